What follows belongs to an exercise in optimizing a design on an open flow for small area, a short achievable clock period and few clock cycles per item; a production flow would make more cautious choices. Function was checked by simulation only, so behaviour that the tests miss may differ from the original. Order is by start time. A run may have started before the one above it ended, and the first run may already hold edits. Some runs may be left out. An edit can pass the tests and still lose a function that they never use.

<file path="flow/config.mk">
export PLATFORM = sky130hd
export DESIGN_NAME = polyval_acc
export DESIGN_NICKNAME = polyval_acc
export VERILOG_FILES = /design/flow/design.v
export SDC_FILE = /design/flow/constraint.sdc
export NUM_CORES = 4
export LEC_CHECK = 0
export CAP_MARGIN = 20
export CORE_MARGIN = 2
export CORE_UTILIZATION = 40
export SLEW_MARGIN = 20
</file>
<file path="flow/constraint.sdc">
create_clock -name core_clock -period 5.0 [get_ports {clk}]
set_input_delay 1.0000 -clock core_clock [delete_from_list [all_inputs] [get_ports {clk}]]
set_output_delay 1.0000 -clock core_clock [all_outputs]
set_load 0.01 [all_outputs]
</file>
<file path="flow/run.sh">
#!/bin/bash
# synth_recipe.tcl (not shown) runs the flow's synth.tcl, then flattens the netlist and writes it again
# the make line also repeats each setting of config.mk as NAME=value (left out here)
make -C /OpenROAD-flow-scripts/flow DESIGN_CONFIG=/design/flow/config.mk WORK_HOME=/design/flow/orfs CLKGATE_MAP_FILE= SYNTH_SCRIPT=/design/flow/synth_recipe.tcl finish
</file>
<file path="flow/design.v">
module polyval_acc (
    input  wire         clk,
    input  wire         rst,
    input  wire         in_valid,
    output wire         in_ready,
    input  wire [1:0]   in_op,
    input  wire [127:0] in_data,
    output reg          done,
    output reg          err,
    output wire [127:0] result
);
    localparam [1:0] OP_SEED = 2'd0;
    localparam [1:0] OP_CLR  = 2'd1;
    localparam [1:0] OP_BLK  = 2'd2;
    localparam [1:0] OP_LEN  = 2'd3;
    function [127:0] mulx;
        input [127:0] a;
        begin
            mulx = {1'b0, a[127:1]} ^ (a[0] ? {8'he1, 120'd0} : 128'd0);
        end
    endfunction
    reg [127:0] acc;      
    reg [127:0] mul_h;    
    reg         seeded;   
    reg         busy;
    reg [6:0]   bit_cnt;
    reg [127:0] x_sr;
    reg [127:0] z;
    reg [127:0] v;
    wire         accept = in_valid && in_ready;
    wire [127:0] len_blk = {in_data[124:64], 3'b000, in_data[60:0], 3'b000};
    wire [127:0] fold_in = (in_op == OP_LEN) ? len_blk : in_data;
    wire [127:0] z_next  = x_sr[127] ? (z ^ v) : z;
    assign in_ready = !busy;
    assign result   = acc;
    always @(posedge clk) begin
        if (rst) begin
            acc     <= 128'd0;
            seeded  <= 1'b0;
            busy    <= 1'b0;
            bit_cnt <= 7'd0;
            done    <= 1'b0;
            err     <= 1'b0;
        end else begin
            done <= 1'b0;
            err  <= 1'b0;
            if (busy) begin
                z       <= z_next;
                v       <= mulx(v);
                x_sr    <= {x_sr[126:0], 1'b0};
                bit_cnt <= bit_cnt + 7'd1;
                if (bit_cnt == 7'd127) begin
                    acc  <= z_next;
                    busy <= 1'b0;
                    done <= 1'b1;
                end
            end else if (accept) begin
                case (in_op)
                    OP_SEED: begin
                        mul_h  <= mulx(in_data);
                        seeded <= 1'b1;
                        done   <= 1'b1;
                    end
                    OP_CLR: begin
                        acc  <= 128'd0;
                        done <= 1'b1;
                    end
                    default: begin
                        if (seeded) begin
                            x_sr    <= acc ^ fold_in;
                            z       <= 128'd0;
                            v       <= mul_h;
                            bit_cnt <= 7'd0;
                            busy    <= 1'b1;
                        end else begin
                            done <= 1'b1;
                            err  <= 1'b1;
                        end
                    end
                endcase
            end
        end
    end
endmodule
</file>
==> results of run 1 <==
[cells in the mapped netlist]
cell        n  area (um2)
o211ai_1    1       7.510
nand4_1     1       6.260
mux2i_1   123        1231
or2_2       1       6.260
clkbuf_1   75       281.5
a22oi_1     1       7.510
and3_1      1       6.260
or3_1       2       12.51
buf_2      64       320.3
nand3_1   258        1291
ha_1        1       12.51
dfxtp_1   139        2783
nand3b_1    1       7.510
xnor2_1   131        1147
mux2_2    125        1408
xor2_1    131        1147
a31oi_1     1       6.260
nand2_1   268        1006
nor3_1      4       20.02
o21bai_1    1       7.510
edfxtp_1  512       15370
buf_1      14       52.55
buf_4       5       37.54
nor2b_1     1       6.260
a21oi_1   138       690.7
nand3_2     1       10.01
o2111a_1    1       11.26
o21ai_0   128       640.6
and4b_1     1       10.01
inv_1       2       7.510
nor2_1     10       37.54
and2_1    128       800.8
[routing by layer]
metal | vias up | part of all wire | global-route usage
met5 | - | 0 | 0
met4 | 0 | 0.025 | 0.06121
met3 | 105 | 0.043 | 0.02596
met2 | 436 | 0.48 | 0.3086
met1 | 8960 | 0.45 | 0.2503
li1 | 8476 | - | -
[kinds of logic (layout without fill, tap and decap cells)]
family | after synthesis | after routing | share of synthesized area
multiplexers | 248 | 248 | 0.09293
AND/OR/NAND/NOR | 677 | 677 | 0.1134
adder cells (fa/ha/maj) | 1 | 1 | 0.0004406
flip-flops | 651 | 651 | 0.6395
AO/OA/AOI/OAI | 271 | 271 | 0.04829
XOR/XNOR | 262 | 262 | 0.08081
other | 0 | 2 | 0
buffers and inverters | 160 | 416 | 0.02463
[metrics by stage]
step | area [um2] | setup TNS, ns | cells | setup WS, ns | util
after floorplan | 28440 | -909.48 | 2270 | -2.368 | -
after global placement | 31860 | 0 | 3337 | 1.595 | 0.4542
after detailed placement | 31860 | 0 | 3337 | 1.555 | 0.4542
after CTS | 34180 | 0 | 3466 | 2.033 | 0.4873
after global routing | 34190 | 0 | 3468 | 1.894 | 0.4873
final | 34190 | 0 | 3468 | 2.099 | 0.4873
[worst paths after layout]
kind	end	slack, ns	startpoint
max	acc[41]$_SDFFE_PP0P_	2.10	bit_cnt[0]$_SDFFE_PP0P_
min	acc[15]$_SDFFE_PP0P_	0.49	acc[15]$_SDFFE_PP0P_
max reg2reg	acc[41]$_SDFFE_PP0P_	2.10	bit_cnt[0]$_SDFFE_PP0P_
min reg2reg	acc[15]$_SDFFE_PP0P_	0.49	acc[15]$_SDFFE_PP0P_
[cell usage in the layout, fill, tap and decap left out, drive strengths merged]
master,count
or2,1
dfxtp,139
nor2b,1
xnor2,131
xor2,131
buf,23
and3,1
clkdlybuf4s50,262
and4b,1
a21oi,138
a31oi,1
diode,2
nor2,10
and2,128
nand3b,1
nand3,259
clkinv,15
edfxtp,512
nand2,268
bufinv,3
ha,1
inv,5
mux2i,123
o21ai,128
mux2,125
o211ai,1
nand4,1
clkinvlp,1
o2111a,1
nor3,4
or3,2
clkbuf,107
o21bai,1
a22oi,1
[worst max-delay path, cell delays in order (launching register included)]
cell     delay (ns)
dfxtp_1        0.33
ha_1           0.23
nand3_2        0.14
or3_4          0.72
buf_4          0.94
nand3_1        0.18
a21oi_1        0.21
[cell type report]
type,count,area (um2),area share
clock buffer,107,2127,0.06222
tap,940,1176,0.03440
timing repair buffer,285,2945,0.08615
multi-input combinational,1459,9574,0.2801
sequential,651,18160,0.5312
inverter,2,7.507,0.0002196
antenna,2,5.005,0.0001464
clock inverter,22,190.2,0.005563
[sequential cells by signal, indices dropped and copies added (netlist names)]
register	flops
acc	128
bit_cnt	7
busy	1
done	1
err	1
mul_h	128
seeded	1
v	128
x_sr	128
z	128
==> results.txt, run 1 <==
The buffer cell driving the clock tree root is clkbuf_16. The floorplan die area came out at 0.07314 mm2. The clock slew seen by the registers of the worst setup and hold paths is 0.06 ns.

The net count after synthesis is 2404. The worst clock skew on the final layout came out at 0.01941 ns. The data arrival time at the worst-slack endpoint is 3.41 ns. Along the worst hold path, the cell count comes to 2.

STA classifies the critical path startpoint as a flop. The total of flip-flops plus latches after synthesis is 651. The via count of the first global-routing pass is 18160.

The final layout net count is 2605. After detailed routing, the total wire length is 68.97 mm. The global-route congestion overflow total is 0. In this run the vertical extent of the chip is 270.4 um. The tightest slew margin relative to the limit came out at 0.2860. The average cell area after synthesis came out at 12.51 um2. The count of synthesis-stage warnings from yosys is 1.

The core region area came out at 0.07015 mm2. The worst path in the final design needs a cycle of 2.901 ns, including I/O delays and setup. The number of distinct library cells after synthesis came out at 32. At the end of routability-driven placement, the weighted congestion stood at 0.7566. The row count is 97. The first global-routing pass estimated 107.6 mm of wire. The final count of hold timing violations is 0. The per-cell routed wire length is 19.89 um. The type of destination of the critical path is a flop. The fraction of layout instances using a drive strength above 1 came out at 0.1029. The vias per cell came out at 5.184.

The tightest hold margin is 0.4947 ns. The largest fanout on the critical path came out at 73. Setup repair after global routing left no endpoint under its margin.

The total half-perimeter wirelength after legalization and detailed placement is 40.08 mm. The number of cells on the worst reg-to-reg path is 6. The clock tree from TritonCTS is built. The iteration count of the initial detailed-routing pass came out at 7. The mapped cell area is 0.02839 mm2. Static timing analysis puts the maximum clock frequency at 344.7 MHz. The H-tree level count came out at 3. The path category of the worst min-delay check is reg -> reg.

The number of antenna violations at the first check in global routing is 3. The transition time of the tightest slew-check pin is 1.071 ns. The count of buffers inserted at the top-level ports came out at 263. The largest net degree at the start of global routing is 216.

The critical path required time came out at 5.51 ns. The overall track demand over capacity in global routing is 0.1856. The final count of pins violating max slew came out at 0.

At the later pin of the worst-skew pair, clock insertion delay measures 0.61 ns. Clock tree synthesis found a total of 651 sinks. Max-cap violations in this run came to 0. The vias after detailed routing is 17980. The layout-stage area growth over the synthesis result came out at 20.40%. The total CTS buffers came out at 72.

The post-cts resize count came out at 0. The number of failing setup endpoints in the final timing report came out at 0. The number of buffers inserted for hold repair after clock tree synthesis came out at 0. The starting density of the core came out at 0.4048. The flow ran to the end and the layout has no timing, DRC or antenna violations. After filler insertion, the fill cell instance count of the layout stands at 6275. The part of the Yosys area used for sequential elements came out at 0.6395. The cell count after synthesis came out at 2270. After detailed routing, the number of remaining DRC violations is 0. The ratio of final minimum period to clock period is 0.5802. During I/O placement, the number of pins put on the boundary was 264. The first routing iteration left 1298 violations. The number of buffers inserted by post-CTS setup repair is 0. The clock passes through at most 3 buffers. The worst setup path is of the reg -> reg kind. The die outline width is 270.4 um.

The number of nets still failing antenna checks after routing is 0.
Testbench counts, summed over its fixed seeds: cycles 218,984, commands 1,888.
Power of run 1 is not shown: the default activity estimate is doubtful for this run.
==> run 2: changes to the inputs <==
==> flow/design.v (replaced) <==
module polyval_acc (
    input  wire         clk,
    input  wire         rst,
    input  wire         in_valid,
    output wire         in_ready,
    input  wire [1:0]   in_op,
    input  wire [127:0] in_data,
    output reg          done,
    output reg          err,
    output wire [127:0] result
);
    localparam [1:0] OP_SEED = 2'd0;
    localparam [1:0] OP_CLR  = 2'd1;
    function [127:0] mulx;
        input [127:0] a;
        begin
            mulx = {1'b0, a[127:1]} ^ (a[0] ? {8'he1, 120'd0} : 128'd0);
        end
    endfunction
    function [127:0] rev128;
        input [127:0] a;
        integer i;
        begin
            for (i = 0; i < 128; i = i + 1) rev128[i] = a[127 - i];
        end
    endfunction
    function [14:0] clmul8;
        input [7:0] a, b;
        integer i;
        begin
            clmul8 = 15'd0;
            for (i = 0; i < 8; i = i + 1)
                if (a[i]) clmul8 = clmul8 ^ ({7'd0, b} << i);
        end
    endfunction
    function [30:0] clmul16;
        input [15:0] a, b;
        reg [14:0] l, h, m;
        begin
            l = clmul8(a[7:0], b[7:0]);
            h = clmul8(a[15:8], b[15:8]);
            m = clmul8(a[7:0] ^ a[15:8], b[7:0] ^ b[15:8]) ^ l ^ h;
            clmul16 = {16'd0, l} ^ ({16'd0, m} << 8) ^ ({16'd0, h} << 16);
        end
    endfunction
    function [62:0] clmul32;
        input [31:0] a, b;
        reg [30:0] l, h, m;
        begin
            l = clmul16(a[15:0], b[15:0]);
            h = clmul16(a[31:16], b[31:16]);
            m = clmul16(a[15:0] ^ a[31:16], b[15:0] ^ b[31:16]) ^ l ^ h;
            clmul32 = {32'd0, l} ^ ({32'd0, m} << 16) ^ ({32'd0, h} << 32);
        end
    endfunction
    function [126:0] clmul64;
        input [63:0] a, b;
        reg [62:0] l, h, m;
        begin
            l = clmul32(a[31:0], b[31:0]);
            h = clmul32(a[63:32], b[63:32]);
            m = clmul32(a[31:0] ^ a[63:32], b[31:0] ^ b[63:32]) ^ l ^ h;
            clmul64 = {64'd0, l} ^ ({64'd0, m} << 32) ^ ({64'd0, h} << 64);
        end
    endfunction
    function [127:0] step;
        input [127:0] z;
        input [63:0] d;
        input [127:0] h;
        reg [191:0] u;
        reg [63:0] t;
        begin
            u = {z, 64'd0}
                ^ {65'd0, clmul64(d, h[63:0])}
                ^ {1'd0, clmul64(d, h[127:64]), 64'd0}
                ;
            t = u[191:128];
            step = u[127:0] ^ {64'd0, t} ^ {63'd0, t, 1'b0} ^ {62'd0, t, 2'b0} ^ {57'd0, t, 7'b0};
        end
    endfunction
    reg [127:0] acc;      
    reg [127:0] hp;       
    reg [127:0] xs;       
    reg         seeded;   
    reg         busy;     
    reg [0:0]   cnt;      
    wire         accept  = in_valid && in_ready;
    wire [127:0] len_blk = {in_data[124:64], 3'b000, in_data[60:0], 3'b000};
    wire [127:0] fold_in = in_op[0] ? len_blk : in_data;
    wire [127:0] prod    = rev128(step(rev128(acc), xs[127:64], hp));
    assign in_ready = !busy;
    assign result   = acc;
    always @(posedge clk) begin
        if (rst) begin
            acc    <= 128'd0;
            seeded <= 1'b0;
            busy   <= 1'b0;
            cnt    <= 1'd0;
            done   <= 1'b0;
            err    <= 1'b0;
        end else begin
            done <= 1'b0;
            err  <= 1'b0;
            if (busy) begin
                acc <= prod;
                xs  <= {xs[63:0], 64'd0};
                cnt <= cnt + 1'd1;
                if (cnt == 1'd1) begin
                    busy <= 1'b0;
                    cnt  <= 1'd0;
                    done <= 1'b1;
                end
            end else if (accept) begin
                case (in_op)
                    OP_SEED: begin
                        hp     <= rev128(mulx(in_data));
                        seeded <= 1'b1;
                        done   <= 1'b1;
                    end
                    OP_CLR: begin
                        acc  <= 128'd0;
                        done <= 1'b1;
                    end
                    default: begin
                        if (seeded) begin
                            xs   <= rev128(acc ^ fold_in);
                            acc  <= 128'd0;
                            busy <= 1'b1;
                        end else begin
                            done <= 1'b1;
                            err  <= 1'b1;
                        end
                    end
                endcase
            end
        end
    end
endmodule
==> results.txt, run 2 <==
The number of failing setup endpoints in the final timing report is 10 (+10). The worst setup path is captured at a flop. The flow ran to the end, but the layout failed its checks. The final layout net count is 11590 (+340%). The count of synthesis-stage warnings from yosys is 1 (unchanged).

The global-route congestion overflow total came out at 0 (unchanged). The violated checks flagged are setup timing. The total half-perimeter wirelength after legalization and detailed placement is 417.7 mm (+940%). The largest area contributor in the synthesized netlist is xnor2_1. TritonCTS built the clock tree.

By instance count, the cell type seen most on the critical path is xnor2_1. The number of antenna violations at the first check in global routing came out at 21 (+18). The transition time of the tightest slew-check pin came to 1.335 ns (+0.2643 ns).

The final count of pins violating max slew came out at 0 (unchanged). The net count after synthesis came out at 10000 (+320%). The buffer cell driving the clock tree root is clkbuf_16. The tightest slew margin relative to the limit is 0.1004 (-0.1856). The final setup TNS came to -0.5785 ns (-0.5785 ns).

The fraction of layout instances using a drive strength above 1 came out at 0.1820 (+0.07908). The ratio of final minimum period to clock period is 1.024 (+0.4435). The floorplan die area is 0.1931 mm2 (+160%). The cell family contributing the most delay on the critical path is XOR/XNOR gates. The global placer's final weighted congestion came out at 1.120 (+48%). The row count came out at 159 (+64%). The per-cell routed wire length is 36.41 um (+83%). The number of top-level pins came out at 264 (unchanged). The vertical die dimension came to 439.5 um (+63%). The share of flip-flops with an asynchronous set or reset after synthesis came out at 0 (unchanged).

STA classifies the critical path startpoint as a flop. The minimum period implied by the final worst setup slack came out at 5.119 ns (+2.218 ns). The total of flip-flops plus latches after synthesis is 389 (-40%). The stage delay of the slowest cell on the critical path came out at 0.96 ns (+0.02 ns). The vias per cell is 5.691 (+9.8%).

In the final layout, the registers with the most flip-flops are acc: 128 flops, hp: 128 flops, xs: 128 flops. The buffer and inverter count on the worst path came out at 4 (+3). The starting density of the core is 0.4030 (-0.001732). The clock slew seen by the registers of the worst setup and hold paths came out at 0.07 ns (about the same).

The total CTS buffers is 49 (-32%). In the post-synthesis netlist, the biggest area contributors are xnor2_1, nor2_1, xor2_1. The vias after detailed routing came out at 79680 (+340%). Setup repair after global routing left no endpoint under its margin.

The clock sink total was 389 (-40%). The largest net degree at the start of global routing came out at 108 (-50%). Among all stages on the critical path, the largest delay is contributed by xnor2_1. For this run, the leading register cell type out of synthesis is edfxtp_1. The max-cap violation count is 0 (unchanged).

The via count of the first global-routing pass is 73390 (+300%). After synthesis, the most frequently instantiated cells are xnor2_1, nor2_1, nand2_1. The path category of the worst min-delay check is reg -> reg. The count of buffers inserted at the top-level ports is 263 (unchanged). The iteration count of the initial detailed-routing pass is 6 (-1). The part of the Yosys area used for sequential elements came to 0.1364 (-0.5030). The critical path required time was 5.49 ns (-0.02 ns). The overall track demand over capacity in global routing came out at 0.5108 (+0.3252). The gate count of the mapped netlist is 9867 (+330%).

The most common cell in the synthesized netlist is xnor2_1. The final setup slack of the worst path came to -0.1187 ns (-2.218 ns). The die outline width came out at 439.5 um (+63%). The worst clock skew on the final layout came out at 0.04026 ns (+0.02085 ns). The worst setup path is of the reg -> reg kind. The H-tree level count is 2 (-1). The global-route wire length before repair came to 666.3 mm (+520%). The timing-limited maximum frequency came out at 195.4 MHz (-43%).

The violation count after the first detailed-routing iteration came out at 12370 (+850%). The data arrival time at the worst-slack endpoint is 5.61 ns (+2.20 ns). The library cells used most frequently in the layout, excluding fill and tap cells, are xnor2_1, nor2_1, buf_4, nand2_1, xor2_1. The number of remaining DRC errors is 0 (unchanged). The number of distinct library cells after synthesis is 44 (+38%). The largest fanout on the critical path is 8 (-89%). The number of flops mapped to enable cells by yosys came to 256 (-50%). The final wirelength came out at 509.7 mm (+640%). The layout-stage area growth over the synthesis result came out at 27.79%. The final count of hold timing violations was 0 (unchanged). The average cell area after synthesis came to 7.687 um2 (-39%). Walking the worst path, the cells encountered are xnor2_1, buf_4, nor2_1, xnor2_1, xnor2_1, xnor2_1, buf_4, xnor2_1, xnor2_1, xnor2_1, buf_4, buf_4, xnor2_1, xnor2_1, a22oi_1, nor2_1. The mapped cell area was 0.07585 mm2 (+170%).

The core region area came out at 0.1882 mm2 (+170%). The most frequent standard cell in the layout excluding fill and tap cells is xnor2_1. The later-pin clock latency in the skew report came out at 0.68 ns (+0.07 ns). The number of nets still failing antenna checks after routing was 0 (unchanged). The share of Yosys cell area claimed by the top area cell type came to 0.3962 (-0.1453). The number of buffers on the longest clock path was 3 (unchanged).
run 2: cell count changes after synthesis, sizes merged, moves of 112 or more:
cell    change
edfxtp    -256
nand3     -255
xor2      +850
nor2     +2567
buf       +113
xnor3     +234
xnor2    +3414
clkbuf    +280
mux2      -112
nand2     +889
and2      -126
a21oi     -126
run 2: area by class of cell:
class | instances | area, um2
Antenna cell | 11 | 27.53
Timing Repair Buffer | 2086 | 18150
Tap cell | 2495 | 3122
Clock inverter | 27 | 270.3
Sequential cell | 389 | 10350
Clock buffer | 65 | 1410
Multi-Input combinational cell | 8918 | 63560
Inverter | 9 | 33.78
Fill cell | 18310 | 91260
run 2: cell families (layout without fill, tap and decap cells):
kind of cell	Yosys count	count (layout)	synth area share
buffers and inverters	560	2187	0.03086
DFF	389	389	0.1364
xor gates and xnor gates	4762	4762	0.6044
AOI/OAI and AO/OA	239	239	0.02108
muxes	136	136	0.01816
and+or+nand+nor	3781	3781	0.1890
other	0	11	0
run 2: metrics by stage:
step / instance area (um2) / util / setup slack [ns] / cells / hold slack [ns]
floorplan: 75890 / - / 0.008763 / 9867 / 0.4409
global placement: 94740 / 0.5034 / -0.3071 / 13870 / 0.4569
detailed placement: 94780 / 0.5036 / -0.1791 / 13870 / 0.4766
CTS: 96590 / 0.5133 / 0.01900 / 13970 / 0.4865
global route: 96910 / 0.5149 / 0.003595 / 13990 / 0.5293
finish: 96930 / 0.5151 / -0.1187 / 14000 / 0.4886
run 2: what timing repair did:
item	4_1_cts	5_1_grt
gates resized for setup	6	10
setup buffers	10	14
endpoints found under the setup margin	10	16
hold buffers	0	0
gates cloned	0	0
pin swaps	0	1
run 2: metal layers:
| layer | share of wire | track usage | up-vias | routed length (um) |
|---|---|---|---|---|
| met5 | 0.00033 | 0 | - | 170 |
| li1 | - | - | 33430 | - |
| met2 | 0.40 | 0.7189 | 6184 | 202300 |
| met3 | 0.13 | 0.1614 | 1565 | 64610 |
| met1 | 0.36 | 0.6177 | 38480 | 183900 |
| met4 | 0.12 | 0.4632 | 18 | 58730 |
run 2: final timing paths:
| path | from | end | slack (ns) | depth (start not counted) |
|---|---|---|---|---|
| max | xs[91]$_DFFE_PP_ | acc[59]$_SDFFE_PP0P_ | -0.12 | 16 |
| min | seeded$_SDFFE_PP0P_ | err$_SDFF_PP0_ | 0.49 | 1 |
| min reg2reg | seeded$_SDFFE_PP0P_ | err$_SDFF_PP0_ | 0.49 | 1 |
| max reg2reg | xs[91]$_DFFE_PP_ | acc[59]$_SDFFE_PP0P_ | -0.12 | 16 |
Testbench counts for the RTL of run 2, summed over its fixed seeds: cycles 5,288, commands 1,888.
Power of run 2 is not shown: the default activity estimate is doubtful for this run.
==> run 3: changes to the inputs <==
--- a/flow/design.v
+++ b/flow/design.v
@@ -55,25 +55,17 @@
     endfunction
-    function [126:0] clmul64;
-        input [63:0] a, b;
-        reg [62:0] l, h, m;
-        begin
-            l = clmul32(a[31:0], b[31:0]);
-            h = clmul32(a[63:32], b[63:32]);
-            m = clmul32(a[31:0] ^ a[63:32], b[31:0] ^ b[63:32]) ^ l ^ h;
-            clmul64 = {64'd0, l} ^ ({64'd0, m} << 32) ^ ({64'd0, h} << 64);
-        end
-    endfunction
     function [127:0] step;
         input [127:0] z;
-        input [63:0] d;
+        input [31:0] d;
         input [127:0] h;
-        reg [191:0] u;
-        reg [63:0] t;
+        reg [159:0] u;
+        reg [31:0] t;
         begin
-            u = {z, 64'd0}
-                ^ {65'd0, clmul64(d, h[63:0])}
-                ^ {1'd0, clmul64(d, h[127:64]), 64'd0}
+            u = {z, 32'd0}
+                ^ {97'd0, clmul32(d, h[31:0])}
+                ^ {65'd0, clmul32(d, h[63:32]), 32'd0}
+                ^ {33'd0, clmul32(d, h[95:64]), 64'd0}
+                ^ {1'd0, clmul32(d, h[127:96]), 96'd0}
                 ;
-            t = u[191:128];
-            step = u[127:0] ^ {64'd0, t} ^ {63'd0, t, 1'b0} ^ {62'd0, t, 2'b0} ^ {57'd0, t, 7'b0};
+            t = u[159:128];
+            step = u[127:0] ^ {96'd0, t} ^ {95'd0, t, 1'b0} ^ {94'd0, t, 2'b0} ^ {89'd0, t, 7'b0};
         end
@@ -85,3 +77,3 @@
     reg         busy;     
-    reg [0:0]   cnt;      
+    reg [1:0]   cnt;      
     wire         accept  = in_valid && in_ready;
@@ -89,3 +81,3 @@
     wire [127:0] fold_in = in_op[0] ? len_blk : in_data;
-    wire [127:0] prod    = rev128(step(rev128(acc), xs[127:64], hp));
+    wire [127:0] prod    = rev128(step(rev128(acc), xs[127:96], hp));
     assign in_ready = !busy;
@@ -97,3 +89,3 @@
             busy   <= 1'b0;
-            cnt    <= 1'd0;
+            cnt    <= 2'd0;
             done   <= 1'b0;
@@ -105,7 +97,7 @@
                 acc <= prod;
-                xs  <= {xs[63:0], 64'd0};
-                cnt <= cnt + 1'd1;
-                if (cnt == 1'd1) begin
+                xs  <= {xs[95:0], 32'd0};
+                cnt <= cnt + 2'd1;
+                if (cnt == 2'd3) begin
                     busy <= 1'b0;
-                    cnt  <= 1'd0;
+                    cnt  <= 2'd0;
                     done <= 1'b1;
==> results.txt, run 3 <==
The number of antenna violations at the first check in global routing is 17 (-19%). The largest fanout on the critical path is 10 (+2). The clock slew seen by the registers of the worst setup and hold paths came out at 0.07 ns (about the same). TritonCTS built the clock tree. The gate count of the mapped netlist was 6922 (-30%). The via count of the first global-routing pass came out at 46540 (-37%).

The worst register-to-register path ends at acc[117]$_SDFFE_PP0P_. After synthesis, the most frequently instantiated cells are xnor2_1, nor2_1, nand2_1. The vias per cell came out at 5.623 (-1.2%).

The library cells used most frequently in the layout, excluding fill and tap cells, are xnor2_1, nor2_1, nand2_1, xor2_1, buf_4. The filler-free cell count of the finished design is 8900 (-36%). The number of cells after detailed placement came out at 8799 (-37%).

The number of failing setup endpoints in the final timing report is 0 (-10). The vertical die dimension came to 370.6 um (-16%). The minimum period implied by the final worst setup slack came out at 4.767 ns (-0.3517 ns). The net count after synthesis came to 7056 (-29%).

The mapped cell area came out at 0.05376 mm2 (-29%). In the post-synthesis netlist, the biggest area contributors are xnor2_1, edfxtp_1, xor2_1. The layout-stage area growth over the synthesis result came out at 13.96%. The later-pin clock latency in the skew report is 0.70 ns (+0.02 ns). The count of buffers inserted at the top-level ports is 263 (unchanged). The share of flip-flops with an asynchronous set or reset after synthesis is 0 (unchanged).

The fraction of layout instances using a drive strength above 1 is 0.07235 (-0.1097). The met3 usage in global routing came out at 0.1163 (-0.04509). The final setup TNS came out at 0 ns (+0.5785 ns). The largest net degree at the start of global routing is 130 (+20%).

The floorplan die area is 0.1373 mm2 (-29%). The final wirelength is 281.1 mm (-45%). The most frequent standard cell in the layout excluding fill and tap cells is xnor2_1. The ratio of final minimum period to clock period is 0.9534 (-0.07035).

The setup slack of the worst register-to-register path came to 0.23 ns (+0.35 ns). The share of Yosys cell area claimed by the top area cell type is 0.3555 (-0.04068). The tightest min-delay check is of the reg -> reg type.

The die outline width came to 370.6 um (-16%). The vias after detailed routing came out at 50050 (-37%). The hold path startpoint is seeded$_SDFFE_PP0P_.

The total CTS buffers came to 54 (+10%). The cell depth of the worst hold path is 1 (unchanged). The met1 usage in global routing is 0.5139 (-0.1038). The violation count after the first detailed-routing iteration came out at 7706 (-38%). The most congested layer reported by global routing is met2. The global placer's final weighted congestion is 1.113 (-0.61%).

The classification of the worst setup path is reg -> reg. The final count of hold timing violations is 0 (unchanged). The global-route congestion overflow total is 0 (unchanged).

The run finished with no timing, DRC or antenna violations. The tightest slew margin relative to the limit came out at 0.1818 (+0.08142). The startpoint identified for the worst register-to-register timing path is xs[122]$_DFFE_PP_. The core region area came out at 0.1335 mm2 (-29%). The number of nets still failing antenna checks after routing came to 0 (unchanged). The number of remaining DRC errors came out at 0 (unchanged). The routing usage on met2 is 0.5723 (-0.1466). The total inserted antenna cells came to 0 (-11). The nature of the critical path startpoint is a flop. The largest registers in the layout are acc: 128 flops, hp: 128 flops, xs: 128 flops. The post-cts resize count is 0 (-6). The critical path required time is 5.59 ns (+0.10 ns).

The average cell area after synthesis was 7.766 um2 (+1.0%). The H-tree level count was 2 (unchanged). The row count is 134 (-16%). The number of buffers inserted by post-CTS setup repair is 0 (-10).

The total of flip-flops plus latches after synthesis came out at 390 (+0.26%). The number of distinct library cells after synthesis was 49 (+11%). The overall track demand over capacity in global routing came to 0.3997 (-0.1112). In the synthesized netlist the dominant register cell turns out to be edfxtp_1. The most common cell in the synthesized netlist is xnor2_1. The transition time of the tightest slew-check pin is 1.227 ns (-0.1080 ns). The number of buffers inserted for hold repair after clock tree synthesis is 0 (unchanged). The final layout net count is 7221 (-38%). The part of the Yosys area used for sequential elements came out at 0.1929 (+0.05645).

The final count of pins violating max slew is 0 (unchanged). The data arrival time at the worst-slack endpoint is 5.35 ns (-0.26 ns). The starting density of the core came out at 0.4028 (about the same). The worst clock skew on the final layout is 0.03876 ns (-0.001505 ns).

The startpoint of the most critical setup path is xs[122]$_DFFE_PP_. The max-cap violation count is 0 (unchanged). The timing-limited maximum frequency was 209.8 MHz (+7.4%). The number of flops mapped to enable cells by yosys came out at 256 (unchanged). The per-cell routed wire length came out at 31.59 um (-13%). The number of cell instances on the worst register-to-register path came out at 11 (-5). The largest total area in the synthesized netlist belongs to xnor2_1. The total half-perimeter wirelength after legalization and detailed placement came out at 215.6 mm (-48%). The clock sink total came out at 390 (+0.26%). The global-route wire length before repair came out at 383.5 mm (-42%). The worst hold path terminates at err$_SDFF_PP0_. Setup repair after global routing left no endpoint under its margin.

The count of synthesis-stage warnings from yosys came to 1 (unchanged). STA classifies the critical path endpoint as a flop. The number of buffers on the longest clock path came out at 3 (unchanged). The buffer cell driving the clock tree root is clkbuf_16. The iteration count of the initial detailed-routing pass came out at 7 (+1).

The number of top-level pins came out at 264 (unchanged).
## run 3: changes by cell type in the layout (fill, tap and decap cells not counted), moves of 5 or more
cell     delta
mux2_2      -6
o21ai_0    +31
nand2_1    +32
buf_12    -134
nor2_1   -1198
buf_4    -1362
xnor2_2    -82
diode_2    -11
xnor2_4    +11
xnor3_1   -150
inv_1       -5
xnor2_1  -1237
xor2_1    -264
## run 3: metrics by stage
stage | hold slack, ns | setup WS (ns) | util | area (um2)
2_1_floorplan | 0.4409 | 0.02356 | - | 53790
3_3_place_gp | 0.4715 | 0.3400 | 0.4451 | 59410
3_5_place_dp | 0.4792 | 0.4161 | 0.4456 | 59470
4_1_cts | 0.4936 | 0.3882 | 0.4591 | 61270
5_1_grt | 0.5129 | 0.1637 | 0.4591 | 61270
6_report | 0.4923 | 0.2331 | 0.4591 | 61270
## run 3: layer usage
layer  part of all wire  vias up  routed length (um)
met2               0.41     3455              114200
met4              0.086        8               24100
met5            0.00018        -                  51
met3               0.13      741               35650
met1               0.38    24180              107100
li1                   -    21660                   -
## run 3: how the worst max path moves through the flow
stage / to / slack (ns) / cells after the start
after floorplan: hp[0]$_DFFE_PP_ / 0.02 / 4
after global placement: acc[117]$_SDFFE_PP0P_ / 0.34 / 11
after detailed placement: acc[117]$_SDFFE_PP0P_ / 0.42 / 11
after CTS: acc[117]$_SDFFE_PP0P_ / 0.39 / 11
after global routing: acc[117]$_SDFFE_PP0P_ / 0.16 / 11
final: acc[117]$_SDFFE_PP0P_ / 0.23 / 11
## run 3: layout make-up
type                    instances  area [um2]
fillers                     13300       72190
multi-input cells            6049       41630
flip-flops and latches        390       10370
repair buffers                588        5239
well taps                    1768        2212
clock buffers                  70        1473
clock inverters                31       320.3
inverters                       4       15.01
## run 3: cell families after synthesis
family / synth area share
buffers and inverters: 0.03959
XOR/XNOR: 0.5256
AND/OR/NAND/NOR: 0.1848
adder cells (fa/ha/maj): 0.0002327
multiplexers: 0.02476
flip-flops: 0.1929
AO/OA/AOI/OAI: 0.03210
## run 3: worst max-delay path, cell delays in order, from the launching register on
cell,delay [ns]
edfxtp_1,0.78
buf_4,0.37
xnor2_2,0.88
nor2_1,0.11
xor2_1,0.22
xnor3_1,0.48
xnor2_1,0.20
xnor2_1,0.76
xor2_1,0.36
xnor2_1,0.14
xnor2_1,0.13
a22o_1,0.20
Testbench counts for the RTL of run 3, summed over its fixed seeds: cycles 8,680, commands 1,888.
Power of run 3 is not shown: the default activity estimate is doubtful for this run.
==> run 4: changes to the inputs <==
--- a/flow/design.v
+++ b/flow/design.v
@@ -35,4 +35,10 @@
     endfunction
-    function [30:0] clmul16;
-        input [15:0] a, b;
+    function [23:0] kx16;
+        input [15:0] a;
+        begin
+            kx16 = {(a[7:0] ^ a[15:8]), (a[15:8]), (a[7:0])};
+        end
+    endfunction
+    function [30:0] kmul16;
+        input [23:0] a, b;
         reg [14:0] l, h, m;
@@ -41,36 +47,53 @@
             h = clmul8(a[15:8], b[15:8]);
-            m = clmul8(a[7:0] ^ a[15:8], b[7:0] ^ b[15:8]) ^ l ^ h;
-            clmul16 = {16'd0, l} ^ ({16'd0, m} << 8) ^ ({16'd0, h} << 16);
+            m = clmul8(a[23:16], b[23:16]) ^ l ^ h;
+            kmul16 = {16'd0, l} ^ ({16'd0, m} << 8) ^ ({16'd0, h} << 16);
         end
     endfunction
-    function [62:0] clmul32;
-        input [31:0] a, b;
+    function [71:0] kx32;
+        input [31:0] a;
+        begin
+            kx32 = {kx16(a[15:0] ^ a[31:16]), kx16(a[31:16]), kx16(a[15:0])};
+        end
+    endfunction
+    function [62:0] kmul32;
+        input [71:0] a, b;
         reg [30:0] l, h, m;
         begin
-            l = clmul16(a[15:0], b[15:0]);
-            h = clmul16(a[31:16], b[31:16]);
-            m = clmul16(a[15:0] ^ a[31:16], b[15:0] ^ b[31:16]) ^ l ^ h;
-            clmul32 = {32'd0, l} ^ ({32'd0, m} << 16) ^ ({32'd0, h} << 32);
+            l = kmul16(a[23:0], b[23:0]);
+            h = kmul16(a[47:24], b[47:24]);
+            m = kmul16(a[71:48], b[71:48]) ^ l ^ h;
+            kmul32 = {32'd0, l} ^ ({32'd0, m} << 16) ^ ({32'd0, h} << 32);
         end
     endfunction
-    function [127:0] step;
-        input [127:0] z;
-        input [31:0] d;
+    function [287:0] hexp;
         input [127:0] h;
-        reg [159:0] u;
+        begin
+            hexp = {kx32(h[127:96]), kx32(h[95:64]), kx32(h[63:32]), kx32(h[31:0])};
+        end
+    endfunction
+    function [127:0] red;
+        input [159:0] u;
         reg [31:0] t;
         begin
-            u = {z, 32'd0}
-                ^ {97'd0, clmul32(d, h[31:0])}
-                ^ {65'd0, clmul32(d, h[63:32]), 32'd0}
-                ^ {33'd0, clmul32(d, h[95:64]), 64'd0}
-                ^ {1'd0, clmul32(d, h[127:96]), 96'd0}
-                ;
             t = u[159:128];
-            step = u[127:0] ^ {96'd0, t} ^ {95'd0, t, 1'b0} ^ {94'd0, t, 2'b0} ^ {89'd0, t, 7'b0};
+            red = u[127:0] ^ {96'd0, t} ^ {95'd0, t, 1'b0} ^ {94'd0, t, 2'b0} ^ {89'd0, t, 7'b0};
         end
     endfunction
-    reg [127:0] acc;      
-    reg [127:0] hp;       
-    reg [127:0] xs;       
+    function [159:0] step;
+        input [127:0] z;
+        input [71:0] d;
+        input [287:0] hx;
+        begin
+            step = {z, 32'd0}
+                ^ {97'd0, kmul32(d, hx[71:0])}
+                ^ {65'd0, kmul32(d, hx[143:72]), 32'd0}
+                ^ {33'd0, kmul32(d, hx[215:144]), 64'd0}
+                ^ {1'd0, kmul32(d, hx[287:216]), 96'd0}
+                ;
+        end
+    endfunction
+    reg [159:0] u;        
+    reg [287:0] hx;       
+    reg [95:0] xs;       
+    reg [71:0]  dx;       
     reg         seeded;   
@@ -81,3 +104,5 @@
     wire [127:0] fold_in = in_op[0] ? len_blk : in_data;
-    wire [127:0] prod    = rev128(step(rev128(acc), xs[127:96], hp));
+    wire [127:0] acc     = rev128(red(u));    
+    wire [127:0] xp      = rev128(acc ^ fold_in);
+    wire [159:0] prod    = step(red(u), dx, hx);
     assign in_ready = !busy;
@@ -86,3 +111,3 @@
         if (rst) begin
-            acc    <= 128'd0;
+            u      <= 160'd0;
             seeded <= 1'b0;
@@ -96,4 +121,5 @@
             if (busy) begin
-                acc <= prod;
-                xs  <= {xs[95:0], 32'd0};
+                u   <= prod;
+                dx  <= kx32(xs[95:64]);
+                xs  <= {xs[63:0], 32'd0};
                 cnt <= cnt + 2'd1;
@@ -107,3 +133,3 @@
                     OP_SEED: begin
-                        hp     <= rev128(mulx(in_data));
+                        hx     <= hexp(rev128(mulx(in_data)));
                         seeded <= 1'b1;
@@ -112,3 +138,3 @@
                     OP_CLR: begin
-                        acc  <= 128'd0;
+                        u    <= 160'd0;
                         done <= 1'b1;
@@ -117,4 +143,5 @@
                         if (seeded) begin
-                            xs   <= rev128(acc ^ fold_in);
-                            acc  <= 128'd0;
+                            dx   <= kx32(xp[127:96]);
+                            xs   <= xp[95:0];
+                            u    <= 160'd0;
                             busy <= 1'b1;
==> results.txt, run 4 <==
Of all cell types, the one taking the most synthesized area is xnor2_1. The final count of pins violating max slew is 0 (unchanged). The tightest slew margin relative to the limit came out at 0.2086 (+0.02680). The per-cell routed wire length came to 28.52 um (-9.7%).

The H-tree level count came out at 3 (+1). The global-route congestion overflow total came out at 0 (unchanged). The worst setup path is launched from a flop. The minimum period implied by the final worst setup slack was 4.212 ns (-0.5551 ns). The flow ran to the end and the layout has no timing, DRC or antenna violations. The mapped cell area came out at 0.06233 mm2 (+16%).

The ratio of final minimum period to clock period came out at 0.8424 (-0.1110). The number of nets still failing antenna checks after routing is 0 (unchanged). After synthesis, the cell types taking the most area are xnor2_1, edfxtp_1, nand2_1.

The count of synthesis-stage warnings from yosys came out at 1 (unchanged). Counting flops per register, the top entry is hx. The critical path required time came out at 4.00 ns (-1.59 ns). The share of flip-flops with an asynchronous set or reset after synthesis is 0 (unchanged). The wire length on met3 is 32.72 mm (-8.2%). The number of flip-flops under the largest register name came out at 288. The global placer's final weighted congestion was 1.013 (-9.0%).

The number of distinct library cells after synthesis came out at 39 (-20%). The number of failing setup endpoints in the final timing report was 0 (unchanged). The classification of the worst setup path is reg -> out.

The vias per cell came to 5.494 (-2.3%). The most frequent standard cell in the layout excluding fill and tap cells is nand2_1. The layout-stage area growth over the synthesis result came out at 9.284%.

The clock sink total is 622 (+59%). The global-route wire length before repair is 365.0 mm (-4.8%). The overall track demand over capacity in global routing is 0.3261 (-0.07361). The worst clock skew on the final layout came out at 0.04190 ns (+0.003140 ns). By instance count, the leading cell after synthesis is nand2_1. The final layout net count is 7370 (+2.1%). The max-cap violation count is 0 (unchanged). The layout filler cell count is 14930 (+12%). The number of buffers on the longest clock path is 3 (unchanged). The largest net degree at the start of global routing came out at 224 (+72%). The die outline width is 398.7 um (+7.6%). The number of top-level pins is 264 (unchanged).

The tree is rooted in a clkbuf_16. The type of destination of the critical path is a primary output. The path category of the worst min-delay check is reg -> reg. Among all flip-flop cells after synthesis, the most frequent one is edfxtp_1. The cell depth of the worst hold path came out at 2 (+1). The final wirelength came out at 266.7 mm (-5.1%). The total length of routed met2 wires is 112.1 mm (-1.9%). The total CTS buffers is 79 (+46%). The top cell types in the final layout, fill and taps aside, are nand2_1, xnor2_1, xor2_1, edfxtp_1, clkdlybuf4s50_1. The total of flip-flops plus latches after synthesis came out at 622 (+59%).

The destination of the worst hold path is u[29]$_SDFFE_PP0P_. The largest fanout on the critical path is 4 (-6). The number of remaining DRC errors came out at 0 (unchanged).

The worst hold path begins at u[29]$_SDFFE_PP0P_. The timing-limited maximum frequency is 237.4 MHz (+13%). The fraction of layout instances using a drive strength above 1 came to 0.04573 (-0.02662). The number of cell instances on the worst register-to-register path was 8 (-3). The final core area utilization came out at 0.4411 (-0.01792). Counting instances in the post-synthesis netlist gives the leading cell types as nand2_1, xnor2_1, xor2_1.

The number of flops mapped to enable cells by yosys is 456 (+78%). The final count of hold timing violations is 0 (unchanged). The worst register-to-register path begins at dx[26]$_DFFE_PP_. The tightest hold margin is 0.4688 ns (-0.02344 ns). Routed signal wires occupy layers up through met5. The vias after detailed routing came to 51370 (+2.6%). In the final layout, the registers with the most flip-flops are hx: 288 flops, u: 160 flops, xs: 96 flops. The number of cells after detailed placement is 9199 (+4.5%). The number of antenna violations at the first check in global routing came out at 13 (-4).

The setup slack of the worst register-to-register path is 1.12 ns (+0.89 ns). The core region area came to 0.1544 mm2 (+16%). Setup repair after global routing left no endpoint under its margin. The clock slew seen by the registers of the worst setup and hold paths is 0.07 ns (about the same). The post-cts resize count is 0 (unchanged). The gate count of the mapped netlist came out at 7411 (+7.1%). The filler-free cell count of the finished design is 9350 (+5.1%). The part of the Yosys area used for sequential elements came to 0.2730 (+0.08011).

The met1 layer wirelength in the final routing came out at 109.1 mm (+1.9%). The number of buffers inserted by post-CTS setup repair is 0 (unchanged). The floorplan die area came out at 0.1590 mm2 (+16%). The vertical die dimension is 398.7 um (+7.6%). The data arrival time at the worst-slack endpoint came to 3.21 ns (-2.14 ns). The transition time of the tightest slew-check pin is 1.187 ns (-0.04020 ns). The average cell area after synthesis came out at 8.410 um2 (+8.3%). The starting density of the core is 0.4037 (+0.0008447). The row count is 144 (+7.5%).

The via count of the first global-routing pass is 46910 (+0.78%). The share of Yosys cell area claimed by the top area cell type is 0.2698 (-0.08569). The post-route standard cell area excluding fillers was 0.06812 mm2 (+11%). The cell area after placement is 0.06543 mm2 (+10%).

The iteration count of the initial detailed-routing pass came to 9 (+2). The later-pin clock latency in the skew report is 0.73 ns (+0.03 ns). The violation count after the first detailed-routing iteration came out at 8796 (+14%). The net count after synthesis is 7545 (+6.9%).

The count of buffers inserted at the top-level ports came out at 263 (unchanged). The total half-perimeter wirelength after legalization and detailed placement is 207.9 mm (-3.6%). The endpoint identified for the worst register-to-register timing path is u[85]$_SDFFE_PP0P_.

The number of buffers inserted for hold repair after clock tree synthesis is 0 (unchanged). The clock tree from TritonCTS is built.
## run 4: cell type report
type                            instances  area (um2)  share of cell area
Tap cell                             2044        2557             0.03755
Inverter                               18       67.56           0.0009919
Clock inverter                         41       437.9            0.006429
Clock buffer                          107        2227             0.03270
Antenna cell                            3       7.507           0.0001102
Sequential cell                       622       17020              0.2499
Timing Repair Buffer                  432        4010             0.05887
Multi-Input combinational cell       6083       41790              0.6135
## run 4: per-layer routing
| metal | GRT usage | up-vias |
|---|---|---|
| li1 | - | 22420 |
| met1 | 0.4591 | 25250 |
| met2 | 0.4739 | 3242 |
| met3 | 0.07759 | 457 |
| met4 | 0.1374 | 2 |
| met5 | 0 | - |
## run 4: worst max path at each step
stage               slack [ns]  depth (start not counted)                start                 end
floorplan                -4.01                          6             in_op[0]     hx[0]$_DFFE_PP_
global placement          1.23                          8     dx[26]$_DFFE_PP_  u[85]$_SDFFE_PP0P_
detailed placement        1.20                          8             in_op[0]  u[96]$_SDFFE_PP0P_
CTS                       0.84                          4  u[131]$_SDFFE_PP0P_         result[117]
global route              0.88                          4  u[131]$_SDFFE_PP0P_         result[117]
finish                    0.79                          4  u[131]$_SDFFE_PP0P_         result[117]
## run 4: metrics by stage
stage | setup slack [ns] | setup TNS, ns
final | 0.7882 | 0
after global routing | 0.8793 | 0
after CTS | 0.8450 | 0
after detailed placement | 1.204 | 0
after global placement | 1.227 | 0
after floorplan | -4.007 | -1157.60
## run 4: worst max-delay path, cell delays in order (launching register included)
cell and delay, ns:
dfxtp_1 0.71, xnor2_1 0.19, xnor2_1 0.17, xnor2_1 0.73
clkdlybuf4s50_1 0.71
## run 4: cell families (layout without fill, tap and decap cells)
kind of cell / after synthesis / after routing / synth area share
fa+ha+maj: 1 / 1 / 0.0002007
other cells: 0 / 3 / 0
xor+xnor: 2985 / 2985 / 0.4601
mux: 128 / 128 / 0.02068
buf+inv: 706 / 598 / 0.05745
simple gates: 2699 / 2699 / 0.1633
flops: 622 / 622 / 0.2730
compound gates: 270 / 270 / 0.02523
Testbench counts for the RTL of run 4, summed over its fixed seeds: cycles 8,680, commands 1,888.
Power of run 4 is not shown: the default activity estimate is doubtful for this run.
==> run 5: changes to the inputs <==
==> flow/design.v: back to that of run 3 <==
--- a/flow/config.mk
+++ b/flow/config.mk
@@ -10,2 +10,3 @@
 export CORE_UTILIZATION = 40
+export SETUP_SLACK_MARGIN = 1.5
 export SLEW_MARGIN = 20
==> results.txt, run 5 <==
The commonest cells after synthesis are xnor2_1, nor2_1, nand2_1. Among all cell types in the netlist, the one instantiated most often is xnor2_1. The number of distinct library cells after synthesis came out at 49 (+26%). The gate count of the mapped netlist came out at 6922 (-6.6%). The mapped cell area is 0.05376 mm2 (-14%). The largest fanout on the critical path came out at 21 (+17). The post-route standard cell area excluding fillers came out at 0.06669 mm2 (-2.1%). The critical path required time came out at 5.60 ns (+1.60 ns).

The run finished with no timing, DRC or antenna violations. The setup slack of the worst register-to-register path came out at 1.41 ns (+0.29 ns). The number of buffers on the longest clock path came out at 3 (unchanged). The final count of pins violating max slew came out at 0 (unchanged). The startpoint identified for the worst register-to-register timing path is xs[109]$_DFFE_PP_. The transition time of the tightest slew-check pin came out at 1.126 ns (-0.06143 ns). The critical path is of the reg -> reg type. The global placer's final weighted congestion came out at 1.081 (+6.8%).

The net count after synthesis is 7056 (-6.5%). The number of antenna violations at the first check in global routing came out at 12 (-1). The number of cells after detailed placement is 8811 (-4.2%). The count of synthesis-stage warnings from yosys came out at 1 (unchanged). The terminus of the critical flop-to-flop path is acc[125]$_SDFFE_PP0P_. The filler-free cell count of the finished design is 9205 (-1.6%). The average cell area after synthesis came out at 7.766 um2 (-7.7%). The number of buffers inserted for hold repair after clock tree synthesis is 0 (unchanged). The final setup TNS came out at 0 ns (unchanged). By area the synthesized netlist is led by xnor2_1, edfxtp_1, xor2_1. Among all flip-flop cells after synthesis, the most frequent one is edfxtp_1. The buffer and inverter count on the worst path came out at 2 (+1).

The overall track demand over capacity in global routing is 0.4101 (+0.08402). The global-route wire length before repair came out at 392.8 mm (+7.6%). The total half-perimeter wirelength after legalization and detailed placement is 215.6 mm (+3.7%). The library cells used most frequently in the layout, excluding fill and tap cells, are xnor2_1, nor2_1, nand2_1, xor2_1, buf_4. The H-tree level count came to 2 (-1). The per-cell routed wire length came out at 31.89 um (+12%). The worst clock skew on the final layout was 0.04761 ns (+0.005715 ns). The share of Yosys cell area claimed by the top area cell type came to 0.3555 (+0.08569). The largest net degree at the start of global routing is 131 (-42%).

The number of remaining DRC errors came out at 0 (unchanged). In this design, the largest share of critical-path delay is due to XOR/XNOR gates. The vias after detailed routing came to 52120 (+1.5%).

The number of nets still failing antenna checks after routing came to 0 (unchanged). The hold path startpoint is cnt[1]$_SDFFE_PP0P_. The global-route congestion overflow total is 0 (unchanged). The floorplan die area is 0.1373 mm2 (-14%). The critical path goes through buf_4, xnor2_4, buf_6, nor2_1, xnor3_1, xnor2_2, xnor3_1, xnor2_1, xnor3_2, xor2_1, xnor2_1, a22o_1.

The largest individual stage delay along the critical path comes from the cell edfxtp_1. The total of flip-flops plus latches after synthesis is 390 (-37%). The count of buffers inserted at the top-level ports came to 263 (unchanged). In the final layout, the registers with the most flip-flops are acc: 128 flops, hp: 128 flops, xs: 128 flops.

The die outline width came out at 370.6 um (-7.1%). The vertical die dimension is 370.6 um (-7.1%). The area taken by flip-flops and latches came out at 0.01037 mm2 (-39%). The starting density of the core came out at 0.4028 (-0.0008447).

Clock tree synthesis selected as its root buffer the cell clkbuf_16. The number of failing setup endpoints in the final timing report came out at 0 (unchanged). The iteration count of the initial detailed-routing pass came out at 8 (-1). The clock sink total is 390 (-37%).

TritonCTS built the clock tree. The nature of the critical path startpoint is a flop. The minimum period implied by the final worst setup slack came out at 3.594 ns (-0.6175 ns). The footprint of the multi-input gates came to 0.04351 mm2 (+4.1%). The tightest slew margin relative to the limit came to 0.2445 (+0.03592). The row count came to 134 (-6.9%).

Setup repair after global routing could not meet its margin everywhere. The number of flops mapped to enable cells by yosys is 256 (-44%). The layout filler cell count is 12760 (-15%). The later-pin clock latency in the skew report is 0.74 ns (about the same). The number of top-level pins was 264 (unchanged). The area growth from synthesis to layout is 24.06%. STA classifies the critical path endpoint as a flop. The clock slew seen by the registers of the worst setup and hold paths is 0.07 ns (about the same). The total CTS buffers came out at 54 (-32%).

The largest total area in the synthesized netlist belongs to xnor2_1. Leaving out fill and tap cells, the most frequent cell in the layout is xnor2_1. The ratio of final minimum period to clock period came out at 0.7189 (-0.1235). The max-cap violation count is 0 (unchanged). The final wirelength came to 293.5 mm (+10%). The worst hold path terminates at cnt[1]$_SDFFE_PP0P_. The number of cell instances on the worst register-to-register path came out at 12 (+4). The core region area is 0.1335 mm2 (-14%). The violation count after the first detailed-routing iteration is 8237 (-6.4%). The cell depth of the worst hold path is 2 (unchanged). The worst hold path belongs to the class reg -> reg. The stage delay of the slowest cell on the critical path is 0.45 ns (-0.28 ns). The vias per cell is 5.662 (+3.1%). The final count of hold timing violations came to 0 (unchanged).

The part of the Yosys area used for sequential elements came out at 0.1929 (-0.08011). The final layout net count came out at 7514 (+2.0%). The via count of the first global-routing pass came out at 47610 (+1.5%). The fraction of layout instances using a drive strength above 1 is 0.1370 (+0.09122). The share of flip-flops with an asynchronous set or reset after synthesis is 0 (unchanged).

The data arrival time at the worst-slack endpoint is 4.19 ns (+0.98 ns). The cell area after placement came to 0.05960 mm2 (-8.9%). The timing-limited maximum frequency is 278.2 MHz (+17%).
[run 5: worst reg2reg max path: cells and delay by family, from the launching register on]
kind / cells / cell delay (ns)
AOI/OAI and AO/OA: 1 / 0.20
xor gates and xnor gates: 8 / 2.24
buffers and inverters: 2 / 0.48
DFF: 1 / 0.45
and+or+nand+nor: 1 / 0.11
[run 5: worst max-delay path by stage]
stage | slack (ns) | cells after the start | to | start
after floorplan | 0.06 | 4 | hp[0]$_DFFE_PP_ | in_op[0]
after global placement | 0.49 | 11 | acc[118]$_SDFFE_PP0P_ | xs[107]$_DFFE_PP_
after detailed placement | 0.79 | 13 | acc[103]$_SDFFE_PP0P_ | xs[124]$_DFFE_PP_
after CTS | 1.37 | 13 | acc[103]$_SDFFE_PP0P_ | xs[125]$_DFFE_PP_
after global routing | 1.37 | 12 | acc[123]$_SDFFE_PP0P_ | xs[108]$_DFFE_PP_
final | 1.41 | 12 | acc[125]$_SDFFE_PP0P_ | xs[109]$_DFFE_PP_
[run 5: area by class of cell]
class / instances / share of cell area
Antenna cell: 11 / 0.0004127
Clock buffer: 61 / 0.02111
Clock inverter: 41 / 0.007298
Inverter: 4 / 0.0002251
Multi-Input combinational cell: 6049 / 0.6524
Sequential cell: 390 / 0.1555
Tap cell: 1768 / 0.03317
Timing Repair Buffer: 881 / 0.1298
[run 5: cell families after synthesis]
group | share of synthesized area
muxes | 0.02476
xor gates and xnor gates | 0.5256
AOI/OAI and AO/OA | 0.03210
and+or+nand+nor | 0.1848
buffers and inverters | 0.03959
DFF | 0.1929
adders and majority gates | 0.0002327
[run 5: repair_timing]
action | in CTS | in global routing
pin swaps | 25 | 48
endpoints found under the hold margin | 0 | 0
gates resized for setup | 149 | 194
setup buffers | 183 | 91
gates cloned | 1 | 6
setup endpoints to repair | 128 | 76
[run 5: per-layer routing]
layer,up-vias,track usage,wire [um]
met1,24990,0.5321,110700
li1,22280,-,-
met2,3948,0.5809,117500
met5,-,0.01364,322
met3,898,0.1176,38940
met4,12,0.2853,26050
[run 5: stage by stage]
stage | util | hold WS, ns | setup slack [ns]
floorplan | - | 0.4647 | 0.05522
global placement | 0.4461 | 0.4807 | 0.4947
detailed placement | 0.4466 | 0.4935 | 0.7860
CTS | 0.4832 | 0.5099 | 1.365
global route | 0.4997 | 0.5421 | 1.370
finish | 0.4997 | 0.5044 | 1.406
Testbench counts for the RTL of run 5, summed over its fixed seeds: cycles 8,680, commands 1,888.
Power of run 5 is not shown: the default activity estimate is doubtful for this run.
==> run 6: changes to the inputs <==
==> flow/design.v: back to that of run 4 <==
--- a/flow/config.mk
+++ b/flow/config.mk
@@ -10,3 +10,3 @@
 export CORE_UTILIZATION = 40
-export SETUP_SLACK_MARGIN = 1.5
+export SETUP_SLACK_MARGIN = 2.0
 export SLEW_MARGIN = 20
==> results.txt, run 6 <==
The path length in cells of the critical path is 5 (-7). The tightest min-delay check is of the reg -> reg type. The global-route congestion overflow total came out at 0 (unchanged). In the layout the commonest cells are nand2_1, xnor2_1, xor2_1, edfxtp_1, buf_4. The worst setup path is captured at a primary output.

The final setup slack of the worst path was 1.821 ns (+0.4152 ns). The met1 usage in global routing is 0.4610 (-0.07108). The net count after synthesis is 7545 (+6.9%). The timing-limited maximum frequency is 314.6 MHz (+13%). The number of buffers on the longest clock path is 3 (unchanged). Setup repair after global routing could not meet its margin everywhere. The number of remaining DRC errors came out at 0 (unchanged). By instance count, the cell type seen most on the critical path is xnor2_1.

The worst clock skew on the final layout came out at 0.03967 ns (-0.007943 ns). Counting instances in the post-synthesis netlist gives the leading cell types as nand2_1, xnor2_1, xor2_1. The fraction of layout instances using a drive strength above 1 is 0.1248 (-0.01217). The final wirelength is 279.2 mm (-4.9%). The global placer's final weighted congestion came out at 1.031 (-4.6%). The cell family contributing the most delay on the critical path is XOR/XNOR gates. The data arrival time at the worst-slack endpoint was 2.18 ns (-2.01 ns). The number of flip-flops under the largest register name came out at 288. On the critical path, the stage with the largest delay is an instance of dfxtp_4. The minimum period implied by the final worst setup slack came out at 3.179 ns (-0.4152 ns). The startpoint of the most critical setup path is u[131]$_SDFFE_PP0P_. The final count of hold timing violations came out at 0 (unchanged). The routing usage on met2 is 0.4857 (-0.09520). The setup slack of the worst register-to-register path came out at 1.98 ns (+0.57 ns). The most common cell in the synthesized netlist is nand2_1. The violation count after the first detailed-routing iteration is 8459 (+2.7%). Walking the worst path, the cells encountered are buf_4, xnor2_1, xnor2_1, xnor2_2, clkbuf_2. The tightest hold margin came out at 0.4960 ns (-0.008414 ns).

The number of nets still failing antenna checks after routing came out at 0 (unchanged). The H-tree level count was 3 (+1). The largest registers in the layout are hx: 288 flops, u: 160 flops, xs: 96 flops.

The worst-case setup slack after placement came out at 1.286 ns (+0.5000 ns). The critical path required time came out at 4.00 ns (-1.60 ns). The per-cell routed wire length was 29.14 um (-8.6%). For this run, the leading register cell type out of synthesis is edfxtp_1. The part of the Yosys area used for sequential elements is 0.2730 (+0.08011). The tightest slew margin relative to the limit is 0.2216 (-0.02299). The largest area contributor in the synthesized netlist is xnor2_1. The transition time of the tightest slew-check pin is 1.155 ns (+0.02983 ns). The number of distinct library cells after synthesis came to 39 (-20%). The worst register-to-register path begins at dx[61]$_DFFE_PP_.

The vertical die dimension is 398.7 um (+7.6%). In this run the worst setup path terminates at result[117]. In the post-synthesis netlist, the biggest area contributors are xnor2_1, edfxtp_1, nand2_1. The stage delay of the slowest cell on the critical path came out at 0.50 ns (+0.05 ns). The number of failing setup endpoints in the final timing report was 0 (unchanged). The buffer and inverter count on the worst path came out at 2 (unchanged). The floorplan die area is 0.1590 mm2 (+16%). The final layout net count is 7602 (+1.2%). The layout filler cell count is 14460 (+13%).

The later-pin clock latency in the skew report came out at 0.73 ns (about the same). The core region area was 0.1544 mm2 (+16%). The final count of pins violating max slew is 0 (unchanged).

The average cell area after synthesis came out at 8.410 um2 (+8.3%). The most frequent standard cell in the layout excluding fill and tap cells is nand2_1. The global routing stage identified its most utilized layer as met2. The number of antenna violations at the first check in global routing came to 20 (+8).

The gate count of the mapped netlist came out at 7411 (+7.1%). The total of flip-flops plus latches after synthesis came out at 622 (+59%). The total CTS buffers is 78 (+44%). The share of Yosys cell area claimed by the top area cell type came out at 0.2698 (-0.08569). The endpoint identified for the worst register-to-register timing path is u[139]$_SDFFE_PP0P_.

The count of buffers inserted at the top-level ports came out at 263 (unchanged). The vias after detailed routing is 53320 (+2.3%). The layout-stage area growth over the synthesis result is 17.66%. The total half-perimeter wirelength after legalization and detailed placement came out at 207.6 mm (-3.7%). The global-route wire length before repair is 381.5 mm (-2.9%). The number of cell instances on the worst register-to-register path is 9 (-3). TritonCTS built the clock tree.

The overall track demand over capacity in global routing came out at 0.3407 (-0.06943). The largest fanout on the critical path is 3 (-86%). The classification of the worst setup path is reg -> out. The starting density of the core came out at 0.4037 (+0.0008447). The flow ran to the end and the layout has no timing, DRC or antenna violations. The via count of the first global-routing pass came to 49250 (+3.5%). The number of flops mapped to enable cells by yosys is 456 (+78%). The clock sink total came out at 622 (+59%). The number of buffers inserted for hold repair after clock tree synthesis came out at 0 (unchanged).

In this run the clock root is driven by a clkbuf_16. The vias per cell is 5.564 (-1.7%). The share of flip-flops with an asynchronous set or reset after synthesis came to 0 (unchanged). The largest net degree at the start of global routing was 207 (+58%). The number of top-level pins was 264 (unchanged). The count of synthesis-stage warnings from yosys was 1 (unchanged). The max-cap violation count came out at 0 (unchanged). The die outline width is 398.7 um (+7.6%). The ratio of final minimum period to clock period is 0.6358 (-0.08304).

The iteration count of the initial detailed-routing pass is 6 (-2). The met3 usage in global routing is 0.09698 (-0.02063). The worst setup path is launched from a flop. The mapped cell area came to 0.06233 mm2 (+16%). The clock slew seen by the registers of the worst setup and hold paths came out at 0.07 ns (about the same). The row count is 144 (+7.5%).

The register with the most flip-flops is hx.
## run 6: changes by cell type in the layout (fill, tap and decap cells not counted), moves of 30 or more
cell             change
clkdlybuf4s50_1     -39
xnor2_1            -303
o21ai_0             +31
buf_12              -34
dfxtp_4             +31
xor2_1             +148
a22oi_1             -51
buf_6               +30
nand2_1           +1363
nor2_1            -1250
xnor3_1             +75
edfxtp_1           +200
buf_4              -185
## run 6: logic make-up (layout without fill, tap and decap cells)
group / Yosys count / in the layout / synth area share
xor+xnor: 2985 / 2985 / 0.4601
simple gates: 2699 / 2699 / 0.1633
buf+inv: 706 / 828 / 0.05745
flops: 622 / 622 / 0.2730
compound gates: 270 / 270 / 0.02523
mux: 128 / 128 / 0.02068
fa+ha+maj: 1 / 1 / 0.0002007
other cells: 0 / 6 / 0
## run 6: worst min-delay path by stage
| stage | start | endpoint | slack, ns | cells past startpoint |
|---|---|---|---|---|
| finish | u[29]$_SDFFE_PP0P_ | u[29]$_SDFFE_PP0P_ | 0.50 | 2 |
| global route | u[29]$_SDFFE_PP0P_ | u[29]$_SDFFE_PP0P_ | 0.52 | 2 |
| CTS | u[37]$_SDFFE_PP0P_ | u[37]$_SDFFE_PP0P_ | 0.49 | 2 |
| detailed placement | u[38]$_SDFFE_PP0P_ | u[38]$_SDFFE_PP0P_ | 0.45 | 2 |
| global placement | u[34]$_SDFFE_PP0P_ | u[34]$_SDFFE_PP0P_ | 0.45 | 2 |
| floorplan | u[38]$_SDFFE_PP0P_ | u[38]$_SDFFE_PP0P_ | 0.44 | 2 |
## run 6: routing by layer
metal,routed length [um],up-vias
li1,-,22890
met1,107800,26030
met2,115900,3661
met3,36420,728
met4,19000,6
met5,34,-
## run 6: stage by stage
stage,cells,util,TNS [ns],area [um2]
2_1_floorplan,7411,-,-1157.60,62440
3_3_place_gp,9191,0.4237,0,65420
3_5_place_dp,9191,0.4237,0,65420
4_1_cts,9529,0.4645,0,71720
5_1_grt,9578,0.4749,0,73320
6_report,9583,0.4749,0,73340
## run 6: worst min-delay path, cell delays in order (launching register included)
cell	delay [ns]
dfxtp_1	0.34
nand2_1	0.06
o21ai_1	0.05
## run 6: timing repair
action,CTS,global route
resized for setup,446,191
cloned,0,1
setup buffers,193,47
pin swaps,66,76
endpoints found under the setup margin,363,137
## run 6: cell type report
type	count	area (um2)	share of cell area
clock buffers	96	2113	0.02882
inverters	18	80.08	0.001092
diodes	6	15.01	0.0002047
multi-input cells	6083	44430	0.6059
repair buffers	665	6441	0.08783
well taps	2044	2557	0.03487
flip-flops and latches	622	17160	0.2340
clock inverters	49	530.5	0.007234
Testbench counts for the RTL of run 6, summed over its fixed seeds: cycles 8,680, commands 1,888.
Power of run 6 is not shown: the default activity estimate is doubtful for this run.
==> run 7: changes to the inputs <==
--- a/flow/config.mk
+++ b/flow/config.mk
@@ -9,3 +9,3 @@
 export CORE_MARGIN = 2
-export CORE_UTILIZATION = 40
+export CORE_UTILIZATION = 60
 export SETUP_SLACK_MARGIN = 2.0
==> results.txt, run 7 <==
The main combinational cell family by area after synthesis is XOR/XNOR gates. The flow ran to the end and the layout has no timing, DRC or antenna violations. The global placer's final weighted congestion is 1.064 (+3.1%). The fraction of layout instances using a drive strength above 1 was 0.1238 (-0.001026).

The xor/xnor share of the synthesized area is 0.4601 (unchanged). The later-pin clock latency in the skew report is 0.69 ns (-0.04 ns). Clock tree synthesis selected as its root buffer the cell clkbuf_16. The starting density of the core came out at 0.6031 (+0.1994). The part of the Yosys area used for sequential elements came out at 0.2730 (unchanged). The global-route wire length before repair was 370.0 mm (-3.0%). The ratio of final minimum period to clock period came out at 0.6241 (-0.01169). The per-cell routed wire length came out at 30.37 um (+4.2%).

In this run the most critical hold path is launched from u[29]$_SDFFE_PP0P_. The post-route standard cell area excluding fillers came to 0.07233 mm2 (-1.4%). More flip-flops sit in one register than any other, and that register is hx. The minimum period implied by the final worst setup slack is 3.121 ns (-0.05846 ns).

The worst-case setup slack after placement is 1.168 ns (-0.1184 ns). Among all flip-flop cells after synthesis, the most frequent one is edfxtp_1. The share of flip-flops with an asynchronous set or reset after synthesis came out at 0 (unchanged). The total CTS buffers came out at 77 (-1.3%). The global-route congestion overflow total is 0 (unchanged). The clock slew seen by the registers of the worst setup and hold paths is 0.06 ns (about the same). The largest total area in the synthesized netlist belongs to xnor2_1.

The largest net degree at the start of global routing came out at 219 (+5.8%). Walking the worst path, the cells encountered are buf_6, xnor2_4, buf_6, xnor2_4, xnor2_2, inv_2, buf_6. The vertical die dimension came out at 326.3 um (-18%). The iteration count of the initial detailed-routing pass is 9 (+3). The H-tree level count came out at 3 (unchanged). TritonCTS built the clock tree. The number of buffers on the longest clock path came out at 3 (unchanged). The violation count after the first detailed-routing iteration is 9783 (+16%). The die outline width came out at 326.3 um (-18%). The cell area after placement is 0.06454 mm2 (-1.3%). The worst clock skew on the final layout came out at 0.03010 ns (-0.009574 ns). By count the netlist is led by nand2_1, xnor2_1, xor2_1. The timing-limited maximum frequency is 320.4 MHz (+1.9%). The number of nets still failing antenna checks after routing is 0 (unchanged). The mapped cell area came out at 0.06233 mm2 (unchanged). The type of destination of the critical path is a primary output.

The final setup slack of the worst path is 1.879 ns (+0.05846 ns). In this run the worst hold path is classified as reg -> reg. The vias after detailed routing came to 54300 (+1.8%).

The total half-perimeter wirelength after legalization and detailed placement came out at 198.4 mm (-4.4%). The final layout net count came out at 7617 (+0.20%). The average cell area after synthesis came out at 8.410 um2 (unchanged). The net count after synthesis is 7545 (unchanged). The core region area is 0.1033 mm2 (-33%).

The cell depth of the worst hold path came out at 2 (unchanged). The final wirelength is 271.3 mm (-2.8%). The stage delay of the slowest cell on the critical path came out at 0.38 ns (-0.12 ns).

The setup slack of the worst register-to-register path came out at 1.96 ns (-0.02 ns). The multiplexer area fraction after synthesis is 0.02068 (unchanged). The count of synthesis-stage warnings from yosys is 1 (unchanged).

The tightest slew margin relative to the limit came out at 0.2006 (-0.02100). The vias per cell came out at 6.077 (+9.2%). Setup repair after global routing could not meet its margin everywhere. The overall track demand over capacity in global routing came out at 0.4911 (+0.1504).

The classification of the worst setup path is reg -> out. The number of failing setup endpoints in the final timing report came out at 0 (unchanged). The area share of and/or/nand/nor cells after synthesis is 0.1633 (unchanged). The final count of pins violating max slew came out at 0 (unchanged). The startpoint of the most critical setup path is u[154]$_SDFFE_PP0P_. The largest registers in the layout are hx: 288 flops, u: 160 flops, xs: 96 flops.

The critical path required time was 4.00 ns (about the same). The adder and majority gate portion of the synthesized area is 0.0002007 (unchanged). The path with the worst hold slack has its endpoint at u[29]$_SDFFE_PP0P_. The number of top-level pins came out at 264 (unchanged). The total of flip-flops plus latches after synthesis came out at 622 (unchanged). The number of antenna violations at the first check in global routing is 17 (-15%). The count of buffers inserted at the top-level ports came out at 263 (unchanged).

The number of cell instances on the worst register-to-register path is 10 (+1). The most numerous cell type found on the critical path is buf_6. The number of distinct library cells after synthesis is 39 (unchanged). The via count of the first global-routing pass is 48940 (-0.63%).

The number of flip-flops under the largest register name was 288 (unchanged). The largest fanout on the critical path came out at 4 (+1). In this run the critical register-to-register path is captured at u[100]$_SDFFE_PP0P_. The library cells used most frequently in the layout, excluding fill and tap cells, are nand2_1, xnor2_1, xor2_1, edfxtp_1, buf_4. After synthesis, the cell types taking the most area are xnor2_1, edfxtp_1, nand2_1.

nand2_1 is the most common cell in the netlist. The max-cap violation count is 0 (unchanged). The transition time of the tightest slew-check pin was 1.197 ns (+0.04105 ns). The floorplan die area came to 0.1065 mm2 (-33%). The data arrival time at the worst-slack endpoint is 2.12 ns (-0.06 ns).

The share of Yosys cell area claimed by the top area cell type came out at 0.2698 (unchanged). The final count of hold timing violations is 0 (unchanged). The final setup TNS is 0 ns (unchanged). The clock sink total came out at 622 (unchanged).

The library cell contributing the largest single delay on the critical path is dfxtp_4. From synthesis to final layout, the design area changed by 16.04%. Leaving out fill and tap cells, the most frequent cell in the layout is nand2_1. The compound-gate portion of the synthesized area is 0.02523 (unchanged).

The row count came to 118 (-18%). In this run the critical register-to-register path is launched from dx[26]$_DFFE_PP_. The worst setup path is launched from a flop. The number of flops mapped to enable cells by yosys came out at 456 (unchanged).

The number of buffers inserted for hold repair after clock tree synthesis is 0 (unchanged). The number of remaining DRC errors is 0 (unchanged). The gate count of the mapped netlist came to 7411 (unchanged).
## run 7: cell count changes in the layout (fill, tap and decap cells not counted), sizes merged
| cell | change |
|---|---|
| dlymetal6s2s | +1 |
| diode | +2 |
| clkdlybuf4s50 | +3 |
| bufinv | -3 |
| inv | -4 |
| clkbuf | +10 |
| buf | +12 |
| clkdlybuf4s15 | -2 |
| clkinv | -3 |
## run 7: metal layers
| metal | global-route usage | vias to the layer above | routed length, um |
|---|---|---|---|
| met5 | 0.009760 | - | 208 |
| met4 | 0.2550 | 10 | 18200 |
| met2 | 0.6694 | 4318 | 107200 |
| met1 | 0.6615 | 26170 | 100600 |
| met3 | 0.2026 | 874 | 45180 |
| li1 | - | 22930 | - |
## run 7: cells by family after synthesis
family | Yosys count
xor gates and xnor gates | 2985
DFF | 622
and+or+nand+nor | 2699
buffers and inverters | 706
muxes | 128
adders and majority gates | 1
AOI/OAI and AO/OA | 270
## run 7: worst max path at each step
stage                                     to  slack, ns  depth (start not counted)
after CTS                        result[124]       1.75                          3
after global placement    u[88]$_SDFFE_PP0P_       1.19                          9
after global routing             result[100]       1.86                          5
after floorplan              hx[0]$_DFFE_PP_      -4.01                          6
after detailed placement  u[88]$_SDFFE_PP0P_       1.17                          8
final                            result[100]       1.88                          7
## run 7: layout make-up
cell class              count  area (um2)
diodes                      8       20.02
clock buffers             104        2120
fillers                  8087       31020
clock inverters            39       400.4
repair buffers            681        6514
flip-flops and latches    622       17140
well taps                1380        1727
multi-input cells        6083       44330
inverters                  18       75.07
## run 7: critical path: cells and delay by family, from the launching register on
| kind | cells | cell delay, ns |
|---|---|---|
| buf+inv | 4 | 0.56 |
| xor+xnor | 3 | 0.48 |
| flops | 1 | 0.38 |
## run 7: per-stage QoR
step | util | hold WS (ns) | instances
2_1_floorplan | - | 0.4370 | 7411
3_3_place_gp | 0.6245 | 0.4484 | 8524
3_5_place_dp | 0.6245 | 0.4549 | 8524
4_1_cts | 0.6862 | 0.4835 | 8872
5_1_grt | 0.6997 | 0.5318 | 8928
6_report | 0.6998 | 0.5042 | 8935
## run 7: what timing repair did
action                                  CTS  global route
gates resized for setup                 417           166
setup buffers                           205            55
endpoints found under the setup margin  183           141
hold endpoints to repair                  0             0
pin swaps                                69            52
Power of run 7 is not shown: the default activity estimate is doubtful for this run.
==> run 8: changes to the inputs <==
--- a/flow/design.v
+++ b/flow/design.v
@@ -67,6 +67,22 @@
     endfunction
-    function [287:0] hexp;
+    function [215:0] kx64;
+        input [63:0] a;
+        begin
+            kx64 = {kx32(a[31:0] ^ a[63:32]), kx32(a[63:32]), kx32(a[31:0])};
+        end
+    endfunction
+    function [126:0] kmul64;
+        input [215:0] a, b;
+        reg [62:0] l, h, m;
+        begin
+            l = kmul32(a[71:0], b[71:0]);
+            h = kmul32(a[143:72], b[143:72]);
+            m = kmul32(a[215:144], b[215:144]) ^ l ^ h;
+            kmul64 = {64'd0, l} ^ ({64'd0, m} << 32) ^ ({64'd0, h} << 64);
+        end
+    endfunction
+    function [431:0] hexp;
         input [127:0] h;
         begin
-            hexp = {kx32(h[127:96]), kx32(h[95:64]), kx32(h[63:32]), kx32(h[31:0])};
+            hexp = {kx64(h[127:64]), kx64(h[63:0])};
         end
@@ -74,19 +90,17 @@
     function [127:0] red;
-        input [159:0] u;
-        reg [31:0] t;
+        input [191:0] u;
+        reg [63:0] t;
         begin
-            t = u[159:128];
-            red = u[127:0] ^ {96'd0, t} ^ {95'd0, t, 1'b0} ^ {94'd0, t, 2'b0} ^ {89'd0, t, 7'b0};
+            t = u[191:128];
+            red = u[127:0] ^ {64'd0, t} ^ {63'd0, t, 1'b0} ^ {62'd0, t, 2'b0} ^ {57'd0, t, 7'b0};
         end
     endfunction
-    function [159:0] step;
+    function [191:0] step;
         input [127:0] z;
-        input [71:0] d;
-        input [287:0] hx;
+        input [215:0] d;
+        input [431:0] hx;
         begin
-            step = {z, 32'd0}
-                ^ {97'd0, kmul32(d, hx[71:0])}
-                ^ {65'd0, kmul32(d, hx[143:72]), 32'd0}
-                ^ {33'd0, kmul32(d, hx[215:144]), 64'd0}
-                ^ {1'd0, kmul32(d, hx[287:216]), 96'd0}
+            step = {z, 64'd0}
+                ^ {65'd0, kmul64(d, hx[215:0])}
+                ^ {1'd0, kmul64(d, hx[431:216]), 64'd0}
                 ;
@@ -94,9 +108,9 @@
     endfunction
-    reg [159:0] u;        
-    reg [287:0] hx;       
-    reg [95:0] xs;       
-    reg [71:0]  dx;       
+    reg [191:0] u;        
+    reg [127:0] hp;       
+    wire [431:0] hx = hexp(hp);    
+    reg [63:0]  dx;       
     reg         seeded;   
     reg         busy;     
-    reg [1:0]   cnt;      
+    reg [0:0]   cnt;      
     wire         accept  = in_valid && in_ready;
@@ -106,3 +120,5 @@
     wire [127:0] xp      = rev128(acc ^ fold_in);
-    wire [159:0] prod    = step(red(u), dx, hx);
+    wire [215:0]  dsel    = kx64(busy ? dx : xp[127:64]);
+    wire [127:0] zsel    = busy ? red(u) : 128'd0;
+    wire [191:0] prod    = step(zsel, dsel, hx);
     assign in_ready = !busy;
@@ -110,7 +126,13 @@
     always @(posedge clk) begin
+        if (busy) begin
+        end else begin
+            dx <= xp[63:0];
+        end
+    end
+    always @(posedge clk) begin
         if (rst) begin
-            u      <= 160'd0;
+            u      <= 192'd0;
             seeded <= 1'b0;
             busy   <= 1'b0;
-            cnt    <= 2'd0;
+            cnt    <= 1'd0;
             done   <= 1'b0;
@@ -122,8 +144,6 @@
                 u   <= prod;
-                dx  <= kx32(xs[95:64]);
-                xs  <= {xs[63:0], 32'd0};
-                cnt <= cnt + 2'd1;
-                if (cnt == 2'd3) begin
+                cnt <= cnt + 1'd1;
+                if (cnt == 1'd1) begin
                     busy <= 1'b0;
-                    cnt  <= 2'd0;
+                    cnt  <= 1'd0;
                     done <= 1'b1;
@@ -133,3 +153,3 @@
                     OP_SEED: begin
-                        hx     <= hexp(rev128(mulx(in_data)));
+                        hp     <= rev128(mulx(in_data));
                         seeded <= 1'b1;
@@ -138,3 +158,3 @@
                     OP_CLR: begin
-                        u    <= 160'd0;
+                        u    <= 192'd0;
                         done <= 1'b1;
@@ -143,6 +163,5 @@
                         if (seeded) begin
-                            dx   <= kx32(xp[127:96]);
-                            xs   <= xp[95:0];
-                            u    <= 160'd0;
+                            u    <= prod;
                             busy <= 1'b1;
+                            cnt  <= 1'd1;
                         end else begin
--- a/flow/config.mk
+++ b/flow/config.mk
@@ -9,4 +9,4 @@
 export CORE_MARGIN = 2
-export CORE_UTILIZATION = 60
-export SETUP_SLACK_MARGIN = 2.0
+export CORE_UTILIZATION = 40
+export SETUP_SLACK_MARGIN = 1.0
 export SLEW_MARGIN = 20
==> results.txt, run 8 <==
The run finished, with violations left. The reasons given for failing layout checks are setup timing. The vias per cell came out at 5.706 (-6.1%). The worst setup path is launched from an input pin. The total half-perimeter wirelength after legalization and detailed placement is 453.9 mm (+130%).

The cell family contributing the most delay on the critical path is XOR/XNOR gates. In the post-synthesis netlist, the biggest area contributors are xnor2_1, nor2_1, xor2_1. The iteration count of the initial detailed-routing pass is 10 (+1).

The buffer cell driving the clock tree root is clkbuf_16. The area growth from synthesis to layout is 46.81%. The final count of pins violating max slew is 0 (unchanged).

The timing-limited maximum frequency came to 199.9 MHz (-38%). The global-route wire length before repair is 715.7 mm (+93%). The H-tree level count came out at 2 (-1). The fraction of layout instances using a drive strength above 1 is 0.2910 (+0.1672). The largest registers in the layout are u: 192 flops, hp: 128 flops, dx: 64 flops. The number of flip-flops under the largest register name is 192 (-33%). The number of nets still failing antenna checks after routing is 0 (unchanged).

The transition time of the tightest slew-check pin is 1.345 ns (+0.1484 ns). The die outline width is 446.3 um (+37%). The global-route congestion overflow total came to 0 (unchanged). The number of antenna violations at the first check in global routing came out at 37 (+20). The most common cell in the synthesized netlist is xnor2_1. The average cell area after synthesis is 7.627 um2 (-9.3%). The global placer's final weighted congestion is 1.200 (+13%).

The stage delay of the slowest cell on the critical path came out at 0.47 ns (+0.09 ns). The vias after detailed routing is 88800 (+64%). The later-pin clock latency in the skew report came out at 0.75 ns (+0.06 ns). The starting density of the core is 0.4021 (-0.2009).

The buffer and inverter count on the worst path is 9 (+5). The overall track demand over capacity in global routing is 0.5312 (+0.04013). The routing usage on met2 came out at 0.7021 (+0.03274). STA classifies the critical path endpoint as a flop. The number of distinct library cells after synthesis came out at 61 (+56%). The vertical die dimension is 446.3 um (+37%).

The via count of the first global-routing pass came out at 82090 (+68%). The most critical setup path has its startpoint at in_op[0]. The tightest hold margin is 0.4600 ns (-0.04420 ns). Setup repair after global routing could not meet its margin everywhere. The library cell contributing the largest single delay on the critical path is xnor3_2.

The count of buffers inserted at the top-level ports came to 263 (unchanged). The number of buffers on the longest clock path is 3 (unchanged). Ranked by flip-flop count, first place goes to u. The core region area is 0.1946 mm2 (+88%). The number of top-level pins came out at 264 (unchanged). The row count is 162 (+37%).

The number of flops mapped to enable cells by yosys came out at 192 (-58%). The final layout net count is 13090 (+72%). met2 is the most crowded layer. The part of the Yosys area used for sequential elements came out at 0.1241 (-0.1489). The setup path with the least slack is of type in -> reg. The met3 usage in global routing came out at 0.2349 (+0.03231). The share of flip-flops with an asynchronous set or reset after synthesis came out at 0 (unchanged). The mapped cell area came out at 0.07825 mm2 (+26%). The data arrival time at the worst-slack endpoint was 5.62 ns (+3.50 ns).

The final count of hold timing violations came to 0 (unchanged). The final setup slack of the worst path is -0.003452 ns (-1.883 ns). In the synthesized netlist the dominant register cell turns out to be dfxtp_1. The minimum period implied by the final worst setup slack is 5.003 ns (+1.883 ns). The most frequent standard cell in the layout excluding fill and tap cells is xnor2_1.

The commonest cells after synthesis are xnor2_1, nor2_1, nand2_1. The path category of the worst min-delay check is reg -> reg. The met1 usage in global routing is 0.6609 (about the same).

The tightest slew margin relative to the limit is 0.09695 (-0.1036). The critical path required time was 5.62 ns (+1.62 ns). The clock sink total came out at 389 (-37%). The total CTS buffers is 55 (-29%).

The floorplan die area came out at 0.1992 mm2 (+87%). The worst clock skew on the final layout is 0.03799 ns (+0.007894 ns). TritonCTS built the clock tree. The ratio of final minimum period to clock period is 1.001 (+0.3766).

Walking the worst path, the cells encountered are buf_16, buf_12, buf_4, buf_12, mux2i_4, mux2i_2, buf_4, buf_4, nand3_1, xnor2_1, buf_4, xnor3_2, xnor2_4, buf_12, xnor2_2, xnor2_2, xnor2_1, buf_4, xnor3_2, xor2_1, xnor3_2, o311ai_1. The count of synthesis-stage warnings from yosys is 1 (unchanged). The net count after synthesis came out at 10390 (+38%). The largest fanout on the critical path is 5 (+1).

The gate count of the mapped netlist was 10260 (+38%). The number of remaining DRC errors came out at 0 (unchanged). The share of Yosys cell area claimed by the top area cell type is 0.3940 (+0.1242). The largest net degree at the start of global routing is 124 (-43%).

The number of failing setup endpoints in the final timing report was 1 (+1). The violation count after the first detailed-routing iteration is 15660 (+60%). The clock slew seen by the registers of the worst setup and hold paths is 0.07 ns (about the same). The final wirelength is 549.1 mm (+100%). In the layout the commonest cells are xnor2_1, buf_4, nor2_1, nand2_1, xor2_1. The total of flip-flops plus latches after synthesis is 389 (-37%). The final setup TNS came to -0.003452 ns (-0.003452 ns).

The max-cap violation count is 0 (unchanged). The most numerous cell type found on the critical path is buf_4. The biggest area contributor in the post-synthesis netlist is xnor2_1. The launch point of the worst reg-to-reg path is hp[98]$_DFFE_PP_. The per-cell routed wire length is 35.28 um (+16%).

The hold path startpoint is cnt$_SDFFE_PP0P_.
## run 8: changes by cell type after synthesis, sizes merged, moves of 49 or more
cell | previous run | this run
xor2 | 875 | 826
nor2 | 128 | 1950
xnor3 | 167 | 248
nand2 | 2555 | 1704
o21ai | 162 | 55
buf | 363 | 312
xnor2 | 1936 | 3597
nand2b | 1 | 84
edfxtp | 456 | 192
nor2b | 6 | 83
nand3 | 3 | 193
## run 8: metal layers
metal	vias up	wire, um
li1	37060	-
met1	42620	200700
met2	7253	204300
met3	1841	87320
met4	28	56430
met5	-	330
## run 8: metrics by stage
stage,util,setup WS [ns],cells,instance area (um2)
finish,0.5904,-0.003452,15560,114900
global route,0.5902,0.004267,15550,114800
CTS,0.5735,0.1366,15420,111600
detailed placement,0.5423,-1.576,15130,105500
global placement,0.5420,-1.523,15120,105500
floorplan,-,-0.3827,10260,79460
## run 8: final timing paths
| check | end | slack (ns) | cells past startpoint |
|---|---|---|---|
| max | u[129]$_SDFFE_PP0P_ | -0.003 | 22 |
| min | busy$_SDFF_PP0_ | 0.46 | 1 |
| min reg2reg | busy$_SDFF_PP0_ | 0.46 | 1 |
| max reg2reg | u[128]$_SDFFE_PP0P_ | 0.11 | 11 |
## run 8: area by class of cell
class	instances	area [um2]
flip-flops and latches	389	9714
well taps	2542	3181
clock buffers	60	1395
repair buffers	3278	29940
inverters	10	40.04
fillers	17680	79710
diodes	18	45.04
multi-input cells	9224	70070
clock inverters	41	491.7
## run 8: timing repair
| item | CTS | global route |
|---|---|---|
| hold buffers | 0 | 0 |
| pin swaps | 139 | 174 |
| resized for setup | 438 | 339 |
| endpoints found under the setup margin | 182 | 182 |
| setup buffers | 187 | 121 |
| cloned | 4 | 4 |
## run 8: cell families (layout without fill, tap and decap cells)
family | Yosys count | count (layout) | synth area share
and+or+nand+nor | 4072 | 4072 | 0.2056
other | 0 | 18 | 0
AOI/OAI and AO/OA | 291 | 291 | 0.02688
buffers and inverters | 647 | 3389 | 0.03876
DFF | 389 | 389 | 0.1241
muxes | 184 | 184 | 0.02424
xor gates and xnor gates | 4677 | 4677 | 0.5805
## run 8: worst register-to-register path, cell delays in order, from the launching register on
cell,delay [ns]
edfxtp_1,0.72
buf_4,0.36
xnor2_1,0.54
xor2_1,0.34
xnor2_1,0.78
nor2_1,0.11
xor2_1,0.21
xnor2_2,0.28
xnor3_1,0.39
xnor3_1,0.44
xnor3_1,0.32
o311ai_1,0.30
Testbench counts for the RTL of run 8, summed over its fixed seeds: cycles 3,592, commands 1,888.
Power of run 8 is left out: the tool's default activity adds up to more than one toggle a clock period on the data nets, which glitch-free logic cannot reach.
==> run 9: changes to the inputs <==
--- a/flow/design.v
+++ b/flow/design.v
@@ -67,22 +67,6 @@
     endfunction
-    function [215:0] kx64;
-        input [63:0] a;
-        begin
-            kx64 = {kx32(a[31:0] ^ a[63:32]), kx32(a[63:32]), kx32(a[31:0])};
-        end
-    endfunction
-    function [126:0] kmul64;
-        input [215:0] a, b;
-        reg [62:0] l, h, m;
-        begin
-            l = kmul32(a[71:0], b[71:0]);
-            h = kmul32(a[143:72], b[143:72]);
-            m = kmul32(a[215:144], b[215:144]) ^ l ^ h;
-            kmul64 = {64'd0, l} ^ ({64'd0, m} << 32) ^ ({64'd0, h} << 64);
-        end
-    endfunction
-    function [431:0] hexp;
+    function [287:0] hexp;
         input [127:0] h;
         begin
-            hexp = {kx64(h[127:64]), kx64(h[63:0])};
+            hexp = {kx32(h[127:96]), kx32(h[95:64]), kx32(h[63:32]), kx32(h[31:0])};
         end
@@ -90,17 +74,19 @@
     function [127:0] red;
-        input [191:0] u;
-        reg [63:0] t;
+        input [159:0] u;
+        reg [31:0] t;
         begin
-            t = u[191:128];
-            red = u[127:0] ^ {64'd0, t} ^ {63'd0, t, 1'b0} ^ {62'd0, t, 2'b0} ^ {57'd0, t, 7'b0};
+            t = u[159:128];
+            red = u[127:0] ^ {96'd0, t} ^ {95'd0, t, 1'b0} ^ {94'd0, t, 2'b0} ^ {89'd0, t, 7'b0};
         end
     endfunction
-    function [191:0] step;
+    function [159:0] step;
         input [127:0] z;
-        input [215:0] d;
-        input [431:0] hx;
+        input [71:0] d;
+        input [287:0] hx;
         begin
-            step = {z, 64'd0}
-                ^ {65'd0, kmul64(d, hx[215:0])}
-                ^ {1'd0, kmul64(d, hx[431:216]), 64'd0}
+            step = {z, 32'd0}
+                ^ {97'd0, kmul32(d, hx[71:0])}
+                ^ {65'd0, kmul32(d, hx[143:72]), 32'd0}
+                ^ {33'd0, kmul32(d, hx[215:144]), 64'd0}
+                ^ {1'd0, kmul32(d, hx[287:216]), 96'd0}
                 ;
@@ -108,9 +94,9 @@
     endfunction
-    reg [191:0] u;        
-    reg [127:0] hp;       
-    wire [431:0] hx = hexp(hp);    
-    reg [63:0]  dx;       
+    reg [159:0] u;        
+    reg [287:0] hx;       
+    reg [95:0] xs;       
+    reg [71:0]  dx;       
     reg         seeded;   
     reg         busy;     
-    reg [0:0]   cnt;      
+    reg [1:0]   cnt;      
     wire         accept  = in_valid && in_ready;
@@ -120,5 +106,3 @@
     wire [127:0] xp      = rev128(acc ^ fold_in);
-    wire [215:0]  dsel    = kx64(busy ? dx : xp[127:64]);
-    wire [127:0] zsel    = busy ? red(u) : 128'd0;
-    wire [191:0] prod    = step(zsel, dsel, hx);
+    wire [159:0] prod    = step(red(u), dx, hx);
     assign in_ready = !busy;
@@ -127,4 +111,7 @@
         if (busy) begin
+            dx <= kx32(xs[95:64]);
+            xs  <= {xs[63:0], 32'd0};
         end else begin
-            dx <= xp[63:0];
+            dx <= kx32(xp[127:96]);
+            xs <= xp[95:0];
         end
@@ -133,6 +120,6 @@
         if (rst) begin
-            u      <= 192'd0;
+            u      <= 160'd0;
             seeded <= 1'b0;
             busy   <= 1'b0;
-            cnt    <= 1'd0;
+            cnt    <= 2'd0;
             done   <= 1'b0;
@@ -144,6 +131,6 @@
                 u   <= prod;
-                cnt <= cnt + 1'd1;
-                if (cnt == 1'd1) begin
+                cnt <= cnt + 2'd1;
+                if (cnt == 2'd3) begin
                     busy <= 1'b0;
-                    cnt  <= 1'd0;
+                    cnt  <= 2'd0;
                     done <= 1'b1;
@@ -153,3 +140,3 @@
                     OP_SEED: begin
-                        hp     <= rev128(mulx(in_data));
+                        hx     <= hexp(rev128(mulx(in_data)));
                         seeded <= 1'b1;
@@ -158,3 +145,3 @@
                     OP_CLR: begin
-                        u    <= 192'd0;
+                        u    <= 160'd0;
                         done <= 1'b1;
@@ -163,5 +150,4 @@
                         if (seeded) begin
-                            u    <= prod;
+                            u    <= 160'd0;
                             busy <= 1'b1;
-                            cnt  <= 1'd1;
                         end else begin
--- a/flow/config.mk
+++ b/flow/config.mk
@@ -9,4 +9,4 @@
 export CORE_MARGIN = 2
-export CORE_UTILIZATION = 40
-export SETUP_SLACK_MARGIN = 1.0
+export CORE_UTILIZATION = 60
+export SETUP_SLACK_MARGIN = 2.0
 export SLEW_MARGIN = 20
==> results.txt, run 9 <==
Among all flip-flop cells after synthesis, the most frequent one is dfxtp_1. The average cell area after synthesis is 8.167 um2 (+7.1%). The vertical die dimension came out at 321.7 um (-28%). The global placer's final weighted congestion came out at 1.068 (-11%). In this run the critical register-to-register path is launched from dx[48]$_DFF_P_. The later-pin clock latency in the skew report is 0.69 ns (-0.06 ns). The worst-case setup slack after placement is 1.274 ns (+2.850 ns).

Tracing the worst setup path back leads to its startpoint at u[133]$_SDFFE_PP0P_. The path category of the worst min-delay check is reg -> reg. The overall track demand over capacity in global routing is 0.4915 (-0.03972). The final count of hold timing violations is 0 (unchanged).

The routing usage on met2 is 0.6602 (-0.04198). STA classifies the critical path startpoint as a flop. The net count after synthesis came out at 7548 (-27%). The worst register-to-register path ends at u[121]$_SDFFE_PP0P_. The number of remaining DRC errors came to 0 (unchanged).

The global-route congestion overflow total came to 0 (unchanged). The part of the Yosys area used for sequential elements is 0.2532 (+0.1292). The share of flip-flops with an asynchronous set or reset after synthesis came out at 0 (unchanged). The mapped cell area is 0.06055 mm2 (-23%).

The number of flip-flops under the largest register name was 288 (+50%). The count of buffers inserted at the top-level ports came out at 263 (unchanged). The number of nets still failing antenna checks after routing is 0 (unchanged). The most congested layer reported by global routing is met2. The largest fanout on the critical path is 4 (-1). Leaving out fill and tap cells, the most frequent cell in the layout is nand2_1. The largest registers in the layout are hx: 288 flops, u: 160 flops, xs: 96 flops. The minimum period implied by the final worst setup slack is 3.167 ns (-1.837 ns). The final wirelength is 263.4 mm (-52%). The number of cell instances on the worst register-to-register path came out at 9 (-2).

In the synthesized netlist, the cells that appear most often are nand2_1, xnor2_1, xor2_1. The count of synthesis-stage warnings from yosys is 1 (unchanged). The final setup slack of the worst path is 1.833 ns (+1.837 ns). The most critical setup path has its endpoint at result[120].

The fraction of layout instances using a drive strength above 1 is 0.1158 (-0.1752). The ratio of final minimum period to clock period was 0.6333 (-0.3674). The most common cell in the synthesized netlist is nand2_1.

TritonCTS built the clock tree. The violation count after the first detailed-routing iteration is 8623 (-45%). Setup repair after global routing could not meet its margin everywhere. The per-cell routed wire length is 30.14 um (-15%). The number of top-level pins is 264 (unchanged). The final count of pins violating max slew came out at 0 (unchanged). The number of failing setup endpoints in the final timing report is 0 (-1).

The clock slew seen by the registers of the worst setup and hold paths is 0.07 ns (about the same). The number of antenna violations at the first check in global routing is 31 (-16%). The floorplan die area is 0.1035 mm2 (-48%). The layout filler cell count is 8025 (-55%). The transition time of the tightest slew-check pin came out at 1.147 ns (-0.1983 ns). The setup slack of the worst register-to-register path was 1.96 ns (+1.85 ns). The critical path in this run is classified as reg -> out.

The post-route standard cell area excluding fillers came out at 0.06949 mm2 (-40%). The met3 usage in global routing is 0.2221 (-0.01280). Clock tree synthesis selected as its root buffer the cell clkbuf_16. The total half-perimeter wirelength after legalization and detailed placement was 194.9 mm (-57%). The number of buffers on the longest clock path came to 3 (unchanged). The flow ran to the end and the layout has no timing, DRC or antenna violations. The total CTS buffers was 75 (+36%). Yosys attributes the largest share of cell area to xnor2_1, nand2_1, edfxtp_1. The H-tree level count is 3 (+1). The largest area contributor in the synthesized netlist is xnor2_1.

The share of Yosys cell area claimed by the top area cell type came out at 0.2808 (-0.1132). The register with the most flip-flops is hx. The buffer and inverter count on the worst path came to 2 (-7). The row count is 116 (-28%). The critical path required time is 4.00 ns (-1.62 ns). The core region area is 0.1000 mm2 (-49%). The critical path goes through xor2_4, buf_6, xnor2_4, xor2_2, buf_2.

The starting density of the core came to 0.6055 (+0.2034). The max-cap violation count came out at 0 (unchanged). The worst clock skew on the final layout came out at 0.03240 ns (-0.005592 ns). The tightest slew margin relative to the limit is 0.2275 (+0.1306). The data arrival time at the worst-slack endpoint came out at 2.17 ns (-3.45 ns). The stage delay of the slowest cell on the critical path came out at 0.50 ns (+0.03 ns). The cell area after placement is 0.06269 mm2 (-41%). The final layout net count is 7500 (-43%). The vias per cell came out at 6.100 (+6.9%). The path length in cells of the critical path came to 5 (-77%). The die outline width is 321.7 um (-28%). The number of distinct library cells after synthesis came to 43 (-30%). The library cell contributing the largest single delay on the critical path is dfxtp_4.

The iteration count of the initial detailed-routing pass was 6 (-4). The global-route wire length before repair is 357.7 mm (-50%). The via count of the first global-routing pass was 47370 (-42%). The vias after detailed routing came to 53320 (-40%). The number of flops mapped to enable cells by yosys was 288 (+50%). The clock sink total is 622 (+60%). The gate count of the mapped netlist came out at 7414 (-28%).

The timing-limited maximum frequency came out at 315.8 MHz (+58%). The total of flip-flops plus latches after synthesis came out at 622 (+60%). The largest net degree at the start of global routing is 144 (+16%).

The met1 usage in global routing is 0.6555 (-0.005395). STA classifies the critical path endpoint as a primary output. The layout-stage area growth over the synthesis result is 14.76%.

Broken down by cell family, the worst path's largest delay share belongs to XOR/XNOR gates. In the layout the commonest cells are nand2_1, xnor2_1, xor2_1, edfxtp_1, buf_4.
-- run 9: worst min path at each step --
| stage | from | to | slack (ns) | cells after the start |
|---|---|---|---|---|
| finish | xs[37]$_DFF_P_ | xs[69]$_DFF_P_ | 0.43 | 2 |
| global route | xs[37]$_DFF_P_ | xs[69]$_DFF_P_ | 0.45 | 2 |
| CTS | xs[37]$_DFF_P_ | xs[69]$_DFF_P_ | 0.43 | 2 |
| detailed placement | xs[23]$_SDFF_PP0_ | xs[55]$_DFF_P_ | 0.42 | 2 |
| global placement | xs[37]$_DFF_P_ | xs[69]$_DFF_P_ | 0.42 | 2 |
| floorplan | xs[1]$_SDFF_PP0_ | xs[33]$_DFF_P_ | 0.41 | 2 |
-- run 9: layer usage --
metal  part of all wire  vias up  wire length, um
met5             0.0016        -              420
met4              0.067       34            17700
met3               0.17      941            45410
met2               0.39     4196           101800
met1               0.37    25610            98070
li1                   -    22540                -
-- run 9: cell type report --
class,count,area (um2),area share
flip-flops and latches,622,15610,0.2247
inverters,17,71.32,0.001026
well taps,1298,1624,0.02337
clock buffers,93,2058,0.02962
diodes,13,32.53,0.0004681
multi-input cells,6086,44350,0.6382
repair buffers,564,5202,0.07487
clock inverters,47,538.0,0.007742
-- run 9: through the flow --
stage | TNS [ns] | util | hold slack [ns] | std cells
2_1_floorplan | -1781.63 | - | 0.4056 | 7414
3_3_place_gp | 0 | 0.6269 | 0.4213 | 8441
3_5_place_dp | 0 | 0.6269 | 0.4210 | 8441
4_1_cts | 0 | 0.6796 | 0.4323 | 8662
5_1_grt | 0 | 0.6946 | 0.4497 | 8728
6_report | 0 | 0.6949 | 0.4290 | 8740
-- run 9: cells by family after synthesis --
group,synth area share
AOI/OAI and AO/OA,0.02639
xor gates and xnor gates,0.4733
adders and majority gates,0.0002066
buffers and inverters,0.05738
DFF,0.2532
muxes,0.02178
and+or+nand+nor,0.1677
-- run 9: worst min-delay path, delay by kind of cell (launching register included) --
family             cells  cell delay (ns)
AOI/OAI and AO/OA      1             0.05
DFF                    1             0.30
and+or+nand+nor        1             0.04
-- run 9: what timing repair did --
action / 4_1_cts / 5_1_grt
setup buffers: 81 / 64
setup endpoints to repair: 175 / 136
cloned: 0 / 1
gates resized for setup: 490 / 165
pin swaps: 63 / 75
hold buffers: 0 / 0
Testbench counts for the RTL of run 9, summed over its fixed seeds: cycles 8,680, commands 1,888.
Power of run 9 is left out for the same reason.
==> run 10: changes to the inputs <==
--- a/flow/design.v
+++ b/flow/design.v
@@ -67,6 +67,22 @@
     endfunction
-    function [287:0] hexp;
+    function [215:0] kx64;
+        input [63:0] a;
+        begin
+            kx64 = {kx32(a[31:0] ^ a[63:32]), kx32(a[63:32]), kx32(a[31:0])};
+        end
+    endfunction
+    function [126:0] kmul64;
+        input [215:0] a, b;
+        reg [62:0] l, h, m;
+        begin
+            l = kmul32(a[71:0], b[71:0]);
+            h = kmul32(a[143:72], b[143:72]);
+            m = kmul32(a[215:144], b[215:144]) ^ l ^ h;
+            kmul64 = {64'd0, l} ^ ({64'd0, m} << 32) ^ ({64'd0, h} << 64);
+        end
+    endfunction
+    function [431:0] hexp;
         input [127:0] h;
         begin
-            hexp = {kx32(h[127:96]), kx32(h[95:64]), kx32(h[63:32]), kx32(h[31:0])};
+            hexp = {kx64(h[127:64]), kx64(h[63:0])};
         end
@@ -74,19 +90,17 @@
     function [127:0] red;
-        input [159:0] u;
-        reg [31:0] t;
+        input [191:0] u;
+        reg [63:0] t;
         begin
-            t = u[159:128];
-            red = u[127:0] ^ {96'd0, t} ^ {95'd0, t, 1'b0} ^ {94'd0, t, 2'b0} ^ {89'd0, t, 7'b0};
+            t = u[191:128];
+            red = u[127:0] ^ {64'd0, t} ^ {63'd0, t, 1'b0} ^ {62'd0, t, 2'b0} ^ {57'd0, t, 7'b0};
         end
     endfunction
-    function [159:0] step;
+    function [191:0] step;
         input [127:0] z;
-        input [71:0] d;
-        input [287:0] hx;
+        input [215:0] d;
+        input [431:0] hx;
         begin
-            step = {z, 32'd0}
-                ^ {97'd0, kmul32(d, hx[71:0])}
-                ^ {65'd0, kmul32(d, hx[143:72]), 32'd0}
-                ^ {33'd0, kmul32(d, hx[215:144]), 64'd0}
-                ^ {1'd0, kmul32(d, hx[287:216]), 96'd0}
+            step = {z, 64'd0}
+                ^ {65'd0, kmul64(d, hx[215:0])}
+                ^ {1'd0, kmul64(d, hx[431:216]), 64'd0}
                 ;
@@ -94,15 +108,20 @@
     endfunction
-    reg [159:0] u;        
-    reg [287:0] hx;       
-    reg [95:0] xs;       
-    reg [71:0]  dx;       
+    reg [191:0] u;        
+    reg [127:0] hp;       
+    wire [431:0] hx = hexp(hp);    
+    reg [63:0]  dx;       
+    reg [63:0]  dl;       
+    reg         lenfirst;  
     reg         seeded;   
     reg         busy;     
-    reg [1:0]   cnt;      
+    reg [0:0]   cnt;      
     wire         accept  = in_valid && in_ready;
     wire [127:0] len_blk = {in_data[124:64], 3'b000, in_data[60:0], 3'b000};
-    wire [127:0] fold_in = in_op[0] ? len_blk : in_data;
     wire [127:0] acc     = rev128(red(u));    
-    wire [127:0] xp      = rev128(acc ^ fold_in);
-    wire [159:0] prod    = step(red(u), dx, hx);
+    wire [127:0] xp      = rev128(acc ^ in_data);    
+    wire [127:0] xq      = rev128(acc ^ len_blk);    
+    wire [63:0]  dreg    = lenfirst ? dl : dx;
+    wire [215:0]  dsel    = kx64(busy ? dreg : xp[127:64]);
+    wire [127:0] zsel    = busy ? red(u) : 128'd0;
+    wire [191:0] prod    = step(zsel, dsel, hx);
     assign in_ready = !busy;
@@ -111,7 +130,5 @@
         if (busy) begin
-            dx <= kx32(xs[95:64]);
-            xs  <= {xs[63:0], 32'd0};
         end else begin
-            dx <= kx32(xp[127:96]);
-            xs <= xp[95:0];
+            dx <= in_op[0] ? xq[63:0] : xp[63:0];
+            dl <= xq[127:64];
         end
@@ -120,6 +137,7 @@
         if (rst) begin
-            u      <= 160'd0;
+            u      <= 192'd0;
             seeded <= 1'b0;
             busy   <= 1'b0;
-            cnt    <= 2'd0;
+            lenfirst <= 1'b0;
+            cnt    <= 1'd0;
             done   <= 1'b0;
@@ -131,6 +149,7 @@
                 u   <= prod;
-                cnt <= cnt + 2'd1;
-                if (cnt == 2'd3) begin
+                lenfirst <= 1'b0;
+                cnt <= cnt + 1'd1;
+                if (cnt == 1'd1) begin
                     busy <= 1'b0;
-                    cnt  <= 2'd0;
+                    cnt  <= 1'd0;
                     done <= 1'b1;
@@ -140,3 +159,3 @@
                     OP_SEED: begin
-                        hx     <= hexp(rev128(mulx(in_data)));
+                        hp     <= rev128(mulx(in_data));
                         seeded <= 1'b1;
@@ -145,3 +164,3 @@
                     OP_CLR: begin
-                        u    <= 160'd0;
+                        u    <= 192'd0;
                         done <= 1'b1;
@@ -149,5 +168,11 @@
                     default: begin
-                        if (seeded) begin
-                            u    <= 160'd0;
+                        if (seeded && !in_op[0]) begin
+                            u    <= prod;
                             busy <= 1'b1;
+                            cnt  <= 1'd1;
+                        end else if (seeded) begin
+                            u        <= 192'd0;
+                            busy     <= 1'b1;
+                            lenfirst <= 1'b1;
+                            cnt      <= 1'd0;
                         end else begin
--- a/flow/config.mk
+++ b/flow/config.mk
@@ -10,3 +10,3 @@
 export CORE_UTILIZATION = 60
-export SETUP_SLACK_MARGIN = 2.0
+export SETUP_SLACK_MARGIN = 1.0
 export SLEW_MARGIN = 20
==> results.txt, run 10 <==
The run stopped with a tool error. The stage where the flow stopped is global routing (5_1_grt). The tool reported: "[ERROR GRT-0116] Global routing finished with congestion. Check the congestion regions in the DRC Viewer". The largest net degree at the start of global routing came out at 130. In this run the clock root is driven by a clkbuf_16. The number of cells after detailed placement is 13590 (+61%). The total half-perimeter wirelength after legalization and detailed placement is 379.8 mm (+95%).

The share of flip-flops with an asynchronous set or reset after synthesis is 0 (unchanged). The number of distinct library cells after synthesis is 53 (+23%). The share of Yosys cell area claimed by the top area cell type came out at 0.3397 (+0.05893). The global-route congestion overflow total came out at 59. The global-route wire length before repair is 740.0 mm.

The via count of the first global-routing pass came out at 93210. The H-tree level count came out at 2 (-1). The die outline width came out at 371.6 um (+16%). The part of the Yosys area used for sequential elements was 0.1437 (-0.1096). The flip-flop cell with the highest count after synthesis is edfxtp_1. The number of top-level pins came out at 264 (unchanged). The total of flip-flops plus latches after synthesis is 454 (-27%).

The number of flops mapped to enable cells by yosys came out at 256 (-11%). The row count is 134 (+16%). The number of buffers on the longest clock path was 3 (unchanged). The most common cell in the synthesized netlist is xnor2_1. The vertical die dimension came out at 371.6 um (+16%).

The mapped cell area was 0.08109 mm2 (+34%). The number of buffers inserted for hold repair after clock tree synthesis is 0 (unchanged). The commonest cells after synthesis are xnor2_1, nor2_1, nand2_1. Sorting the synthesized cells by area gives the leading types as xnor2_1, xnor3_1, nor2_1. The count of buffers inserted at the top-level ports is 263 (unchanged).

The starting density of the core came out at 0.6061 (about the same). The average cell area after synthesis came out at 8.154 um2 (-0.16%). The global placer's final weighted congestion was 1.295 (+21%). The largest area contributor in the synthesized netlist is xnor2_1. The total CTS buffers came to 52 (-31%). The clock sink total came out at 454 (-27%). The count of synthesis-stage warnings from yosys came out at 1 (unchanged). The gate count of the mapped netlist came to 9945 (+34%).

The net count after synthesis is 10080 (+34%). The overall track demand over capacity in global routing came out at 0.7636.
==> run 10: worst min path at each step <==
stage                                    from  slack, ns            endpoint  cells past startpoint
after floorplan            u[60]$_SDFFE_PP0P_       0.44  u[60]$_SDFFE_PP0P_                      2
after global placement     u[58]$_SDFFE_PP0P_       0.47  u[58]$_SDFFE_PP0P_                      2
after detailed placement  seeded$_SDFFE_PP0P_       0.47      err$_SDFF_PP0_                      1
after CTS                 seeded$_SDFFE_PP0P_       0.48      err$_SDFF_PP0_                      1
==> run 10: what timing repair did <==
item                                    in CTS
pin swaps                                  146
resized for setup                          422
cloned                                      11
setup buffers                              147
endpoints found under the setup margin     186
==> run 10: cell families after synthesis <==
family / share of synthesized area
xor gates and xnor gates: 0.5885
AOI/OAI and AO/OA: 0.02259
DFF: 0.1437
muxes: 0.03067
and+or+nand+nor: 0.1805
buffers and inverters: 0.03405
==> run 10: metal layers <==
layer / GRT usage / overflow
met5: 0.4573 / 0
met4: 0.7284 / 25
met3: 0.6329 / 1
met2: 0.9043 / 33
met1: 0.7684 / 0
==> run 10: metrics by stage <==
stage | setup slack [ns] | TNS (ns) | hold slack, ns | instance area [um2] | utilization
2_1_floorplan | -0.4626 | -59.36 | 0.4388 | 82270 | -
3_5_place_dp | -1.309 | -61.07 | 0.4712 | 103700 | 0.7754
4_1_cts | 0.4222 | 0 | 0.4813 | 109700 | 0.8198
3_3_place_gp | -1.263 | -54.02 | 0.4673 | 103700 | 0.7747
Testbench counts for the RTL of run 10, summed over its fixed seeds: cycles 3,688, commands 1,888.
==> run 11: changes to the inputs <==
==> flow/design.v: back to that of run 9 <==
--- a/flow/config.mk
+++ b/flow/config.mk
@@ -7,6 +7,6 @@
 export LEC_CHECK = 0
-export CAP_MARGIN = 20
+export CAP_MARGIN = 10
 export CORE_MARGIN = 2
-export CORE_UTILIZATION = 60
-export SETUP_SLACK_MARGIN = 1.0
-export SLEW_MARGIN = 20
+export CORE_UTILIZATION = 65
+export SETUP_SLACK_MARGIN = 2.0
+export SLEW_MARGIN = 10
==> results.txt, run 11 <==
The number of antenna violations at the first check in global routing is 15. The later pin in the worst-skew pair is clocked with a latency of 0.67 ns. xnor2_1 takes more of the synthesized area than any other cell.

The floorplan die area came out at 0.09561 mm2. The area taken by flip-flops and latches came out at 0.01558 mm2. The worst-case setup slack after placement was 1.407 ns (+2.716 ns). The share of Yosys cell area claimed by the top area cell type is 0.2808 (-0.05893).

The core region is 0.09194 mm2. Clock skew on the completed layout was measured at 0.03359 ns. In the final layout, the registers with the most flip-flops are hx: 288 flops, u: 160 flops, xs: 96 flops. The layout filler cell count is 6839. The library cell used most frequently in the layout, excluding fill and tap cells, is nand2_1. Setup repair after global routing could not meet its margin everywhere. In the finished design, the share of the clock period the worst path needs comes to 0.6288.

The final setup slack of the worst path came out at 1.856 ns. The critical path required time came out at 4.00 ns. The layout-stage area growth over the synthesis result came out at 12.96%.

The number of remaining DRC errors came out at 0. In the final layout, the multi-input gates occupy 0.04394 mm2. Dividing the detail-routed wire length by the instance count gives 29.88 um. By area the synthesized netlist is led by xnor2_1, nand2_1, edfxtp_1.

The final count of hold timing violations is 0. The tightest slew margin relative to the limit came out at 0.06424. For this run the aggregate overflow at the end of global routing stands at 0. The via count of the first global-routing pass is 47800. The worst setup path is launched from a flop.

The overall track demand over capacity in global routing is 0.5199. The number of flip-flops under the largest register name came out at 288. The iteration count of the initial detailed-routing pass is 7. The H-tree level count came out at 3 (+1). The global placer's final weighted congestion came out at 1.077 (-17%).

The net count after synthesis is 7548 (-25%). The number of failing setup endpoints in the final timing report came out at 0. The timing-limited maximum frequency came out at 318.1 MHz. TritonCTS built the clock tree. The average cell area after synthesis came out at 8.167 um2 (+0.16%). The violation count after the first detailed-routing iteration came out at 10040.

The part of the Yosys area used for sequential elements was 0.2532 (+0.1096). The final wirelength is 257.5 mm. The mapped cell area is 0.06055 mm2 (-25%).

Max-cap violations in this run came to 0. The total CTS buffers was 74 (+42%). Across all layers, the routed design uses 53380 vias. The number of flops mapped to enable cells by yosys came to 288 (+13%).

The vias per cell is 6.195. Once detail routing completed, the nets flagged for antenna violations numbered 0. Clock-pin slew was measured on the worst setup and hold paths at 0.06 ns.

The count of buffers inserted at the top-level ports was 263 (unchanged). The gate count of the mapped netlist is 7414 (-25%). The final count of pins violating max slew was 0.

The count of synthesis-stage warnings from yosys came out at 1 (unchanged). The largest net degree at the start of global routing is 97. The transition time of the tightest slew-check pin came out at 1.399 ns. The minimum period implied by the final worst setup slack is 3.144 ns.

The min-delay analysis places its worst path in the category reg -> reg. The total half-perimeter wirelength after legalization and detailed placement is 192.1 mm (-49%). The total of flip-flops plus latches after synthesis came to 622 (+37%). The most common cell in the synthesized netlist is nand2_1.

The fraction of layout instances using a drive strength above 1 came out at 0.1045. The share of flip-flops with an asynchronous set or reset after synthesis is 0 (unchanged). The starting density of the core is 0.6586 (+0.05251). The top cell types in the final layout, fill and taps aside, are nand2_1, xnor2_1, xor2_1, edfxtp_1, dfxtp_1. The run finished with no timing, DRC or antenna violations. More flip-flops sit in one register than any other, and that register is hx.

The global-route wire length before repair is 350.3 mm. The buffer cell driving the clock tree root is clkbuf_16. The final layout net count is 7443.

The die outline width is 309.2 um (-17%). The row count came out at 111 (-17%). Along the worst path, the maximum fanout reaches 3. The classification of the worst setup path is reg -> out.

The number of buffers inserted for hold repair after clock tree synthesis is 0 (unchanged). STA classifies the critical path endpoint as a primary output. The number of buffers on the longest clock path came out at 3 (unchanged). The number of top-level pins is 264 (unchanged).

The clock sink total was 622 (+37%). Ranked by instance count, the synthesized netlist is headed by nand2_1, xnor2_1, xor2_1. The data arrival time at the worst-slack endpoint came out at 2.14 ns. The most used flip-flop cell after synthesis is dfxtp_1. The number of distinct library cells after synthesis came out at 43 (-19%). The vertical die dimension came out at 309.2 um (-17%).
## run 11: cells by family after synthesis
| family | share of synthesized area |
|---|---|
| compound gates | 0.02639 |
| xor+xnor | 0.4733 |
| fa+ha+maj | 0.0002066 |
| buf+inv | 0.05738 |
| flops | 0.2532 |
| mux | 0.02178 |
| simple gates | 0.1677 |
## run 11: final cells by class
class | count | share of cell area
diodes | 6 | 0.0002195
flip-flops and latches | 622 | 0.2278
clock buffers | 99 | 0.03042
well taps | 1243 | 0.02274
inverters | 17 | 0.001043
repair buffers | 509 | 0.07066
multi-input cells | 6085 | 0.6424
clock inverters | 36 | 0.004738
## run 11: metrics by stage
stage / cell area, um2 / cells / hold slack, ns / util / TNS, ns
after floorplan: 60630 / 7414 / 0.4056 / - / -1781.63
after global placement: 62460 / 8363 / 0.4108 / 0.6794 / 0
after detailed placement: 62460 / 8363 / 0.4258 / 0.6794 / 0
after CTS: 67030 / 8552 / 0.4407 / 0.7291 / 0
after global routing: 68390 / 8612 / 0.4640 / 0.7438 / 0
final: 68400 / 8617 / 0.4431 / 0.7440 / 0
## run 11: metal layers
metal  vias up  track usage  wire length (um)
met1     25400       0.6807             91750
li1      22420            -                 -
met3       982       0.2384             46890
met2      4568       0.7099            100900
met5         -     0.007078               226
met4        18       0.2756             17660
## run 11: worst paths after layout
path                                             to  depth (start not counted)  slack (ns)                start
worst min-delay path                 xs[57]$_DFF_P_                          2        0.44    xs[25]$_SDFF_PP0_
worst max-delay path                     result[99]                          6        1.86  u[154]$_SDFFE_PP0P_
worst max register to register  u[131]$_SDFFE_PP0P_                          8        1.87    hx[255]$_DFFE_PP_
worst min register to register       xs[57]$_DFF_P_                          2        0.44    xs[25]$_SDFF_PP0_
## run 11: worst max-delay path, stage by stage (launching register included)
cell      delay [ns]
dfxtp_4         0.37
buf_4           0.17
buf_4           0.14
xnor2_2         0.23
xnor2_2         0.12
xnor2_2         0.25
clkbuf_2        0.19
## run 11: timing repair
action,4_1_cts,5_1_grt
setup buffers,54,58
pin swaps,55,69
endpoints found under the setup margin,242,140
resized for setup,391,169
cloned,0,1
Testbench counts for the RTL of run 11, summed over its fixed seeds: cycles 8,680, commands 1,888.
Power of run 11 is left out for the same reason.
==> run 12: changes to the inputs <==
==> flow/design.v: back to that of run 10 <==
--- a/flow/config.mk
+++ b/flow/config.mk
@@ -7,6 +7,6 @@
 export LEC_CHECK = 0
-export CAP_MARGIN = 10
+export CAP_MARGIN = 20
 export CORE_MARGIN = 2
-export CORE_UTILIZATION = 65
-export SETUP_SLACK_MARGIN = 2.0
-export SLEW_MARGIN = 10
+export CORE_UTILIZATION = 45
+export SETUP_SLACK_MARGIN = 1.0
+export SLEW_MARGIN = 20
==> results.txt, run 12 <==
The starting density of the core was 0.4535 (-0.2051). The core region area is 0.1788 mm2 (+94%). The iteration count of the initial detailed-routing pass came out at 9 (+2). Walking the worst path, the cells encountered are xnor2_1, xnor2_1, buf_4, xnor2_1, buf_4, nor2_1, xnor2_1, xnor2_1, buf_4, xnor3_2, xnor3_2, xnor3_1, a22o_1. The tightest slew margin relative to the limit is 0.07604 (+0.01180). The clock sink total came out at 454 (-27%). The vias per cell is 5.970 (-3.6%). The minimum period implied by the final worst setup slack was 4.903 ns (+1.759 ns). The commonest cells after synthesis are xnor2_1, nor2_1, nand2_1. The gate count of the mapped netlist is 9945 (+34%).

The per-cell routed wire length is 36.53 um (+22%). The final count of pins violating max slew was 0 (unchanged). The count of synthesis-stage warnings from yosys is 1 (unchanged).

The transition time of the tightest slew-check pin came out at 1.379 ns (-0.02011 ns). The cell family contributing the most delay on the critical path is XOR/XNOR gates. STA classifies the critical path endpoint as a flop. The stage delay of the slowest cell on the critical path came out at 0.84 ns (+0.47 ns).

The number of flip-flops under the largest register name came out at 192 (-33%). The number of cells after detailed placement is 14450 (+73%). The number of remaining DRC errors came to 0 (unchanged). The critical path required time is 5.55 ns (+1.55 ns).

The tightest hold margin was 0.4969 ns (+0.05376 ns). The largest individual stage delay along the critical path comes from the cell xnor2_1. The row count came to 155 (+40%). Of all cell types, the one taking the most synthesized area is xnor2_1. The cell repeated most along the worst path is xnor2_1. The largest fanout on the critical path came out at 9 (+6). The ratio of final minimum period to clock period came to 0.9806 (+0.3518). The number of distinct library cells after synthesis came out at 53 (+23%). The total CTS buffers is 50 (-32%). The number of cell instances on the worst register-to-register path is 13 (+5). The worst setup path is launched from a flop.

The path length in cells of the critical path is 13 (+7). The number of nets still failing antenna checks after routing is 0 (unchanged). In the layout the commonest cells are xnor2_1, nor2_1, buf_4, nand2_1, xor2_1. The final layout net count came out at 12460 (+67%). The largest net degree at the start of global routing is 130 (+34%).

The share of flip-flops with an asynchronous set or reset after synthesis is 0 (unchanged). TritonCTS built the clock tree. Among all flip-flop cells after synthesis, the most frequent one is edfxtp_1.

The timing-limited maximum frequency was 204.0 MHz (-36%). The buffer and inverter count on the worst path came to 3 (unchanged). The part of the Yosys area used for sequential elements is 0.1437 (-0.1096). Setup repair after global routing could not meet its margin everywhere. The classification of the worst setup path is reg -> reg. The number of flops mapped to enable cells by yosys is 256 (-11%). The average cell area after synthesis is 8.154 um2 (-0.16%). The worst clock skew on the final layout came out at 0.03518 ns (+0.001590 ns). The filler-free cell count of the finished design came out at 14740 (+71%). The path category of the worst min-delay check is reg -> reg. The violation count after the first detailed-routing iteration came out at 15350 (+53%). The clock slew seen by the registers of the worst setup and hold paths is 0.07 ns (about the same). The number of buffers inserted for hold repair after clock tree synthesis came to 0 (unchanged). The via count of the first global-routing pass came out at 81410 (+70%). The layout-stage area growth over the synthesis result is 40.80%. The fraction of layout instances using a drive strength above 1 came out at 0.2736 (+0.1691).

The cell depth of the worst hold path came out at 2 (unchanged). The net count after synthesis was 10080 (+34%). The die outline width came out at 428.5 um (+39%). By area the synthesized netlist is led by xnor2_1, xnor3_1, nor2_1. The data arrival time at the worst-slack endpoint is 5.45 ns (+3.31 ns). The flow ran to the end and the layout has no timing, DRC or antenna violations. The overall track demand over capacity in global routing is 0.5611 (+0.04116).

The global placer's final weighted congestion came out at 1.197 (+11%). The count of buffers inserted at the top-level ports came to 263 (unchanged). Ranked by flip-flop count, first place goes to u. In the final layout, the registers with the most flip-flops are u: 192 flops, hp: 128 flops. The global-route congestion overflow total was 0 (unchanged). The H-tree level count was 2 (-1). The number of antenna violations at the first check in global routing is 37 (+22). The later-pin clock latency in the skew report is 0.67 ns (about the same).

The max-cap violation count came out at 0 (unchanged). The final count of hold timing violations is 0 (unchanged). The floorplan die area is 0.1836 mm2 (+92%). The global-route wire length before repair came to 701.5 mm (+100%).

The final wirelength came out at 538.6 mm (+110%). The total half-perimeter wirelength after legalization and detailed placement came to 437.8 mm (+130%). In this run the clock root is driven by a clkbuf_16. The library cell used most frequently in the layout, excluding fill and tap cells, is xnor2_1.

The total of flip-flops plus latches after synthesis came out at 454 (-27%). The vertical die dimension is 428.5 um (+39%). The number of failing setup endpoints in the final timing report is 0 (unchanged). The layout filler cell count is 15070 (+120%).

The share of Yosys cell area claimed by the top area cell type came to 0.3397 (+0.05893). The vias after detailed routing came out at 88010 (+65%). The number of buffers on the longest clock path came out at 3 (unchanged). The number of top-level pins is 264 (unchanged).

In the post-synthesis netlist, the cell with the most instances is xnor2_1. The mapped cell area is 0.08109 mm2 (+34%).
run 12: cell count changes in the layout (fill, tap and decap cells not counted), moves of 57 or more:
cell / delta
xnor2_2: +63
mux2i_4: +78
xnor2_4: +79
xnor2_1: +1132
nand2_1: -1192
buf_12: +280
xnor3_2: +82
a22oi_1: +57
o21ai_0: -118
buf_4: +2069
nor2_1: +2290
xnor3_1: +225
run 12: worst register-to-register path: stages (launching register included):
cell and delay (ns):
edfxtp_1 0.78, xnor2_1 0.84, xnor2_1 0.31, buf_4 0.29, xnor2_1 0.53, buf_4 0.25
nor2_1 0.06, xnor2_1 0.16, xnor2_1 0.15, buf_4 0.14, xnor3_2 0.46, xnor3_2 0.30
xnor3_1 0.35, a22o_1 0.18
run 12: logic make-up (layout without fill, tap and decap cells):
group | after synthesis | after routing | share of synthesized area
xor gates and xnor gates | 4585 | 4585 | 0.5885
buffers and inverters | 590 | 3012 | 0.03405
muxes | 195 | 195 | 0.03067
other | 0 | 20 | 0
AOI/OAI and AO/OA | 264 | 264 | 0.02259
and+or+nand+nor | 3857 | 3857 | 0.1805
DFF | 454 | 454 | 0.1437
run 12: what timing repair did:
action                                  CTS  global route
setup buffers                            92            80
endpoints found under the setup margin  188           190
pin swaps                                97           134
cloned                                    2             8
resized for setup                       355           246
run 12: final cells by class:
class	instances	area, um2	area share
multi-input cells	8901	70950	0.6214
well taps	2355	2947	0.02581
flip-flops and latches	454	11660	0.1021
clock buffers	61	1324	0.01159
clock inverters	33	416.7	0.003649
repair buffers	2906	26760	0.2343
inverters	12	71.32	0.0006246
diodes	20	50.05	0.0004383
run 12: stage by stage:
stage / worst slack, ns / TNS, ns / utilization / cell area, um2
floorplan: -0.4626 / -59.36 / - / 82270
global placement: -1.732 / -59.59 / 0.5979 / 106900
detailed placement: -1.726 / -61.34 / 0.5987 / 107100
CTS: 0.2981 / 0 / 0.6248 / 111700
global route: 0.1537 / 0 / 0.6383 / 114100
finish: 0.09720 / 0 / 0.6385 / 114200
run 12: metal layers:
layer	share of wire	track usage
met5	0.00024	0.0002602
met3	0.16	0.2492
met1	0.33	0.6462
met4	0.13	0.5449
met2	0.38	0.7605
run 12: worst paths after layout:
check	from	endpoint	slack [ns]
worst max-delay path	hp[12]$_DFFE_PP_	u[66]$_SDFFE_PP0P_	0.1
worst max register to register	hp[12]$_DFFE_PP_	u[66]$_SDFFE_PP0P_	0.1
worst min-delay path	u[49]$_SDFFE_PP0P_	u[49]$_SDFFE_PP0P_	0.50
worst min register to register	u[49]$_SDFFE_PP0P_	u[49]$_SDFFE_PP0P_	0.50
Testbench counts for the RTL of run 12, summed over its fixed seeds: cycles 3,688, commands 1,888.
Power of run 12 is left out for the same reason.
==> run 13: changes to the inputs <==
==> flow/design.v: back to that of run 9 <==
--- a/flow/config.mk
+++ b/flow/config.mk
@@ -7,6 +7,6 @@
 export LEC_CHECK = 0
-export CAP_MARGIN = 20
+export CAP_MARGIN = 10
 export CORE_MARGIN = 2
-export CORE_UTILIZATION = 45
-export SETUP_SLACK_MARGIN = 1.0
-export SLEW_MARGIN = 20
+export CORE_UTILIZATION = 65
+export SETUP_SLACK_MARGIN = 2.2
+export SLEW_MARGIN = 10
==> results.txt, run 13 <==
The adder and majority gate portion of the synthesized area is 0.0002066 (+0.0002066). The final count of pins violating max slew came out at 0 (unchanged). The vertical die dimension is 309.2 um (-28%). The iteration count of the initial detailed-routing pass was 8 (-1). The fraction of layout instances using a drive strength above 1 was 0.1620 (-0.1116). The data arrival time at the worst-slack endpoint is 2.26 ns (-3.19 ns).

The row count is 111 (-28%). The global placer's final weighted congestion is 1.077 (-10%). The total of flip-flops plus latches after synthesis is 622 (+37%).

The average cell area after synthesis is 8.167 um2 (+0.16%). The part of the Yosys area used for sequential elements was 0.2532 (+0.1096). The starting density of the core came to 0.6586 (+0.2051).

The worst clock skew on the final layout came to 0.03502 ns (-0.0001618 ns). The worst setup path is of the reg -> out kind. The final wirelength is 271.3 mm (-50%). The total CTS buffers came out at 74 (+48%). The final count of hold timing violations came out at 0 (unchanged). The per-cell routed wire length is 30.75 um (-16%). The flip-flop cell with the highest count after synthesis is dfxtp_1. The mapped cell area was 0.06055 mm2 (-25%).

The largest registers in the layout are hx: 288 flops, u: 160 flops, xs: 96 flops. The net count after synthesis is 7548 (-25%). In this run the critical register-to-register path is launched from dx[15]$_DFF_P_. The number of nets still failing antenna checks after routing was 0 (unchanged). The filler-free cell count of the finished design was 8824 (-40%). The number of cell instances on the worst register-to-register path came to 10 (-3). Among all cell types in the netlist, the one instantiated most often is nand2_1. The timing-limited maximum frequency came to 306.9 MHz (+50%). The vias per cell is 6.283 (+5.2%). The core region area was 0.09194 mm2 (-49%).

The number of antenna violations at the first check in global routing came out at 18 (-51%). The terminus of the critical flop-to-flop path is u[96]$_SDFFE_PP0P_. The number of cells after detailed placement is 8363 (-42%). The flow ran to the end and the layout has no timing, DRC or antenna violations. The tightest min-delay check is of the reg -> reg type. The worst setup path is launched from a flop. The violation count after the first detailed-routing iteration was 10290 (-33%). Ranked by flip-flop count, first place goes to hx. The count of synthesis-stage warnings from yosys is 1 (unchanged). The floorplan die area came to 0.09561 mm2 (-48%).

The worst setup path is captured at a primary output. The largest net degree at the start of global routing is 97 (-25%). The number of distinct library cells after synthesis came out at 43 (-19%). The clock sink total came out at 622 (+37%). The area share of and/or/nand/nor cells after synthesis came out at 0.1677 (-0.01282).

The share of Yosys cell area claimed by the top area cell type came out at 0.2808 (-0.05893). The final layout net count is 7643 (-39%). The number of remaining DRC errors came out at 0 (unchanged). The hold path startpoint is xs[25]$_SDFF_PP0_. The setup slack of the worst register-to-register path was 2.07 ns (+1.97 ns). The minimum period implied by the final worst setup slack came to 3.258 ns (-1.645 ns).

The layout filler cell count is 6094 (-60%). The vias after detailed routing is 55440 (-37%). Setup repair after global routing could not meet its margin everywhere. The xor/xnor share of the synthesized area was 0.4733 (-0.1152). The critical path required time is 4.00 ns (-1.55 ns). The tightest slew margin relative to the limit came to 0.1190 (+0.04292). The destination of the worst hold path is xs[57]$_DFF_P_. The number of top-level pins came out at 264 (unchanged). The share of flip-flops with an asynchronous set or reset after synthesis is 0 (unchanged).

The clock slew seen by the registers of the worst setup and hold paths was 0.06 ns (about the same). The number of buffers inserted for hold repair after clock tree synthesis was 0 (unchanged). The number of failing setup endpoints in the final timing report came out at 0 (unchanged). The multiplexer area fraction after synthesis came to 0.02178 (-0.008895). The die outline width is 309.2 um (-28%). The global-route congestion overflow total came out at 0 (unchanged).

The compound-gate portion of the synthesized area is 0.02639 (+0.003798). The count of buffers inserted at the top-level ports is 263 (unchanged). The overall track demand over capacity in global routing came to 0.5340 (-0.02701). The main combinational cell family by area after synthesis is XOR/XNOR gates. The commonest cells after synthesis are nand2_1, xnor2_1, xor2_1.

The number of flip-flops under the largest register name came to 288 (+50%). The via count of the first global-routing pass is 48920 (-40%). The number of flops mapped to enable cells by yosys is 288 (+13%). The later-pin clock latency in the skew report was 0.68 ns (about the same). The number of buffers on the longest clock path came to 3 (unchanged). The largest fanout on the critical path was 4 (-5). The ratio of final minimum period to clock period came out at 0.6516 (-0.3289). The max-cap violation count came out at 0 (unchanged). TritonCTS built the clock tree. The cell depth of the worst hold path came to 2 (unchanged). The global-route wire length before repair was 359.4 mm (-49%). Ranked by total cell area, the synthesized netlist is headed by xnor2_1, nand2_1, edfxtp_1.

The synthesized design spends more area on one cell type than any other, namely xnor2_1. The transition time of the tightest slew-check pin came out at 1.317 ns (-0.06172 ns). The gate count of the mapped netlist is 7414 (-25%). Leaving out fill and tap cells, the most frequent cell in the layout is nand2_1. The layout-stage area growth over the synthesis result is 18.98%. Leaving out fill and tap cells, the most frequent cells in the layout are nand2_1, xnor2_1, xor2_1, buf_4, xnor2_2. The H-tree level count was 3 (+1). The total half-perimeter wirelength after legalization and detailed placement is 192.1 mm (-56%). The root buffer cell chosen for the clock tree is clkbuf_16.
## run 13: cell types whose count changed after synthesis, sizes merged, moves of 27 or more
| cell | change |
|---|---|
| nor2 | -2304 |
| xnor2 | -1274 |
| nand2 | +1191 |
| xnor3 | -307 |
| dfxtp | +136 |
| o21ai | +131 |
| buf | +90 |
| mux2i | -63 |
| a22oi | -57 |
| o22ai | -34 |
| edfxtp | +32 |
| nand2b | -27 |
## run 13: cell families (layout without fill, tap and decap cells)
family          Yosys count  after routing
other cells               0             13
simple gates           2695           2695
xor+xnor               2981           2981
buf+inv                 707            861
mux                     131            131
flops                   622            622
compound gates          277            277
fa+ha+maj                 1              1
## run 13: critical path: stages, from the launching register on
cell	delay, ns
dfxtp_4	0.39
buf_12	0.14
xnor2_4	0.14
xnor2_2	0.47
xnor2_2	0.19
inv_1	0.09
buf_2	0.15
## run 13: repair_timing
| action | CTS | global route |
|---|---|---|
| setup buffers | 114 | 193 |
| pin swaps | 107 | 151 |
| gates cloned | 0 | 6 |
| setup endpoints to repair | 475 | 159 |
| resized for setup | 723 | 277 |
## run 13: per-stage QoR
stage	setup TNS [ns]	hold WS [ns]	setup slack [ns]	util	area (um2)
floorplan	-1781.63	0.4056	-6.167	-	60630
global placement	0	0.4108	1.471	0.6794	62460
detailed placement	0	0.4258	1.407	0.6794	62460
CTS	0	0.4407	2.008	0.7472	68700
global route	0	0.4604	1.791	0.7833	72020
finish	0	0.4511	1.742	0.7836	72050
## run 13: worst max path at each step
stage,startpoint,endpoint,cells past startpoint
finish,u[143]$_SDFFE_PP0P_,result[111],6
floorplan,in_op[0],hx[0]$_DFFE_PP_,5
detailed placement,dx[10]$_DFF_P_,u[97]$_SDFFE_PP0P_,9
global route,u[143]$_SDFFE_PP0P_,result[111],6
global placement,dx[13]$_DFF_P_,u[130]$_SDFFE_PP0P_,9
CTS,u[147]$_SDFFE_PP0P_,result[108],5
## run 13: layer usage
metal / share of wire / up-vias / GRT usage / wire, um
met2: 0.39 / 5066 / 0.7306 / 105500
met1: 0.34 / 26270 / 0.6803 / 92910
li1: - / 22820 / - / -
met4: 0.080 / 26 / 0.2913 / 21740
met3: 0.19 / 1253 / 0.2674 / 50620
met5: 0.0022 / - / 0.01213 / 589
## run 13: layout make-up
class / count / area, um2 / share of cell area
diodes: 13 / 32.53 / 0.0004515
clock buffers: 99 / 2081 / 0.02888
clock inverters: 36 / 324.1 / 0.004498
inverters: 17 / 78.83 / 0.001094
multi-input cells: 6085 / 45360 / 0.6296
flip-flops and latches: 622 / 15750 / 0.2186
well taps: 1243 / 1555 / 0.02159
repair buffers: 709 / 6865 / 0.09529
Testbench counts for the RTL of run 13, summed over its fixed seeds: cycles 8,680, commands 1,888.
Power of run 13 is left out for the same reason.
==> run 14: changes to the inputs <==
--- a/flow/config.mk
+++ b/flow/config.mk
@@ -7,2 +7,3 @@
 export LEC_CHECK = 0
+export ABC_CLOCK_PERIOD_IN_PS = 3000
 export CAP_MARGIN = 10
@@ -10,3 +11,3 @@
 export CORE_UTILIZATION = 65
-export SETUP_SLACK_MARGIN = 2.2
+export SETUP_SLACK_MARGIN = 2.0
 export SLEW_MARGIN = 10
==> results.txt, run 14 <==
The flow ran to the end and the layout has no timing, DRC or antenna violations. The gate count of the mapped netlist is 7414 (unchanged). The critical path in this run is classified as reg -> out. The per-cell routed wire length came out at 29.88 um (-2.8%). The number of top-level pins came out at 264 (unchanged). The count of buffers inserted at the top-level ports is 263 (unchanged). The footprint of the multi-input gates came to 0.04394 mm2 (-3.1%). The number of antenna violations at the first check in global routing came out at 15 (-3). The number of nets still failing antenna checks after routing was 0 (unchanged). Summed over all instances, the cell type with the most area after synthesis is xnor2_1. The highest layer touched by signal routing is met5. The stage delay of the slowest cell on the critical path is 0.37 ns (-0.10 ns).

The global-route wire length before repair is 350.3 mm (-2.6%). The iteration count of the initial detailed-routing pass came out at 7 (-1). In the final layout, the registers with the most flip-flops are hx: 288 flops, u: 160 flops, xs: 96 flops. The most critical setup path has its startpoint at u[154]$_SDFFE_PP0P_. The final count of pins violating max slew is 0 (unchanged). The area taken by flip-flops and latches came out at 0.01558 mm2 (-1.1%). The number of remaining DRC errors is 0 (unchanged). Yosys attributes the largest share of cell area to xnor2_1, nand2_1, edfxtp_1. The endpoint identified for the worst register-to-register timing path is u[131]$_SDFFE_PP0P_. The largest individual stage delay along the critical path comes from the cell dfxtp_4.

The part of the Yosys area used for sequential elements is 0.2532 (unchanged). The count of synthesis-stage warnings from yosys came out at 1 (unchanged). The worst clock skew on the final layout came out at 0.03359 ns (-0.001428 ns).

The row count is 111 (unchanged). The path category of the worst min-delay check is reg -> reg. The total of flip-flops plus latches after synthesis came to 622 (unchanged). The layout filler cell count came out at 6839 (+12%). The post-route standard cell area excluding fillers is 0.06840 mm2 (-5.1%).

TritonCTS built the clock tree. The vias after detailed routing was 53380 (-3.7%). The cell area after placement is 0.06246 mm2 (unchanged).

The setup slack of the worst register-to-register path is 1.87 ns (-0.20 ns). The startpoint identified for the worst register-to-register timing path is hx[255]$_DFFE_PP_. The buffer and inverter count on the worst path came to 3 (unchanged). The most critical setup path has its endpoint at result[99]. Sorting the synthesized cells by how often they occur yields nand2_1, xnor2_1, xor2_1.

The number of buffers on the longest clock path was 3 (unchanged). The type of destination of the critical path is a primary output. The later-pin clock latency in the skew report came out at 0.67 ns (about the same). The largest net degree at the start of global routing is 97 (unchanged). The final layout net count came to 7443 (-2.6%).

The number of flops mapped to enable cells by yosys was 288 (unchanged). Among all flip-flop cells after synthesis, the most frequent one is dfxtp_1. Yosys instantiated no cell more often than nand2_1. The net count after synthesis is 7548 (unchanged). The final wirelength came to 257.5 mm (-5.1%). The number of buffers inserted for hold repair after clock tree synthesis came out at 0 (unchanged). The minimum period implied by the final worst setup slack came out at 3.144 ns (-0.1144 ns). The overall track demand over capacity in global routing came out at 0.5199 (-0.01415). The critical path required time came out at 4.00 ns (about the same). The number of flip-flops under the largest register name is 288 (unchanged). The H-tree level count came out at 3 (unchanged). In this run the most critical hold path is launched from xs[25]$_SDFF_PP0_. The die outline width is 309.2 um (unchanged). The mapped cell area came out at 0.06055 mm2 (unchanged). The floorplan die area came out at 0.09561 mm2 (unchanged). The nature of the critical path startpoint is a flop. The final count of hold timing violations came out at 0 (unchanged).

The number of failing setup endpoints in the final timing report is 0 (unchanged). The timing-limited maximum frequency was 318.1 MHz (+3.6%). The transition time of the tightest slew-check pin came out at 1.399 ns (+0.08183 ns). Setup repair after global routing could not meet its margin everywhere. The core region area came out at 0.09194 mm2 (unchanged). The starting density of the core is 0.6586 (unchanged).

The max-cap violation count was 0 (unchanged). The share of Yosys cell area claimed by the top area cell type came out at 0.2808 (unchanged). The clock sink total came out at 622 (unchanged). The vertical die dimension is 309.2 um (unchanged). The vias per cell is 6.195 (-1.4%).

The fraction of layout instances using a drive strength above 1 came out at 0.1045 (-0.05749). The path length in cells of the critical path is 6 (unchanged). The number of cell instances on the worst register-to-register path came out at 8 (-2). The global-route congestion overflow total came to 0 (unchanged). The met1 layer wirelength in the final routing was 91.75 mm (-1.2%).

The library cells used most frequently in the layout, excluding fill and tap cells, are nand2_1, xnor2_1, xor2_1, edfxtp_1, dfxtp_1. The average cell area after synthesis is 8.167 um2 (unchanged). The tightest slew margin relative to the limit is 0.06424 (-0.05472).

The total CTS buffers was 74 (unchanged). The layout-stage area growth over the synthesis result came out at 12.96%. The global placer's final weighted congestion is 1.077 (unchanged). In this design, the largest share of critical-path delay is due to XOR/XNOR gates. The largest fanout on the critical path came out at 3 (-1). The total length of routed met2 wires is 100.9 mm (-4.3%). The share of flip-flops with an asynchronous set or reset after synthesis came out at 0 (unchanged).

The total half-perimeter wirelength after legalization and detailed placement came out at 192.1 mm (unchanged). The ratio of final minimum period to clock period was 0.6288 (-0.02288). The signal on the critical path passes through buf_4, buf_4, xnor2_2, xnor2_2, xnor2_2, clkbuf_2. The via count of the first global-routing pass came out at 47800 (-2.3%).

The number of distinct library cells after synthesis came to 43 (unchanged). The buffer cell driving the clock tree root is clkbuf_16. The wire length on met3 is 46.89 mm (-7.4%).

The data arrival time at the worst-slack endpoint came out at 2.14 ns (-0.12 ns). The clock slew seen by the registers of the worst setup and hold paths came out at 0.06 ns (about the same). The violation count after the first detailed-routing iteration is 10040 (-2.5%). Leaving out fill and tap cells, the most frequent cell in the layout is nand2_1. The register with the most flip-flops in the final layout is hx. By instance count, the cell type seen most on the critical path is xnor2_2.
==> run 14: cell counts after synthesis <==
No cell type changed its count.
==> run 14: per-layer routing <==
layer  vias to the layer above  track usage
met5                         -     0.007078
met3                       982       0.2384
li1                      22420            -
met1                     25400       0.6807
met4                        18       0.2756
met2                      4568       0.7099
==> run 14: area by class of cell <==
| class | count | share of cell area |
|---|---|---|
| Timing Repair Buffer | 509 | 0.07066 |
| Inverter | 17 | 0.001043 |
| Sequential cell | 622 | 0.2278 |
| Clock inverter | 36 | 0.004738 |
| Multi-Input combinational cell | 6085 | 0.6424 |
| Antenna cell | 6 | 0.0002195 |
| Clock buffer | 99 | 0.03042 |
| Tap cell | 1243 | 0.02274 |
==> run 14: timing repair <==
action | 4_1_cts | 5_1_grt
cloned | 0 | 1
endpoints found under the setup margin | 242 | 140
setup buffers | 54 | 58
resized for setup | 391 | 169
pin swaps | 55 | 69
==> run 14: logic make-up (layout without fill, tap and decap cells) <==
group,after synthesis,in the layout,synth area share
flip-flops,622,622,0.2532
buffers and inverters,707,661,0.05738
other,0,6,0
multiplexers,131,131,0.02178
AO/OA/AOI/OAI,277,277,0.02639
XOR/XNOR,2981,2981,0.4733
AND/OR/NAND/NOR,2695,2695,0.1677
adder cells (fa/ha/maj),1,1,0.0002066
==> run 14: how the worst min path moves through the flow <==
stage	cells past startpoint	slack, ns	end
2_1_floorplan	2	0.41	xs[33]$_DFF_P_
3_3_place_gp	2	0.41	xs[57]$_DFF_P_
3_5_place_dp	2	0.43	xs[46]$_DFF_P_
4_1_cts	2	0.44	xs[46]$_DFF_P_
5_1_grt	2	0.46	xs[57]$_DFF_P_
6_report	2	0.44	xs[57]$_DFF_P_
==> run 14: per-stage QoR <==
stage	utilization	setup TNS, ns	cells	setup WS, ns	hold slack, ns
after floorplan	-	-1781.63	7414	-6.167	0.4056
after global placement	0.6794	0	8363	1.471	0.4108
after detailed placement	0.6794	0	8363	1.407	0.4258
after CTS	0.7291	0	8552	1.724	0.4407
after global routing	0.7438	0	8612	1.830	0.4640
final	0.7440	0	8617	1.856	0.4431
==> run 14: tightest hold or removal path, delay by kind of cell (launching register included) <==
family / cells / cell delay [ns]
simple gates: 1 / 0.04
flops: 1 / 0.31
compound gates: 1 / 0.06
Power of run 14 is left out for the same reason.

-- separate check: timing with driven ports --
No port has a modelled driver above. Below, the same layouts with a new extraction and two added sets of constraints.
Step 1 (the two cells are an assumption about what drives the block):
set clk [get_ports {clk}]
set_driving_cell -lib_cell sky130_fd_sc_hd__clkbuf_16 $clk
set_driving_cell -lib_cell sky130_fd_sc_hd__buf_2 [delete_from_list [all_inputs] $clk]
Step 2 also shifts input and output timing later by t, the mid clock arrival at the registers, as if the neighbouring blocks saw the same clock.
Slacks: no drivers / after step 1 / after step 2; pairs: no drivers / after step 1.
| run | t (ns) | slack for setup (ns) | latest minus earliest clock arrival (ns) | slew at the worst register clock pin (ns) |
|---|---|---|---|---|
| run 1 | 0.660 | 2.099 / 2.099 / 1.557 | 0.027 / 0.028 | 0.06 / 0.06 |
| run 2 | 0.732 | -0.119 / -0.119 / -0.119 | 0.041 / 0.041 | 0.08 / 0.08 |
| run 3 | 0.758 | 0.233 / 0.233 / 0.233 | 0.038 / 0.039 | 0.07 / 0.07 |
| run 4 | 0.787 | 0.788 / 0.707 / 0.986 | 0.046 / 0.046 | 0.07 / 0.07 |
| run 5 | 0.804 | 1.406 / 1.406 / 1.406 | 0.047 / 0.048 | 0.08 / 0.08 |
| run 6 | 0.794 | 1.821 / 1.742 / 1.274 | 0.041 / 0.042 | 0.07 / 0.07 |
| run 7 | 0.762 | 1.879 / 1.791 / 1.280 | 0.032 / 0.032 | 0.07 / 0.07 |
| run 8 | 0.809 | -0.003 / -0.195 / -1.004 | 0.040 / 0.040 | 0.08 / 0.08 |
| run 9 | 0.752 | 1.833 / 1.754 / 1.336 | 0.033 / 0.033 | 0.07 / 0.07 |
| run 11 | 0.736 | 1.856 / 1.777 / 1.419 | 0.034 / 0.034 | 0.08 / 0.08 |
| run 12 | 0.734 | 0.097 / 0.097 / -0.534 | 0.035 / 0.035 | 0.08 / 0.08 |
| run 13 | 0.741 | 1.742 / 1.662 / 1.253 | 0.036 / 0.036 | 0.08 / 0.08 |
| run 14 | 0.736 | 1.856 / 1.777 / 1.419 | 0.034 / 0.034 | 0.08 / 0.08 |
Met with ideal ports but missed after step 2: setup timing in run 12. The setup slack of run 8, which loses most, moves by -0.192 ns with the drivers and by -1.001 ns with both steps.
